What follows belongs to an exercise in optimizing a design on an open flow for small area; a production flow would make more cautious choices.
RTL that was checked went through simulation tests only; none was proved equivalent to the original.
Order is by start time. A run may have started before the one above it ended, and the first run may already hold edits.
Not every run is shown, and edits may drop behaviour that the tests do not exercise.
Only the layout flow was run in run 1; the RTL was not checked for function there.
In runs 8 to 11 the design's own scripts or RTL, not TritonCTS, make the clock network.
No driver is modelled on the clock port, so clock power and skew are understated where the tree is cut down; a real chip needs a root buffer or a tree.
Power figures rest on the tool's default switching activity, not on a simulated workload.

==> flow/design.v <==
module mdu_rx_engine (
    input  wire        clk,
    input  wire        rst,           
    input  wire        t_valid,
    input  wire [31:0] t_us,
    output wire        t_ready,
    input  wire [2:0]  rate,          
    input  wire        selected,      
    input  wire        q_pop,         
    output reg         q_full,        
    output reg         rx_active,
    output reg         frame_start,   
    output reg         byte_valid,    
    output wire [7:0]  byte_data,
    output reg         pkt_done,      
    output wire        pkt_queued,
    output wire        pkt_nack,
    output wire        pkt_ack,
    output reg         ack_pulse,     
    output wire [31:0] ack_dur
);
    wire        lo8 = ~|t_us[31:8];
    wire        mid   = ~|t_us[31:12];
    wire [7:0]  y = t_us[7:0];
    wire [11:0] x = t_us[11:0];
    reg wz, wo, wa;
    always @* begin
        wz = 1'b0; wo = 1'b0; wa = 1'b0;
        if (rate[2]) begin
            wz = y >= 135 && y <= 165; wo = y >= 67 && y <= 82;  wa = y >= 202 && y <= 247;
        end else if (rate[1] & rate[0]) begin
            wz = y >= 60 && y <= 100;  wo = y >= 30 && y <= 50;  wa = y >= 90 && y <= 150;
        end else if (rate[1]) begin
            wz = y >= 30 && y <= 50;   wo = y >= 15 && y <= 25;  wa = y >= 45 && y <= 75;
        end else if (rate[0]) begin
            wz = y >= 15 && y <= 25;   wo = y >= 7 && y <= 12;   wa = y >= 30 && y <= 50;
        end
    end
    wire fz = mid && x >= 2160 && x <= 2640;
    wire fo = mid && x >= 1080 && x <= 1320;
    wire fa = mid && x >= 3240 && x <= 3960;
    wire c_zero = (lo8 & wz) | fz;
    wire c_one  = ~c_zero & ((lo8 & wo) | fo);
    wire c_ack  = ~c_zero & ~c_one & ((lo8 & wa) | fa);
    wire c_bit  = c_zero | c_one;
    reg fwin;
    always @(posedge clk) fwin <= fa;
    reg [6:0] dur;
    always @* begin
        if (fwin) dur = 7'd100;
        else case (rate)
            3'd1: dur = 7'd10;
            3'd2: dur = 7'd20;
            3'd3: dur = 7'd40;
            3'd4: dur = 7'd75;
            default: dur = 7'd100;
        endcase
    end
    assign ack_dur = {25'd0, dur};
    localparam [1:0] ST_PRE = 2'd0, ST_DATA = 2'd1, ST_END = 2'd2, ST_ACK = 2'd3;
    reg  [1:0] st;
    reg  [4:0] ph;
    assign t_ready = &ph;
    wire acc  = t_valid & t_ready;
    wire s_pre = st == ST_PRE, s_data = st == ST_DATA, s_end = st == ST_END, s_ack = st == ST_ACK;
    wire step = acc & s_data & c_bit;     
    always @(posedge clk) if (!step) ph <= ph + 5'd1;
    reg [7:0]  ab;       
    reg [31:0] c32;      
    reg [7:0]  c8;       
    reg [3:0]  cnt;
    assign byte_data = ab;
    always @(posedge clk) ab <= {ab[6:0], step ? c_one : ab[7]};
    wire fb32 = step & c32[31];
    localparam [31:0] POLY = 32'h04C11DB7;
    integer i;
    always @(posedge clk) begin
        c32[0] <= s_pre | (c32[31] ^ (step & c_one));
        for (i = 1; i < 32; i = i + 1)
            c32[i] <= c32[i-1] ^ (POLY[i] & fb32);
    end
    reg [7:0] vt;
    always @* begin
        case (cnt[2:0])
            3'd0: vt = 8'b01000000;
            3'd1: vt = 8'b00010000;
            3'd2: vt = 8'b00000100;
            3'd3: vt = 8'b00000001;
            3'd4: vt = 8'b01000110;
            3'd5: vt = 8'b10011101;
            3'd6: vt = 8'b01100001;
            default: vt = 8'b01011110;
        endcase
    end
    wire       fb8 = step & c8[0];
    wire [7:0] m8  = vt & {8{step & c_one}};
    always @(posedge clk) begin
        c8[7] <= ~s_pre & (c8[0] ^ m8[7]);
        c8[6] <= c8[7] ^ m8[6];
        c8[5] <= c8[6] ^ m8[5];
        c8[4] <= c8[5] ^ m8[4];
        c8[3] <= c8[4] ^ m8[3] ^ fb8;
        c8[2] <= c8[3] ^ m8[2] ^ fb8;
        c8[1] <= c8[2] ^ m8[1];
        c8[0] <= c8[1] ^ m8[0];
    end
    reg  [8:0] len;
    wire len_lt3 = ~|len[8:2];
    wire len_eq3 = ~|len[8:3] & (&len[2:0]);
    wire len_lt5 = ~|len[8:4] & (len[0] | ~len[1]) & (len[1] | ~len[2]) & (len[2] | ~len[3]);
    wire len_cap = len == 9'b011100110;
    reg  [1:0] cmd;
    wire [7:0] nb = {ab[6:0], c_one};    
    wire nb_ff = &nb[7:4];
    reg  [1:0] cls;
    always @* begin
        cls = 2'b00;
        if (nb == 8'hF2) cls = 2'b01;
        else if (nb == 8'hF7) cls = 2'b10;
        else if (nb == 8'hF8 || nb == 8'h08) cls = 2'b11;
    end
    reg nack, ack;
    assign pkt_nack   = nack;
    assign pkt_ack    = ack;
    assign pkt_queued = ~nack;
    wire crc8_ok  = ~|c8;
    wire crc32_ok = ~|c32;
    reg v_nack, v_ack;
    always @* begin
        if (len_lt5) begin
            v_nack = 1'b1; v_ack = 1'b0;
        end else if (q_full) begin
            v_nack = 1'b1; v_ack = (cmd == 2'b01) & crc8_ok;
        end else if (cmd == 2'b11) begin
            v_nack = ~crc32_ok; v_ack = ~crc32_ok;
        end else begin
            v_nack = ~crc8_ok; v_ack = (cmd == 2'b10) & ~crc8_ok;
        end
    end
    wire [3:0] n = cnt + {3'd0, ~&cnt};
    always @(posedge clk) begin
        frame_start <= 1'b0;
        byte_valid  <= 1'b0;
        pkt_done    <= 1'b0;
        ack_pulse   <= 1'b0;
        if (q_pop) q_full <= 1'b0;
        if (rst) begin
            st <= ST_PRE; cnt <= 4'd0; nack <= 1'b0; ack <= 1'b0;
            q_full <= 1'b0; rx_active <= 1'b0;
        end else if (acc) begin
            if (c_ack && !s_ack) begin
                st <= selected ? ST_ACK : ST_PRE;
                cnt <= {3'd0, selected};
            end else begin
                case (st)
                ST_PRE: begin
                    if (c_one) begin
                        if (!cnt[1]) cnt <= cnt + 4'd1;
                    end else if (c_zero && cnt[1]) begin
                        rx_active   <= 1'b1;
                        frame_start <= 1'b1;
                        cnt <= 4'd0; len <= 9'd0; cmd <= 2'b11;
                        st  <= ST_DATA;
                    end else begin
                        cnt <= 4'd0;
                    end
                end
                ST_DATA: begin
                    if (!c_bit) begin
                        st <= ST_PRE; cnt <= 4'd0;
                    end else if (cnt[2:0] == 3'd7) begin
                        cnt <= 4'd0;
                        if (len_cap) begin
                            st <= ST_PRE;
                        end else begin
                            len <= {len[7:0], ~(len[8] ^ len[4])};
                            if (len_lt3) begin
                                if (nb != 8'hFF) cmd <= 2'b00;
                            end else if (len_eq3) begin
                                cmd <= cmd[0] ? cls : 2'b00;
                            end
                            st <= ST_END;
                            byte_valid <= 1'b1;
                        end
                    end else begin
                        cnt <= cnt + 4'd1;
                    end
                end
                ST_END: begin
                    if (c_zero) begin
                        st <= ST_DATA;
                    end else if (c_one) begin
                        nack <= v_nack; ack <= v_ack;
                        if (!v_nack) q_full <= 1'b1;
                        pkt_done <= 1'b1;
                        cnt <= 4'd0;
                        st <= ST_ACK;
                    end else begin
                        st <= ST_PRE; cnt <= 4'd0;
                    end
                end
                default: begin
                    if (!selected || !c_ack) begin
                        st <= ST_PRE; cnt <= 4'd0; nack <= 1'b0; ack <= 1'b0;
                    end else begin
                        cnt <= n;
                        if ((n >= 4'd2 && n <= 4'd4 && nack) || (n >= 4'd6 && n <= 4'd8 && ack))
                            ack_pulse <= 1'b1;
                    end
                end
                endcase
            end
        end
    end
endmodule
==> flow/run.sh <==
#!/bin/bash
# synth_recipe.tcl (not shown) runs the flow's synth.tcl, then flattens the netlist and writes it again
# the make line also repeats each setting of config.mk as NAME=value (left out here)
make -C /OpenROAD-flow-scripts/flow DESIGN_CONFIG=/design/flow/config.mk WORK_HOME=/design/flow/orfs CLKGATE_MAP_FILE= SYNTH_SCRIPT=/design/flow/synth_recipe.tcl finish
==> flow/config.mk <==
export PLATFORM = sky130hd
export DESIGN_NAME = mdu_rx_engine
export DESIGN_NICKNAME = mdu_rx_engine
export VERILOG_FILES = /design/flow/design.v
export SDC_FILE = /design/flow/constraint.sdc
export NUM_CORES = 4
export LEC_CHECK = 0
export CAP_MARGIN = 20
export CORE_MARGIN = 2
export CORE_UTILIZATION = 40
export PLACE_DENSITY = 0.6
export SLEW_MARGIN = 20
==> flow/constraint.sdc <==
create_clock -name core_clock -period 10.0 [get_ports {clk}]
set_input_delay 2.0000 -clock core_clock [delete_from_list [all_inputs] [get_ports {clk}]]
set_output_delay 2.0000 -clock core_clock [all_outputs]
set_load 0.01 [all_outputs]
==> reports/results.ini, run 1 <==
[logic_synthesis]
synth_fa_ha_area_frac=0.0314
ys_ff_latch=79
async_flop_share=0
syn_area_per_cell_sq_um=9.19
synth.area.mux_share=0.0143
yosysUniqueCellTypes=72
synth_xor_area_frac=0.0600
synth_comb_area_leader=simple AND/OR/NAND/NOR gates
synth_compound_area_frac=0.193
synth-edff-count=16
synthCells=476
ys_seq_area_frac=0.398
synth_area_sq_um=4380
synthSimpleGateAreaFrac=0.219
ys.flop_type=dfxtp_1
yosysWarnings=1

[die]
placementRows=38
chipHeight_um=109
fp.dieW_um=109
dieArea_sq_um=11800
ioPinCount=90
initial_core_util=0.407
coreArea_sq_um=10700

[cts]
clkTransAtPathRegs_ps=90
cts_buffers=9
cts_resized=0
clock_latency_ps=350
cts_sinks=79
h-tree-depth=3
ctsHoldBuffers=0
clockBufferDepth=2
cts-root-buf=clkbuf_8
cts_tree=done
post_cts_buffers=0

[pwr]
ir_worst_vdd_v=0.0000744
leakage_nw=1.85
power_density_nw_per_um2=119
power_mw=0.620

[worst_setup_path]
crit_required_ps=8000
critical_path.endpoint_type=output pin
cp.arrival_ps=3800
crit_slowest_cell=clkdlybuf4s50_1
slowest_delay_ps=680
crit_fanout=16
cp-start-kind=input port
crit_path_frequent_cell=clkdlybuf4s50_1
crit_type=in -> out
critical_path.cell_chain=clkdlybuf4s50_1 > nor2_1 > nand2_1 > a21o_1 > inv_1 > clkdlybuf4s50_1

[placed_design]
place_congestion=0.955
dp_hpwl_mm=8.22
portBuffers=64
dpl_worst_slack_ps=4220

[timing]
skew_ps=10.9
fin_setup_tns_ps=0
post-route-period-util=0.580
worst_slew_pin_slew_ps=741
rsz0062_at_grt=false
slew_headroom=0.493
max_freq_ghz=0.172
hold_viol=0
fin_crit_ps=5800
worst_slack_ps=4200
setup_viol=0
slew_viol_final=0
fin_hold_ws_ps=354

[routing]
wl_per_cell_um=16.4
drtAntennaViolNets=0
first_pass_iters=5
drt_iter0_drc=376
vias=3826
avgViaCountPerCell=5.69
wl_mm=11.0
drc_errors=0

[run_status]
outcome=timing/DRC/antenna clean

[grt]
antenna_found_initial=0
grt_pass1_wl_mm=18.1
gr-total-overflow=0
grt_use_total=0.194
grt_max_degree=17
grt_pass1_vias=3694

[layout]
synthToLayoutAreaGrowth_pct=18.8
fin_nets=578
fillers=1056
post-route-util=0.484
drive_gt1_frac=0.0658
diodes=0

[hold_path]
hold_class=reg -> reg

[run]
maxCapViolations=0

## critical path: cells and delay by family
family	cells	cell delay (ps)
buffers and inverters	3	1250
and+or+nand+nor	2	350
AOI/OAI and AO/OA	1	200
## sequential cells by signal, indices dropped and copies added, names as in the netlist
name	count
ab	8
q_full	1
fwin	1
st	2
c8	8
c32	32
cmd	2
len	9
ph	5
cnt	4
rx_active	1
pkt_done	1
byte_valid	1
nack	1
ack	1
ack_pulse	1
frame_start	1
## Yosys cell counts (all sizes together), types with 3 or more instances
master	n	area share
and2	12	0.017
nor4	27	0.039
o31a	3	0.0060
and3	7	0.010
dfxtp	63	0.29
nor3	13	0.015
a211oi	6	0.010
nand3	19	0.022
o21a	5	0.0086
a311oi	4	0.011
a31oi	7	0.010
nor2b	5	0.0071
xnor2	24	0.048
clkbuf	18	0.015
or3	8	0.011
a41oi	4	0.0080
o31ai	5	0.0097
o21ai	13	0.016
mux2i	4	0.0091
ha	11	0.031
nand2b	4	0.0057
nor2	25	0.022
nand4	6	0.0086
inv	18	0.015
a21o	6	0.010
buf	31	0.052
nand3b	4	0.0069
or2	5	0.0071
xor2	6	0.012
nand2	31	0.027
edfxtp	16	0.11
o2111ai	5	0.010
a2111oi	10	0.027
a21oi	16	0.020
## final cells by class
class | count | area [sq um] | share of cell area
sequential | 79 | 1740 | 0.335
tap | 140 | 175 | 0.0337
clock inverter | 6 | 53.8 | 0.0103
clock buffer | 10 | 149 | 0.0286
timing repair buffer | 65 | 648 | 0.125
multi-input combinational | 354 | 2360 | 0.455
inverter | 18 | 67.6 | 0.0130
## worst paths after layout
path / start / to / slack [ps] / cells after the start
max: rate[1] / ack_dur[3] / 4200 / 6
max reg2reg: st[0] / ab[0] / 7270 / 5
min reg2reg: c32[13] / c32[14] / 350 / 0
min: c32[13] / c32[14] / 350 / 0
## logic make-up (layout without fill, tap and decap cells)
group           count (synthesis)  in the layout
buf+inv                        67             99
mux                             6              6
simple gates                  177            177
other cells                     1             25
flops                          79             79
compound gates                105            105
xor+xnor                       30             30
fa+ha+maj                      11             11
## power by group
group | leakage [nW] | internal [mW] | switching, mW
clock | 0.103 | 0.111 | 0.131
sequential | 0.658 | 0.323 | 0.0000000222
combinational | 1.09 | 0.0252 | 0.0299
total | 1.85 | 0.459 | 0.161
## metal layers
metal | part of all wire | vias to the layer above | GRT usage
met5 | 0 | - | 0
met2 | 0.47 | 165 | 0.328
met1 | 0.44 | 1812 | 0.248
met3 | 0.070 | 16 | 0.0470
met4 | 0.014 | 0 | 0.0540
li1 | - | 1833 | -
## cells in the final DEF, fill, tap and decap left out, types with 7 or more instances in the layout
cell type	count
or3_1	8
inv_1	18
conb_1	25
and2_1	12
nand3_1	19
dfxtp_1	63
and3_1	7
ha_1	11
nand2_1	31
clkbuf_8	9
o21ai_0	8
xnor2_1	24
a31oi_1	7
a21oi_1	14
nor2_1	24
nor3_1	13
nor4_1	27
clkdlybuf4s50_1	64
edfxtp_1	16
## per-stage QoR
stage | cells | area [sq um]
5_1_grt | 672 | 5200
4_1_cts | 672 | 5200
6_report | 672 | 5200
3_3_place_gp | 656 | 4990
2_1_floorplan | 500 | 4470
3_5_place_dp | 656 | 4990
==> run 2, diff against run 1 <==
==> flow/design.v (replaced) <==
module mdu_rx_engine (
    input  wire        clk,
    input  wire        rst,           
    input  wire        t_valid,
    input  wire [31:0] t_us,
    output wire        t_ready,
    input  wire [2:0]  rate,          
    input  wire        selected,      
    input  wire        q_pop,         
    output reg         q_full,        
    output reg         rx_active,
    output reg         frame_start,   
    output reg         byte_valid,    
    output wire [7:0]  byte_data,
    output reg         pkt_done,      
    output wire        pkt_queued,
    output wire        pkt_nack,
    output wire        pkt_ack,
    output reg         ack_pulse,     
    output wire [31:0] ack_dur
);
    wire k0, k1, k10, k100, k101, k102, k103, k104, k105, k106, k107, k108, k109, k11, k110, k111, k112, k113, k114, k115, k116, k117, k118, k119, k12, k120, k121, k122, k123, k124, k125, k126, k127, k128, k129, k13, k130, k131, k132, k133, k134, k135, k136, k137, k138, k139, k14, k140, k141, k142, k143, k144, k145, k146, k147, k148, k149, k15, k150, k151, k152, k153, k16, k17, k18, k19, k2, k20, k21, k22, k23, k24, k25, k26, k27, k28, k29, k3, k30, k31, k32, k33, k34, k35, k36, k37, k38, k39, k4, k40, k41, k42, k43, k44, k45, k46, k47, k48, k49, k5, k50, k51, k52, k53, k54, k55, k56, k57, k58, k59, k6, k60, k61, k62, k63, k64, k65, k66, k67, k68, k69, k7, k70, k71, k72, k73, k74, k75, k76, k77, k78, k79, k8, k80, k81, k82, k83, k84, k85, k86, k87, k88, k89, k9, k90, k91, k92, k93, k94, k95, k96, k97, k98, k99;
    wire c_bit, c_one, c_ack, fa;
    assign k114 = t_us[27] | t_us[26];
    assign k113 = t_us[25] | t_us[24];
    assign k112 = k113 | k114;
    assign k111 = t_us[31] | t_us[30];
    assign k110 = t_us[29] | t_us[28];
    assign k109 = k110 | k111;
    assign k108 = k109 | k112;
    assign k107 = t_us[15] | t_us[14];
    assign k106 = t_us[13] | t_us[12];
    assign k105 = k106 | k107;
    assign k104 = k105 | k108;
    assign k103 = t_us[19] | t_us[18];
    assign k102 = t_us[17] | t_us[16];
    assign k101 = k102 | k103;
    assign k100 = t_us[23] | t_us[22];
    assign k99 = t_us[21] | t_us[20];
    assign k98 = k99 | k100;
    assign k97 = k98 | k101;
    assign k96 = k97 | k104;
    assign k95 = ~(k96 | t_us[11]);
    assign k94 = t_us[9] | ~(t_us[10]);
    assign k93 = ~(t_us[8] | t_us[7]);
    assign k92 = k93 & ~(t_us[6]);
    assign k91 = ~t_us[3];
    assign k90 = t_us[5] & t_us[4];
    assign k89 = k90 & ~(k91);
    assign k88 = k92 & ~(k89);
    assign k87 = k88 | k94;
    assign k86 = ~t_us[6];
    assign k85 = k86 & ~(k90);
    assign k84 = ~(t_us[3] & t_us[5]);
    assign k83 = ~k84;
    assign k82 = ~(t_us[0] | t_us[1]);
    assign k81 = k82 & ~(t_us[2]);
    assign k80 = k83 & ~(k81);
    assign k79 = k80 | t_us[7];
    assign k78 = k85 & ~(k79);
    assign k77 = t_us[8] & ~(k78);
    assign k76 = k77 | k87;
    assign k75 = ~t_us[10];
    assign k74 = ~(t_us[9] | t_us[8]);
    assign k73 = ~(k74 & k75);
    assign k72 = ~rate[0];
    assign k71 = rate[2] | rate[1];
    assign k70 = k72 & ~(k71);
    assign k69 = k70 | k73;
    assign k68 = k95 & ~(k69);
    assign k67 = t_us[2] & t_us[1];
    assign k66 = ~(t_us[0] & t_us[1]);
    assign k65 = t_us[2] | t_us[3];
    assign k64 = k66 & ~(k65);
    assign k63 = t_us[4] & ~(k64);
    assign k62 = ~(k63 | t_us[5]);
    assign k61 = t_us[5] | ~(t_us[3]);
    assign k60 = k67 & ~(k61);
    assign k59 = k63 & ~(k60);
    assign k58 = k59 | k62;
    assign k57 = k86 & ~(k58);
    assign k56 = k57 & ~(k67);
    assign k55 = ~t_us[4];
    assign k54 = t_us[2] & ~(k66);
    assign k53 = k91 & ~(k54);
    assign k52 = ~(k53 & k55);
    assign k51 = k52 | k56;
    assign k50 = ~rate[2];
    assign k49 = t_us[5] | t_us[6];
    assign k48 = ~k49;
    assign k47 = k52 & ~(k48);
    assign k46 = k47 | k50;
    assign k45 = k51 & ~(k46);
    assign k44 = t_us[7] & ~(k45);
    assign k43 = k68 & ~(k44);
    assign k42 = ~(k64 & k55);
    assign k41 = ~(k42 & k62);
    assign k40 = k71 | t_us[6];
    assign k39 = t_us[2] & t_us[3];
    assign k38 = k39 & ~(k82);
    assign k37 = k38 | k40;
    assign k36 = k37 | k53;
    assign k35 = rate[2] & t_us[6];
    assign k34 = k36 & ~(k35);
    assign k33 = k34 | k41;
    assign k32 = rate[1] & rate[0];
    assign k31 = ~(k32 & k57);
    assign k30 = k55 & ~(k39);
    assign k29 = k30 | k49;
    assign k28 = t_us[1] & t_us[3];
    assign k27 = k28 | k39;
    assign k26 = k55 & ~(k66);
    assign k25 = k27 & ~(k26);
    assign k24 = k25 | k29;
    assign k23 = k72 & ~(k24);
    assign k22 = k31 & ~(k23);
    assign k21 = k50 & ~(k22);
    assign k20 = k33 & ~(k21);
    assign k19 = k43 & ~(k20);
    assign k18 = k76 & ~(k19);
    assign c_one = k95 & ~(k18);
    assign k17 = ~t_us[7];
    assign k16 = t_us[2] & ~(k84);
    assign k15 = k86 & ~(k16);
    assign k14 = k15 | k72;
    assign k13 = k14 & rate[1];
    assign k12 = k13 & ~(k57);
    assign k11 = k50 & ~(k12);
    assign k10 = t_us[2] & ~(k82);
    assign k9 = k10 | k52;
    assign k8 = ~(t_us[5] & t_us[6]);
    assign k7 = k9 & ~(k8);
    assign k6 = rate[1] & ~(k7);
    assign k5 = k24 & ~(k6);
    assign k4 = k11 & ~(k5);
    assign k3 = k17 & ~(k4);
    assign k2 = k43 & ~(k3);
    assign k1 = t_us[4] & ~(k82);
    assign k0 = k62 & ~(k1);
    assign k115 = t_us[6] & ~(k0);
    assign k116 = k115 | ~(k93);
    assign k117 = ~(k116 & t_us[9]);
    assign k118 = k90 & ~(k86);
    assign k119 = k17 & ~(k118);
    assign k120 = k119 & k74;
    assign k121 = k75 & ~(k120);
    assign k122 = t_us[11] & ~(k96);
    assign k123 = ~(k122 & k121);
    assign k124 = k117 & ~(k123);
    assign k125 = k124 | k2;
    assign c_bit = k125 | c_one;
    assign k126 = ~(t_us[9] & t_us[8]);
    assign k127 = k126 | k119;
    assign k128 = k79 & ~(k127);
    assign k129 = k128 | k75;
    assign k130 = k85 & ~(k83);
    assign k131 = t_us[7] & ~(k130);
    assign k132 = k74 & ~(k131);
    assign k133 = k132 | k129;
    assign fa = k122 & ~(k133);
    assign k134 = ~(k35 & t_us[7]);
    assign k135 = k134 | k89;
    assign k136 = k28 | t_us[5];
    assign k137 = k30 & ~(k136);
    assign k138 = k137 | k135;
    assign k139 = k32 | k57;
    assign k140 = k17 & ~(k5);
    assign k141 = k139 & ~(k140);
    assign k142 = ~(k49 & k72);
    assign k143 = t_us[6] & ~(k30);
    assign k144 = k143 | k142;
    assign k145 = k58 & ~(k144);
    assign k146 = k145 | k141;
    assign k147 = t_us[4] & ~(k53);
    assign k148 = k48 & ~(k147);
    assign k149 = t_us[7] & ~(k148);
    assign k150 = k149 | rate[2];
    assign k151 = k146 & ~(k150);
    assign k152 = k138 & ~(k151);
    assign k153 = k68 & ~(k152);
    assign c_ack = k153 | fa;
    reg fwin;
    always @(posedge clk) fwin <= fa;
    reg [6:0] dur;
    always @* begin
        if (fwin) dur = 7'd100;
        else case (rate)
            3'd1: dur = 7'd10;
            3'd2: dur = 7'd20;
            3'd3: dur = 7'd40;
            3'd4: dur = 7'd75;
            default: dur = 7'd100;
        endcase
    end
    assign ack_dur = {25'd0, dur};
    localparam [1:0] ST_PRE = 2'd0, ST_DATA = 2'd1, ST_END = 2'd2, ST_ACK = 2'd3;
    reg  [1:0] st;
    reg  [4:0] ph;
    assign t_ready = &ph;
    wire acc  = t_valid & t_ready & ~rst;
    wire s_pre = st == ST_PRE, s_data = st == ST_DATA, s_end = st == ST_END, s_ack = st == ST_ACK;
    wire step = acc & s_data & c_bit;     
    always @(posedge clk) ph <= (ph + 5'd1) | {5{step}};
    reg  [3:0] cnt;
    wire t0 = ~cnt[3] & ~cnt[0], t1 = cnt[0] & ~cnt[1], t2 = cnt[1] & ~cnt[2], t3 = cnt[2] & ~cnt[3];
    wire t4 =  cnt[3] &  cnt[0], t5 = ~cnt[0] & cnt[1], t6 = ~cnt[1] & cnt[2], t7 = ~cnt[2] & cnt[3];
    reg [7:0]  ab;       
    reg [31:0] c32;      
    reg [7:0]  c8;       
    assign byte_data = ab;
    always @(posedge clk) ab <= {ab[6:0], step ? c_one : ab[7]};
    wire fb32 = step & c32[31];
    localparam [31:0] POLY = 32'h04C11DB7;
    integer i;
    always @(posedge clk) begin
        c32[0] <= s_pre | (c32[31] ^ (step & c_one));
        for (i = 1; i < 32; i = i + 1)
            c32[i] <= c32[i-1] ^ (POLY[i] & fb32);
    end
    wire [7:0] vt;
    assign vt[0] = t3 | t5 | t6;
    assign vt[1] = t4 | t7;
    assign vt[2] = t2 | t4 | t5 | t7;
    assign vt[3] = t5 | t7;
    assign vt[4] = t1 | t5 | t7;
    assign vt[5] = t6;
    assign vt[6] = t0 | t4 | t6 | t7;
    assign vt[7] = t5;
    wire       fb8 = step & c8[0];
    wire [7:0] m8  = vt & {8{step & c_one}};
    always @(posedge clk) begin
        c8[7] <= ~s_pre & (c8[0] ^ m8[7]);
        c8[6] <= c8[7] ^ m8[6];
        c8[5] <= c8[6] ^ m8[5];
        c8[4] <= c8[5] ^ m8[4];
        c8[3] <= c8[4] ^ m8[3] ^ fb8;
        c8[2] <= c8[3] ^ m8[2] ^ fb8;
        c8[1] <= c8[2] ^ m8[1];
        c8[0] <= c8[1] ^ m8[0];
    end
    reg  [8:0] len;
    wire len_lt3 = ~|len[8:2];
    wire len_eq3 = ~|len[8:3] & (&len[2:0]);
    wire len_lt5 = ~|len[8:4] & (len[0] | ~len[1]) & (len[1] | ~len[2]) & (len[2] | ~len[3]);
    wire len_cap = len == 9'b011100110;
    reg  [1:0] cmd;
    wire [7:0] nb = {ab[6:0], c_one};    
    reg  [1:0] cls;
    always @* begin
        cls = 2'b00;
        if (nb == 8'hF2) cls = 2'b01;
        else if (nb == 8'hF7) cls = 2'b10;
        else if (nb == 8'hF8 || nb == 8'h08) cls = 2'b11;
    end
    reg nack, ack;
    assign pkt_nack   = nack;
    assign pkt_ack    = ack;
    assign pkt_queued = ~nack;
    wire crc8_ok  = ~|c8;
    wire crc32_ok = ~|c32;
    reg v_nack, v_ack;
    always @* begin
        if (len_lt5) begin
            v_nack = 1'b1; v_ack = 1'b0;
        end else if (q_full) begin
            v_nack = 1'b1; v_ack = (cmd == 2'b01) & crc8_ok;
        end else if (cmd == 2'b11) begin
            v_nack = ~crc32_ok; v_ack = ~crc32_ok;
        end else begin
            v_nack = ~crc8_ok; v_ack = (cmd == 2'b10) & ~crc8_ok;
        end
    end
    wire c_zero = c_bit & ~c_one;
    wire c_inv  = ~c_bit & ~c_ack;
    wire ovr    = c_ack & ~s_ack;                        
    wire go     = s_pre & c_zero & cnt[1];               
    wire last   = s_data & c_bit & t7;                   
    wire ackok  = s_ack & c_ack & selected;
    wire rxr    = (ovr & ~selected)
                | (s_pre & (c_inv | (c_zero & ~cnt[1])))
                | ((s_data | s_end) & c_inv)
                | (last & len_cap)
                | (s_ack & ~ackok);                      
    wire e_byte = last & ~len_cap;
    wire e_pkt  = s_end & c_one;
    wire e_ack  = ackok & ((nack & cnt[0] & ~cnt[3]) | (ack & cnt[3] & ~cnt[0]));
    always @(posedge clk) begin
        frame_start <= acc & go;
        byte_valid  <= acc & e_byte;
        pkt_done    <= acc & e_pkt;
        ack_pulse   <= acc & e_ack;
    end
    always @(posedge clk) begin
        if (rst | (acc & (rxr | go)))
            cnt <= 4'd0;
        else if (acc & ((s_pre & c_one) | (s_data & c_bit) | ackok))
            cnt <= {cnt[2:0], s_pre | ~cnt[3]};
    end
    always @(posedge clk) begin
        if (rst) begin
            st <= ST_PRE;
        end else if (acc) begin
            if (ovr)
                st <= selected ? ST_ACK : ST_PRE;
            else case (st)
                ST_PRE:  st <= go ? ST_DATA : ST_PRE;
                ST_DATA: st <= c_inv ? ST_PRE : last ? (len_cap ? ST_PRE : ST_END) : ST_DATA;
                ST_END:  st <= c_zero ? ST_DATA : c_one ? ST_ACK : ST_PRE;
                default: st <= ackok ? ST_ACK : ST_PRE;
            endcase
        end
    end
    always @(posedge clk) begin
        if (acc & go) begin
            len <= 9'd0; cmd <= 2'b11;
        end else if (acc & e_byte) begin
            len <= {len[7:0], ~(len[8] ^ len[4])};
            if (len_lt3) begin
                if (nb != 8'hFF) cmd <= 2'b00;
            end else if (len_eq3) begin
                cmd <= cmd[0] ? cls : 2'b00;
            end
        end
    end
    always @(posedge clk) begin
        if (rst | (acc & rxr) | (acc & ackok & t7)) begin
            nack <= 1'b0; ack <= 1'b0;
        end else if (acc & e_pkt) begin
            nack <= v_nack; ack <= v_ack;
        end
    end
    always @(posedge clk) begin
        if (rst)
            q_full <= 1'b0;
        else if (acc & e_pkt & ~v_nack)
            q_full <= 1'b1;
        else if (q_pop)
            q_full <= 1'b0;
    end
    always @(posedge clk) begin
        if (rst)
            rx_active <= 1'b0;
        else if (acc & go)
            rx_active <= 1'b1;
    end
endmodule
==> flow/flow/run.sh (new file) <==
#!/bin/bash
# Layout flow: the standard flow (standard.sh) with two changes.
#  1. After the standard synthesis, its combinational logic is re-mapped for
#     area by flow/ropt.sh; the registers stay as synthesis made them.
#  2. The port buffers that placement inserts use the smallest buffer cell,
#     and power recovery after global routing downsizes non-critical cells.
#  3. Clock tree synthesis uses clkbuf_8 and inserts no dummy loads.
# Each tool's output goes to a log file in this folder.
set -euo pipefail
R=orfs/results/$FLOW_PLATFORM/mdu_rx_engine/base
ARGS=("BUFFER_PORTS_ARGS=-buffer_cell sky130_fd_sc_hd__buf_1" "RECOVER_POWER=100"
      "CTS_ARGS=-sink_clustering_enable -repair_clock_nets -dont_use_dummy_load -buf_list sky130_fd_sc_hd__clkbuf_8")
bash standard.sh "${ARGS[@]}" synth > log_standard_synth.txt 2>&1
cp $R/1_2_yosys.v std_1_2_yosys.v
bash flow/ropt.sh std_1_2_yosys.v ropt_1_2_yosys.v > log_ropt.txt 2>&1
cp ropt_1_2_yosys.v $R/1_2_yosys.v
touch $R/1_2_yosys.v
bash standard.sh "${ARGS[@]}" finish > log_standard_finish.txt 2>&1
==> flow/flow/dontuse.txt (new file) <==
sky130_fd_sc_hd__fill_1
sky130_fd_sc_hd__fill_2
sky130_fd_sc_hd__fill_4
sky130_fd_sc_hd__fill_8
sky130_fd_sc_hd__lpflow_bleeder_1
sky130_fd_sc_hd__lpflow_clkbufkapwr_1
sky130_fd_sc_hd__lpflow_clkbufkapwr_16
sky130_fd_sc_hd__lpflow_clkbufkapwr_2
sky130_fd_sc_hd__lpflow_clkbufkapwr_4
sky130_fd_sc_hd__lpflow_clkbufkapwr_8
sky130_fd_sc_hd__lpflow_clkinvkapwr_1
sky130_fd_sc_hd__lpflow_clkinvkapwr_16
sky130_fd_sc_hd__lpflow_clkinvkapwr_2
sky130_fd_sc_hd__lpflow_clkinvkapwr_4
sky130_fd_sc_hd__lpflow_clkinvkapwr_8
sky130_fd_sc_hd__lpflow_decapkapwr_12
sky130_fd_sc_hd__lpflow_decapkapwr_3
sky130_fd_sc_hd__lpflow_decapkapwr_4
sky130_fd_sc_hd__lpflow_decapkapwr_6
sky130_fd_sc_hd__lpflow_decapkapwr_8
sky130_fd_sc_hd__lpflow_inputiso0n_1
sky130_fd_sc_hd__lpflow_inputiso0p_1
sky130_fd_sc_hd__lpflow_inputiso1n_1
sky130_fd_sc_hd__lpflow_inputiso1p_1
sky130_fd_sc_hd__lpflow_inputisolatch_1
sky130_fd_sc_hd__lpflow_isobufsrc_1
sky130_fd_sc_hd__lpflow_isobufsrc_16
sky130_fd_sc_hd__lpflow_isobufsrc_2
sky130_fd_sc_hd__lpflow_isobufsrc_4
sky130_fd_sc_hd__lpflow_isobufsrc_8
sky130_fd_sc_hd__lpflow_isobufsrckapwr_16
sky130_fd_sc_hd__lpflow_lsbuf_lh_hl_isowell_tap_1
sky130_fd_sc_hd__lpflow_lsbuf_lh_hl_isowell_tap_2
sky130_fd_sc_hd__lpflow_lsbuf_lh_hl_isowell_tap_4
sky130_fd_sc_hd__lpflow_lsbuf_lh_isowell_4
sky130_fd_sc_hd__lpflow_lsbuf_lh_isowell_tap_1
sky130_fd_sc_hd__lpflow_lsbuf_lh_isowell_tap_2
sky130_fd_sc_hd__lpflow_lsbuf_lh_isowell_tap_4
sky130_fd_sc_hd__probe_p_8
sky130_fd_sc_hd__probec_p_8
==> flow/flow/ropt.sh (new file) <==
#!/bin/bash
# Re-map the combinational logic of the standard synthesis netlist for area.
# The flip-flop instances (and so their names and cell types) are kept as they are.
# usage: ropt.sh in.v out.v
set -euo pipefail
LIB=$FLOW_HOME/platforms/$FLOW_PLATFORM/lib/sky130_fd_sc_hd__tt_025C_1v80.lib
HERE=$(cd "$(dirname "$0")" && pwd)
DU=$(sed 's/^/-dont_use /' "$HERE/dontuse.txt" | tr '\n' ' ')
S="strash;dc2;dch,-f;map,-a;mfs2;strash;dc2;&get,-n;&st;&dch,-f;&nf,-R,1000;&put;strash;dc2;&get,-n;&st;&dch,-f;&nf,-R,1000;&put"
cat > ropt.ys <<EOF
read_liberty -ignore_miss_func $LIB
blackbox sky130_fd_sc_hd__dfxtp_1
read_verilog $1
hierarchy -top $FLOW_TOP
flatten
opt_clean -purge
abc -liberty $LIB $DU -script +$S
opt_clean -purge
hilomap -singleton -hicell sky130_fd_sc_hd__conb_1 HI -locell sky130_fd_sc_hd__conb_1 LO
splitnets
opt_clean -purge
insbuf -buf sky130_fd_sc_hd__buf_4 A X
opt_clean -purge
autoname
read_liberty -lib $LIB
hierarchy -top $FLOW_TOP
check -assert
tee -o ropt_stat.txt stat -liberty $LIB
write_verilog -noattr -noexpr -nohex -nodec $2
EOF
yosys -s ropt.ys
==> flow/standard.sh (new file) <==
#!/bin/bash
# synth_recipe.tcl (not shown) runs the flow's synth.tcl, then flattens the netlist and writes it again
# the make line also repeats each setting of config.mk as NAME=value (left out here)
make -C /OpenROAD-flow-scripts/flow DESIGN_CONFIG=/design/flow/config.mk WORK_HOME=/design/flow/orfs CLKGATE_MAP_FILE= SYNTH_SCRIPT=/design/flow/synth_recipe.tcl "${@:-finish}"
removed: flow/run.sh
==> run 2 against run 1 <==
Effect of this change:
- clock-buffer cell count is 1 lower
- clock power down 27%
- combinational power fell by about 40%
- first-iteration DRC count fell by 64%
- sequential power is 2% lower
- critical path depth up 7
- via count fell by 22%
- area after synthesis fell by 20%
- sequential cell count unchanged
- critical endpoint is now len[7]
- largest cell class unchanged
- highest routed layer unchanged
==> reports/results.ini, run 2 <==
[worst_setup_path]
crit_required_ps=10210  ; +2210 ps
crit_type=in -> reg
cp.arrival_ps=5430  ; +1630 ps
cp-startpoint=rate[2]
cp-start-kind=input port
crit_fanout=14  ; -2
critical_path.endpoint_type=flop
r2r_start=ph[0]

[timing]
worst_slew_pin_slew_ps=781  ; +40.3 ps
setup_viol=0  ; unchanged
fin_crit_ps=5230  ; -575 ps
slew_headroom=0.479  ; -0.0144
fin_setup_tns_ps=0  ; unchanged
post-route-period-util=0.523  ; -0.0575
rsz0062_at_grt=false
hold_viol=0  ; unchanged
max_freq_ghz=0.191  ; +11%
slew_viol_final=0  ; unchanged
skew_ps=29.3  ; +18.4 ps

[grt]
grt_use_total=0.166  ; -0.0288
grt_pass1_vias=2817  ; -24%
grt_max_degree=16  ; -1
antenna_found_initial=0  ; unchanged
grt_pass1_wl_mm=13.0  ; -28%
gr-total-overflow=0  ; unchanged

[layout]
largest_reg_flops=32  ; unchanged
largest_register=c32
reg.largest.list=c32 (32), len (9)
diodes=0  ; unchanged
post-route-util=0.448  ; -0.0357
synthToLayoutAreaGrowth_pct=9.97
final_cell_mix=dfxtp_1 (79), buf_1 (59), nand2_1 (49)
fillers=884  ; -16%
layout_commonest_cell=dfxtp_1
fin_nets=523  ; -9.5%
drive_gt1_frac=0.0187  ; -0.0471

[routing]
vias=2986  ; -22%
drt_iter0_drc=137  ; -64%
avgViaCountPerCell=5.07  ; -11%
first_pass_iters=4  ; -1
wl_per_cell_um=12.8  ; -22%
drtAntennaViolNets=0  ; unchanged
wl_mm=7.54  ; -32%
drc_errors=0  ; unchanged

[pwr]
p_seq_frac=0.601  ; +0.080
p_clk_frac=0.335  ; -0.055
netSwitchingPower_mw=0.118  ; -27%
p_sw_frac=0.225  ; -0.0343
p_int_mw=0.406  ; -12%
ir_worst_vdd_v=0.0000819  ; +10%
leakage_nw=1.45  ; -22%
p_comb_frac=0.064  ; -0.025
power_density_nw_per_um2=136  ; +14%

[logic_synthesis]
syn_area_per_cell_sq_um=8.42  ; -8.4%
yosysWarnings=1  ; unchanged
synth_area_sq_um=3500  ; -20%
synthCells=416  ; -13%

[die]
placementRows=34  ; -11%
initial_core_util=0.408  ; about the same
fp.dieW_um=97.6  ; -10%
dieArea_sq_um=9520  ; -19%
chipHeight_um=97.6  ; -10%
ioPinCount=90  ; unchanged
coreArea_sq_um=8590  ; -20%

[cts]
clkTransAtPathRegs_ps=90  ; about the same
clockBufferDepth=2  ; unchanged
ctsHoldBuffers=0  ; unchanged
post_cts_buffers=0  ; unchanged
cts_sinks=79  ; unchanged
cts-root-buf=clkbuf_8
h-tree-depth=3  ; unchanged
cts_tree=done
cts_resized=0  ; unchanged
cts_buffers=9  ; unchanged
clock_latency_ps=350  ; about the same

[hold_path]
hold_class=reg -> reg
min_from=c32[14]

[run_status]
outcome=timing/DRC/antenna clean

[placed_design]
dp_hpwl_mm=5.68  ; -31%
portBuffers=64  ; unchanged
place_congestion=0.854  ; -11%

[run]
maxCapViolations=0  ; unchanged

[run 2: final cells by class]
class	count	area, sq um	area share
timing repair buffer	64	240	0.0624
inverter	13	48.8	0.0127
multi-input combinational	316	1720	0.447
sequential	79	1580	0.411
clock buffer	9	124	0.0322
tap	108	135	0.0351
[run 2: power by group through the flow]
stage	clock, mW	combinational [mW]	sequential, mW
final	0.175	0.0333	0.315
after detailed placement	0	0.0327	0.322
after CTS	0.181	0.0329	0.315
after global placement	0	0.0323	0.322
after floorplan	0	0.0249	0.322
after global routing	0.195	0.0373	0.314
[run 2: layer usage]
layer / vias to the layer above / track usage / part of all wire
met5: - / 0 / 0
met4: 0 / 0.0502 / 0.012
met3: 7 / 0.0353 / 0.043
met2: 83 / 0.263 / 0.45
met1: 1355 / 0.227 / 0.49
li1: 1541 / - / -
[run 2: critical path: stages]
cell and delay [ps]:
clkbuf_1 230, nor3_1 260, o211ai_1 120, a2111oi_0 460
nor3_1 90, nor4_1 240, a21oi_1 100, a21oi_1 200
nand3_1 320, nor2_1 400, and2_0 690, mux2i_1 260
nor2_1 60
[run 2: final timing paths]
check                                to  cells after the start  slack, ps
worst min register to register  c32[15]                      0        340
worst max register to register   len[7]                      9       6760
worst min-delay path            c32[15]                      0        340
worst max-delay path             len[7]                     13       4770
[run 2: stage by stage]
| stage | setup slack, ps | total power, mW | instances | hold slack [ps] | instance area, sq um |
|---|---|---|---|---|---|
| after floorplan | 5140 | 0.347 | 440 | 331 | 3590 |
| after global placement | 4530 | 0.354 | 580 | 337 | 3730 |
| after detailed placement | 4470 | 0.354 | 580 | 337 | 3730 |
| after CTS | 4820 | 0.529 | 589 | 341 | 3850 |
| after global routing | 4410 | 0.546 | 589 | 347 | 3850 |
| final | 4770 | 0.523 | 589 | 336 | 3850 |
==> run 3, diff against run 2 <==
--- a/flow/design.v
+++ b/flow/design.v
@@ -181,4 +181,3 @@
     assign c_ack = k153 | fa;
-    reg fwin;
-    always @(posedge clk) fwin <= fa;
+    wire fwin;
     reg [6:0] dur;
@@ -202,3 +201,4 @@
     wire step = acc & s_data & c_bit;     
-    always @(posedge clk) ph <= (ph + 5'd1) | {5{step}};
+    wire ph_in = ph[4] ^ ph[2] ^ ~|ph[3:0];
+    always @(posedge clk) ph <= {ph[3:0], ph_in} | {5{step}};
     reg  [3:0] cnt;
@@ -210,3 +210,4 @@
     assign byte_data = ab;
-    always @(posedge clk) ab <= {ab[6:0], step ? c_one : ab[7]};
+    always @(posedge clk) ab <= {ab[6:0], step ? c_one : (acc & s_ack) ? fa : ab[7]};
+    assign fwin = ab[0];
     wire fb32 = step & c32[31];
--- a/flow/flow/run.sh
+++ b/flow/flow/run.sh
@@ -1,3 +1,3 @@
 #!/bin/bash
-# Layout flow: the standard flow (standard.sh) with two changes.
+# Layout flow: the standard flow (standard.sh) with these changes.
 #  1. After the standard synthesis, its combinational logic is re-mapped for
@@ -7,2 +7,3 @@
 #  3. Clock tree synthesis uses clkbuf_8 and inserts no dummy loads.
+#  4. The constant outputs share one tie cell (no tie fanout repair).
 # Each tool's output goes to a log file in this folder.
@@ -11,3 +12,4 @@
 ARGS=("BUFFER_PORTS_ARGS=-buffer_cell sky130_fd_sc_hd__buf_1" "RECOVER_POWER=100"
-      "CTS_ARGS=-sink_clustering_enable -repair_clock_nets -dont_use_dummy_load -buf_list sky130_fd_sc_hd__clkbuf_8")
+      "CTS_ARGS=-sink_clustering_enable -repair_clock_nets -dont_use_dummy_load -buf_list sky130_fd_sc_hd__clkbuf_8"
+      "SKIP_REPAIR_TIE_FANOUT=1")
 bash standard.sh "${ARGS[@]}" synth > log_standard_synth.txt 2>&1
--- a/flow/flow/ropt.sh
+++ b/flow/flow/ropt.sh
@@ -3,4 +3,5 @@
 # The flip-flop instances (and so their names and cell types) are kept as they are.
+# First ABC's deepsyn (time-limited) is tried; if that fails, a fixed script.
 # usage: ropt.sh in.v out.v
-set -euo pipefail
+set -uo pipefail
 LIB=$FLOW_HOME/platforms/$FLOW_PLATFORM/lib/sky130_fd_sc_hd__tt_025C_1v80.lib
@@ -8,4 +9,6 @@
 DU=$(sed 's/^/-dont_use /' "$HERE/dontuse.txt" | tr '\n' ' ')
-S="strash;dc2;dch,-f;map,-a;mfs2;strash;dc2;&get,-n;&st;&dch,-f;&nf,-R,1000;&put;strash;dc2;&get,-n;&st;&dch,-f;&nf,-R,1000;&put"
-cat > ropt.ys <<EOF
+S1="${ROPT_S1:-&get,-n;&deepsyn,-S,1,-T,120;&put;strash;dch,-f;map,-a}"
+S2='strash;dc2;dch,-f;map,-a;mfs2;strash;dc2;&get,-n;&st;&dch,-f;&nf,-R,1000;&put;strash;dc2;&get,-n;&st;&dch,-f;&nf,-R,1000;&put'
+run() {
+cat > ropt_$3.ys <<EOF
 read_liberty -ignore_miss_func $LIB
@@ -16,3 +19,3 @@
 opt_clean -purge
-abc -liberty $LIB $DU -script +$S
+abc -liberty $LIB $DU -script +$4
 opt_clean -purge
@@ -27,5 +30,13 @@
 check -assert
-tee -o ropt_stat.txt stat -liberty $LIB
+tee -o ropt_stat_$3.txt stat -liberty $LIB
 write_verilog -noattr -noexpr -nohex -nodec $2
 EOF
-yosys -s ropt.ys
+timeout ${5:-900} yosys -s ropt_$3.ys
+}
+if run "$1" "$2" ds "$S1" 900 && [ -s "$2" ]; then
+  echo "ropt: deepsyn script used"
+else
+  echo "ropt: deepsyn script failed, using the fixed script"
+  rm -f "$2"
+  run "$1" "$2" fixed "$S2" 900
+fi
==> run 3 against run 2 <==
Effect of this change:
- still clean
- sequential cell count fell by 1
- register-to-register slack better by 90 ps
- clock skew shrank 6.9 ps
- area after synthesis shrank 2.3%
- critical path type unchanged
- critical endpoint is now cmd[1]
- highest routed layer unchanged
==> reports/results.ini, run 3 <==
[run]
maxCapViolations=0  ; unchanged

[timing]
post-route-period-util=0.550  ; +0.0273
slew_viol_final=0  ; unchanged
rsz0062_at_grt=false
fin_crit_ps=5500  ; +273 ps
max_freq_ghz=0.182  ; -5.0%
worst_slew_pin_slew_ps=783  ; +1.70 ps
setup_viol=0  ; unchanged
slew_headroom=0.465  ; -0.0143
hold_viol=0  ; unchanged
skew_ps=22.5  ; -6.87 ps
fin_setup_tns_ps=0  ; unchanged

[worst_setup_path]
crit_family=compound AO/OA/AOI/OAI gates
r2r_slack_ps=6850  ; +90 ps
critical_path.cell_chain=clkbuf_1 > clkinv_1 > nor2_1 > o21ai_0 > clkinv_1 > a21oi_1 > a21oi_1 > o21bai_1 > o2111ai_1 > o311ai_0 > nand4_1 > o21ai_0 > nand2_1 > nor2_1 > clkinv_1 > nand2_1 > nand2_1 > nor2_1 > clkinv_1 > a2111oi_0 > o211a_1 > o21ai_0
crit_required_ps=10230  ; +20 ps
crit_fanout=8  ; -6
crit_type=in -> reg
cp-start-kind=input port
crit_slowest_cell=a2111oi_0
cp.buffers_inverters=5  ; +4
crit_path_frequent_cell=clkinv_1
critical_path.endpoint_type=flop
cp.arrival_ps=5730  ; +300 ps
slowest_delay_ps=660  ; -30 ps

[cts]
cts_sinks=78  ; -1.3%
post_cts_buffers=0  ; unchanged
h-tree-depth=3  ; unchanged
cts_tree=done
clock_latency_ps=350  ; about the same
ctsHoldBuffers=0  ; unchanged
clkTransAtPathRegs_ps=90  ; about the same
cts_resized=0  ; unchanged
cts-root-buf=clkbuf_8
cts_buffers=9  ; unchanged
clockBufferDepth=2  ; unchanged

[die]
coreArea_sq_um=8260  ; -3.9%
chipHeight_um=96.5  ; -1.1%
initial_core_util=0.415  ; +0.00700
placementRows=33  ; -2.9%
fp.dieW_um=96.5  ; -1.1%
dieArea_sq_um=9310  ; -2.2%
ioPinCount=90  ; unchanged

[routing]
wl_mm=7.88  ; +4.4%
vias=2995  ; +0.30%
avgViaCountPerCell=5.16  ; +1.9%
drtAntennaViolNets=0  ; unchanged
drt_iter0_drc=87  ; -36%
first_pass_iters=5  ; +1
wl_per_cell_um=13.6  ; +6.0%
drc_errors=0  ; unchanged

[grt]
grt_use_met1=0.250  ; +0.0220
grt_use_total=0.187  ; +0.0212
grt_use_met3=0.0442  ; +0.00897
gr-total-overflow=0  ; unchanged
grt-busiest-layer=met2
antenna_found_initial=0  ; unchanged
grt_max_degree=26  ; +10
grt_pass1_vias=2836  ; +0.67%
globalRouteMet2Util=0.304  ; +0.0418
grt_pass1_wl_mm=13.3  ; +2.9%

[placed_design]
dp.cells=571  ; -1.6%
place_congestion=0.924  ; +8.2%
dp_hpwl_mm=6.31  ; +11%
portBuffers=64  ; unchanged

[pwr]
ir_worst_vdd_v=0.0000619  ; -24%
leakage_nw=1.30  ; -11%
power_density_nw_per_um2=142  ; +4.9%

[layout]
layout_commonest_cell=dfxtp_1
largest_reg_flops=32  ; unchanged
synthToLayoutAreaGrowth_pct=7.46
diodes=0  ; unchanged
reg.largest.list=c32 (32), len (9)
largest_register=c32
final_cell_mix=dfxtp_1 (78), clkinv_1 (71), buf_1 (61)
drive_gt1_frac=0.0232  ; +0.00445
fin_nets=517  ; -1.1%
instances_no_fill=580  ; -1.5%

[hold_path]
hold_class=reg -> reg

[logic_synthesis]
yosysWarnings=1  ; unchanged
synth_area_sq_um=3420  ; -2.3%
synthCells=434  ; +4.3%
syn_area_per_cell_sq_um=7.89  ; -6.3%

[run_status]
outcome=timing/DRC/antenna clean

## run 3: stage by stage
stage	power (mW)	utilization	worst slack (ps)	hold WS (ps)	instance area [sq um]
floorplan	0.345	-	5130	324	3420
finish	0.524	0.445	4500	324	3680
global route	0.547	0.445	4130	326	3680
CTS	0.529	0.445	4650	327	3680
global placement	0.353	0.430	4520	335	3550
detailed placement	0.352	0.430	4300	335	3550
## run 3: power by group
part	switching (mW)	leakage, nW	internal, mW
clock network	0.0979	0.0647	0.0804
logic	0.0240	0.603	0.0103
registers	0.000385	0.632	0.311
total	0.122	1.30	0.402
## run 3: final timing paths
check | start | to | depth (start not counted)
setup / recovery | t_us[4] | cmd[1] | 22
hold reg to reg | c32[23] | c32[24] | 0
setup reg to reg | ph[3] | cmd[1] | 14
hold / removal | c32[23] | c32[24] | 0
## run 3: metal layers
layer	part of all wire	vias to the layer above	routed length (um)
met3	0.053	8	420
li1	-	1516	-
met1	0.48	1356	3740
met5	0	-	0
met2	0.46	115	3620
met4	0.011	0	90
## run 3: final cells by class
class	count	area [sq um]
well taps	105	131
fillers	854	4580
multi-input cells	253	1360
clock buffers	9	124
repair buffers	64	240
flip-flops and latches	78	1560
inverters	71	267
==> run 4, diff against run 3 <==
--- a/flow/flow/ropt.sh
+++ b/flow/flow/ropt.sh
@@ -3,3 +3,4 @@
 # The flip-flop instances (and so their names and cell types) are kept as they are.
-# First ABC's deepsyn (time-limited) is tried; if that fails, a fixed script.
+# ABC's deepsyn (time-limited) runs with four seeds in parallel and the smallest
+# result is kept; if all fail, a fixed ABC script is used.
 # usage: ropt.sh in.v out.v
@@ -9,3 +10,3 @@
 DU=$(sed 's/^/-dont_use /' "$HERE/dontuse.txt" | tr '\n' ' ')
-S1="${ROPT_S1:-&get,-n;&deepsyn,-S,1,-T,120;&put;strash;dch,-f;map,-a}"
+DST=${ROPT_T:-150}
 S2='strash;dc2;dch,-f;map,-a;mfs2;strash;dc2;&get,-n;&st;&dch,-f;&nf,-R,1000;&put;strash;dc2;&get,-n;&st;&dch,-f;&nf,-R,1000;&put'
@@ -33,10 +34,22 @@
 EOF
-timeout ${5:-900} yosys -s ropt_$3.ys
+timeout 900 yosys -s ropt_$3.ys > log_ropt_$3.txt 2>&1
 }
-if run "$1" "$2" ds "$S1" 900 && [ -s "$2" ]; then
-  echo "ropt: deepsyn script used"
+for s in 1 2 3 4; do
+  run "$1" ropt_ds$s.v ds$s "&get,-n;&deepsyn,-S,$s,-T,$DST;&put;strash;&get,-n;&st;&dch,-f;&nf,-R,1000;&put" &
+done
+wait
+best=""; barea=""
+for s in 1 2 3 4; do
+  a=$(grep -s 'Chip area' ropt_stat_ds$s.txt | awk '{print $NF}')
+  if [ -n "$a" ] && [ -s ropt_ds$s.v ]; then
+    echo "ropt: seed $s area $a"
+    if [ -z "$barea" ] || awk "BEGIN{exit !($a < $barea)}"; then best=$s; barea=$a; fi
+  fi
+done
+if [ -n "$best" ]; then
+  echo "ropt: deepsyn seed $best used"
+  cp ropt_ds$best.v "$2"
 else
-  echo "ropt: deepsyn script failed, using the fixed script"
-  rm -f "$2"
-  run "$1" "$2" fixed "$S2" 900
+  echo "ropt: deepsyn failed, using the fixed script"
+  run "$1" "$2" fixed "$S2"
 fi
==> run 4 against run 3 <==
Effect of this change:
- fmax shrank 6.2%
- core utilization decreased by 0.40 points
- register-to-register slack gained 650 ps
- global-route usage fell by 1.5 points
- clock skew is 11 ps higher
- sequential power about the same
- worst setup slack got worse by 360 ps
- first-iteration DRC count increased by 70%
- non-clock buffer count grew 1
- sequential cell count unchanged
==> reports/results.ini, run 4 <==
[grt]
grt_pass1_wl_mm=11.9  ; -11%
grt_max_degree=26  ; unchanged
gr-total-overflow=0  ; unchanged
grt_use_total=0.172  ; -0.0151
antenna_found_initial=0  ; unchanged
grt_pass1_vias=2552  ; -10%

[logic_synthesis]
syn_area_per_cell_sq_um=8.81  ; +12%
synthCells=378  ; -13%
yosysWarnings=1  ; unchanged
synth_area_sq_um=3330  ; -2.7%

[timing]
setup_viol=0  ; unchanged
fin_crit_ps=5860  ; +365 ps
skew_ps=33.9  ; +11.5 ps
slew_viol_final=0  ; unchanged
worst_slew_pin_slew_ps=861  ; +78.1 ps
post-route-period-util=0.586  ; +0.0365
rsz0062_at_grt=false
fin_setup_tns_ps=0  ; unchanged
max_freq_ghz=0.171  ; -6.2%
hold_viol=0  ; unchanged
slew_headroom=0.426  ; -0.0386

[routing]
drtAntennaViolNets=0  ; unchanged
vias=2767  ; -7.6%
avgViaCountPerCell=5.27  ; +2.1%
first_pass_iters=4  ; -1
drt_iter0_drc=148  ; +70%
drc_errors=0  ; unchanged
wl_per_cell_um=14.0  ; +2.8%
wl_mm=7.33  ; -7.0%

[layout]
layout_commonest_cell=dfxtp_1
regArea_sq_um=1560  ; unchanged
post-route-util=0.441  ; -0.00398
synthToLayoutAreaGrowth_pct=7.77
largest_register=c32
fillers=823  ; -3.6%
largest_reg_flops=32  ; unchanged
multiInputGateArea_sq_um=1490  ; +9.6%
diodes=0  ; unchanged
instances_no_fill=525  ; -9.5%
final_cell_mix=dfxtp_1 (78), buf_1 (62), nand2_1 (48)
reg.largest.list=c32 (32), len (9)
fin_nets=462  ; -11%
drive_gt1_frac=0.0214  ; -0.00173

[die]
dieArea_sq_um=9080  ; -2.6%
fp.dieW_um=95.3  ; -1.3%
initial_core_util=0.410  ; -0.00492
ioPinCount=90  ; unchanged
coreArea_sq_um=8130  ; -1.5%
chipHeight_um=95.3  ; -1.3%
placementRows=33  ; unchanged

[cts]
clock_latency_ps=350  ; about the same
clockBufferDepth=2  ; unchanged
ctsHoldBuffers=0  ; unchanged
cts-root-buf=clkbuf_8
clkTransAtPathRegs_ps=90  ; about the same
post_cts_buffers=0  ; unchanged
cts_tree=done
cts_buffers=9  ; unchanged
h-tree-depth=3  ; unchanged
cts_sinks=78  ; unchanged
cts_resized=0  ; unchanged

[placed_design]
dp.cells=516  ; -9.6%
dp_hpwl_mm=5.63  ; -11%
portBuffers=64  ; unchanged
place_congestion=0.918  ; -0.67%

[run_status]
outcome=timing/DRC/antenna clean

[worst_setup_path]
cp.arrival_ps=6090  ; +360 ps
crit_fanout=9  ; +1
crit_type=in -> reg
critical_path.endpoint_type=flop
crit_required_ps=10230  ; about the same
cp-start-kind=input port

[pwr]
leakage_nw=1.29  ; -0.70%
ir_worst_vdd_v=0.0000664  ; +7.2%
power_density_nw_per_um2=144  ; +1.3%

[hold_path]
hold_class=reg -> reg

[run]
maxCapViolations=0  ; unchanged

-- run 4: layout make-up --
class                           instances  share of cell area
Clock buffer                            9              0.0345
Inverter                               12              0.0125
Multi-Input combinational cell        256               0.414
Sequential cell                        78               0.435
Tap cell                              105              0.0366
Timing Repair Buffer                   65              0.0679
-- run 4: where the power goes --
part / switching, mW / internal [mW]
logic: 0.0225 / 0.0106
clock network: 0.0938 / 0.0802
registers: 0.000489 / 0.311
-- run 4: metrics by stage --
stage                     hold slack [ps]  power [mW]  setup WS, ps  cell area, sq um
after global placement                337       0.351          4190              3470
after CTS                             326       0.526          4240              3590
final                                 328       0.519          4140              3590
after global routing                  331       0.542          3840              3590
after detailed placement              338       0.351          3880              3470
after floorplan                       323       0.343          4870              3330
-- run 4: critical path: stages --
cell and delay [ps]:
clkbuf_1 170, nor2_1 170, nand2_1 100, and3_1 210, nor4_1 480, a21oi_1 120, o32ai_1 290, o21ai_0 110
a211oi_1 670, a21oi_1 110, nor3_1 260, nand2_1 150, nor2_1 440, and2_0 400, nor2_1 190, a22o_1 220
-- run 4: layer usage --
metal,part of all wire,global-route usage,vias up
met5,0,0,-
met4,0.0074,0.0435,0
met3,0.042,0.0601,8
met2,0.47,0.279,57
met1,0.48,0.218,1295
li1,-,-,1407
-- run 4: final timing paths --
path,startpoint,endpoint,slack (ps),cells after the start
worst max-delay path,t_us[3],len[1],4140,16
worst min-delay path,c32[14],c32[15],330,0
worst max register to register,ph[0],len[1],7500,9
worst min register to register,c32[14],c32[15],330,0
==> run 5, diff against run 4 <==
--- a/flow/flow/ropt.sh
+++ b/flow/flow/ropt.sh
@@ -3,3 +3,3 @@
 # The flip-flop instances (and so their names and cell types) are kept as they are.
-# ABC's deepsyn (time-limited) runs with four seeds in parallel and the smallest
+# ABC's deepsyn (time-limited) runs with eight seeds, four at a time, and the smallest
 # result is kept; if all fail, a fixed ABC script is used.
@@ -36,4 +36,8 @@
 }
-for s in 1 2 3 4; do
+SEEDS="1 2 3 4 5 6 7 8"
+n=0
+for s in $SEEDS; do
   run "$1" ropt_ds$s.v ds$s "&get,-n;&deepsyn,-S,$s,-T,$DST;&put;strash;&get,-n;&st;&dch,-f;&nf,-R,1000;&put" &
+  n=$((n+1))
+  if [ $((n % 4)) -eq 0 ]; then wait; fi
 done
@@ -41,3 +45,3 @@
 best=""; barea=""
-for s in 1 2 3 4; do
+for s in $SEEDS; do
   a=$(grep -s 'Chip area' ropt_stat_ds$s.txt | awk '{print $NF}')
==> run 5 against run 4 <==
Effect of this change:
- total power rose by 0.17%
- core utilization fell by 0.17 points
- global-route usage fell by 0.13 points
- register-to-register slack got worse by 300 ps
- fmax fell by 8.5%
- sequential power barely moved
- highest routed layer unchanged
- largest power group unchanged
- critical path depth fell by 2
- sequential cell count did not move
- combinational power fell by 4%
- first-iteration DRC count fell by 7.4%
- area after synthesis fell by 0.30%
- clock skew fell by 5.7 ps
==> reports/results.ini, run 5 <==
[routing]
wl_mm=7.28  ; -0.64%
drtAntennaViolNets=0  ; unchanged
met1_length_mm=3.35  ; -4.4%
drt_iter0_drc=137  ; -7.4%
first_pass_iters=4  ; unchanged
wl_per_cell_um=13.7  ; -1.8%
drc_errors=0  ; unchanged
avgViaCountPerCell=5.24  ; -0.52%
dr_wl_met3_um=477  ; +56%
vias=2784  ; +0.61%
wl_met2_mm=3.34  ; -3.5%
dr.max_layer_used=met4

[worst_setup_path]
crit_type=in -> reg
r2r_start=st[0]
r2r_end=len[0]
crit_required_ps=10230  ; about the same
critical_path.endpoint_type=flop
r2r_slack_ps=7200  ; -300 ps
cp.arrival_ps=6640  ; +550 ps
crit_fanout=11  ; +2
cp-start-kind=input port
reg2reg_depth=6  ; -3

[timing]
slew_headroom=0.227  ; -0.199
max_freq_ghz=0.156  ; -8.5%
hold_viol=0  ; unchanged
skew_ps=28.2  ; -5.74 ps
worst_slew_pin_slew_ps=1150  ; +289 ps
slew_viol_final=0  ; unchanged
rsz0062_at_grt=false
post-route-period-util=0.641  ; +0.0548
fin_crit_ps=6410  ; +548 ps
setup_viol=0  ; unchanged
fin_setup_tns_ps=0  ; unchanged

[pwr]
p_sw_frac=0.227  ; +0.00225
leakage_nw=1.23  ; -4.4%
p_seq_frac=0.600  ; about the same
power_density_nw_per_um2=145  ; +0.56%
p_comb_frac=0.061  ; -0.003
p_clk_frac=0.339  ; +0.003
ir_worst_vdd_v=0.0000478  ; -28%
p_int_mw=0.401  ; -0.12%
netSwitchingPower_mw=0.118  ; +1.2%

[layout]
post-route-util=0.440  ; -0.00169
final_cell_mix=dfxtp_1 (78), buf_1 (62), nor2_1 (46)
fillers=810  ; -1.6%
diodes=0  ; unchanged
instances_no_fill=531  ; +1.1%
largest_register=c32
drive_gt1_frac=0.0211  ; -0.000302
largest_reg_flops=32  ; unchanged
final_area_sq_um=3580  ; -0.38%
layout_commonest_cell=dfxtp_1
regArea_sq_um=1560  ; unchanged
fin_nets=468  ; +1.3%
reg.largest.list=c32 (32), len (9)
synthToLayoutAreaGrowth_pct=7.68  ; about the same
multiInputGateArea_sq_um=1460  ; -1.7%

[cts]
cts-root-buf=clkbuf_8
post_cts_buffers=0  ; unchanged
ctsHoldBuffers=0  ; unchanged
clockBufferDepth=2  ; unchanged
clock_latency_ps=360  ; about the same
cts_sinks=78  ; unchanged
cts_buffers=9  ; unchanged
cts_resized=0  ; unchanged
cts_tree=done
h-tree-depth=3  ; unchanged
clkTransAtPathRegs_ps=90  ; about the same

[grt]
grt_use_total=0.171  ; -0.00128
grt_pass1_wl_mm=12.0  ; +0.87%
grt_max_degree=26  ; unchanged
antenna_found_initial=0  ; unchanged
gr-total-overflow=0  ; unchanged
grt_pass1_vias=2537  ; -0.59%

[run]
maxCapViolations=0  ; unchanged

[placed_design]
dp.cells=522  ; +1.2%
placed_area_sq_um=3450  ; -0.50%
portBuffers=64  ; unchanged
dp_hpwl_mm=5.46  ; -3.0%
place_congestion=0.886  ; -3.5%

[logic_synthesis]
syn_area_per_cell_sq_um=8.63  ; -2.1%
synthCells=385  ; +1.9%
synth_area_sq_um=3320  ; -0.30%
yosysWarnings=1  ; unchanged

[hold_path]
min_to=c32[27]
min_from=c32[26]
min_path_cells=0  ; unchanged
hold_class=reg -> reg

[die]
dieArea_sq_um=9050  ; -0.29%
fp.dieW_um=95.1  ; -0.15%
initial_core_util=0.408  ; -0.00123
placementRows=33  ; unchanged
coreArea_sq_um=8130  ; unchanged
chipHeight_um=95.1  ; -0.15%
ioPinCount=90  ; unchanged

[run_status]
outcome=timing/DRC/antenna clean

run 5: area by class of cell:
cell class,count,area share
Tap cell,105,0.0367
Timing Repair Buffer,64,0.0672
Multi-Input combinational cell,259,0.408
Sequential cell,78,0.437
Clock buffer,9,0.0346
Inverter,16,0.0168
run 5: layer usage:
metal | track usage | up-vias
li1 | - | 1414
met1 | 0.225 | 1267
met2 | 0.261 | 92
met3 | 0.0490 | 11
met4 | 0.0700 | 0
met5 | 0 | -
run 5: critical path: stages:
cell and delay (ps):
clkbuf_1 160, a211o_1 330, a2111oi_0 590, a22oi_1 130, a2111oi_0 480, nor2_1 130, nor2_1 440, nor2b_1 100
a21oi_1 200, nand4_1 200, or2_0 300, nor3_1 890, nor2_1 350, a22o_1 330
run 5: worst max-delay path by stage:
stage	from	to	slack [ps]	cells after the start
detailed placement	t_us[3]	len[0]	3360	14
CTS	t_us[3]	len[0]	3710	14
global route	t_us[3]	len[0]	3140	14
floorplan	t_us[0]	len[0]	4400	13
global placement	t_us[3]	len[0]	3560	14
finish	t_us[3]	len[0]	3590	14
run 5: power by group through the flow:
stage / Clock, mW / Sequential [mW] / Combinational (mW)
final: 0.176 / 0.312 / 0.0318
after global routing: 0.194 / 0.311 / 0.0357
after CTS: 0.183 / 0.311 / 0.0316
after detailed placement: 0 / 0.319 / 0.0315
after global placement: 0 / 0.319 / 0.0315
after floorplan: 0 / 0.318 / 0.0238
run 5: metrics by stage:
step | hold WS (ps) | total power [mW] | setup WS [ps]
floorplan | 323 | 0.342 | 4400
global placement | 331 | 0.350 | 3560
detailed placement | 334 | 0.350 | 3360
CTS | 320 | 0.526 | 3710
global route | 335 | 0.541 | 3140
finish | 315 | 0.519 | 3590
==> run 6, diff against run 5 <==
--- a/flow/design.v
+++ b/flow/design.v
@@ -221,10 +221,10 @@
     wire [7:0] vt;
-    assign vt[0] = t3 | t5 | t6;
-    assign vt[1] = t4 | t7;
-    assign vt[2] = t2 | t4 | t5 | t7;
-    assign vt[3] = t5 | t7;
-    assign vt[4] = t1 | t5 | t7;
-    assign vt[5] = t6;
-    assign vt[6] = t0 | t4 | t6 | t7;
-    assign vt[7] = t5;
+    assign vt[0] = t1 | t3 | t7;
+    assign vt[1] = t0;
+    assign vt[2] = t0 | t2 | t6;
+    assign vt[3] = t1 | t3;
+    assign vt[4] = t0 | t3 | t5;
+    assign vt[5] = t2;
+    assign vt[6] = t2 | t4;
+    assign vt[7] = t1;
     wire       fb8 = step & c8[0];
==> run 6 against run 5 <==
Effect of this change:
- largest power group unchanged
- global-route usage fell by 1.1 points
- still clean
- register-to-register slack got worse by 240 ps
- fmax rose by 16%
- first-iteration DRC count fell by 12%
==> reports/results.ini, run 6 <==
[run_status]
outcome=timing/DRC/antenna clean

[routing]
drt_iter0_drc=120  ; -12%
drtAntennaViolNets=0  ; unchanged
first_pass_iters=4  ; unchanged
wl_mm=7.05  ; -3.2%
avgViaCountPerCell=5.28  ; +0.79%
drc_errors=0  ; unchanged
wl_per_cell_um=13.8  ; +0.80%
vias=2695  ; -3.2%

[hold_path]
min_from=c32[13]
hold_class=reg -> reg

[pwr]
leakage_nw=1.24  ; +0.44%
ir_worst_vdd_v=0.0000562  ; +17%
power_density_nw_per_um2=146  ; +0.86%

[worst_setup_path]
cp-startpoint=t_us[3]
crit_fanout=10  ; -1
crit_type=in -> reg
cp.arrival_ps=5780  ; -860 ps
crit_required_ps=10240  ; about the same
critical_path.endpoint_type=flop
cp-start-kind=input port
r2r_start=ph[2]

[cts]
cts_resized=0  ; unchanged
clock_latency_ps=370  ; about the same
clkTransAtPathRegs_ps=90  ; about the same
ctsHoldBuffers=0  ; unchanged
cts-root-buf=clkbuf_8
cts_tree=done
cts_buffers=9  ; unchanged
clockBufferDepth=2  ; unchanged
post_cts_buffers=0  ; unchanged
h-tree-depth=3  ; unchanged
cts_sinks=78  ; unchanged

[layout]
diodes=0  ; unchanged
synthToLayoutAreaGrowth_pct=7.73  ; about the same
drive_gt1_frac=0.0222  ; +0.00110
final_cell_mix=dfxtp_1 (78), buf_1 (60), nor2_1 (32)
final_area_sq_um=3560  ; -0.52%
largest_reg_flops=32  ; unchanged
fin_nets=447  ; -4.5%
layout_commonest_cell=dfxtp_1
reg.largest.list=c32 (32), len (9)
largest_register=c32

[grt]
gr-total-overflow=0  ; unchanged
antenna_found_initial=0  ; unchanged
grt_use_met1=0.209  ; -0.0160
grt-busiest-layer=met2
grt_pass1_vias=2432  ; -4.1%
grt_max_degree=26  ; unchanged
grt_pass1_wl_mm=11.1  ; -7.1%
grt_use_met3=0.0399  ; -0.00911
globalRouteMet2Util=0.251  ; -0.00997
grt_use_total=0.160  ; -0.0108

[timing]
slew_headroom=0.534  ; +0.307
post-route-period-util=0.554  ; -0.0873
worst_slew_pin_slew_ps=697  ; -453 ps
fin_setup_tns_ps=0  ; unchanged
rsz0062_at_grt=false
skew_ps=27.7  ; -0.499 ps
slew_viol_final=0  ; unchanged
worst_slack_ps=4460  ; +873 ps
max_freq_ghz=0.181  ; +16%
fin_crit_ps=5540  ; -873 ps
hold_viol=0  ; unchanged
setup_viol=0  ; unchanged

[die]
fp.dieW_um=94.9  ; -0.27%
initial_core_util=0.408  ; about the same
placementRows=33  ; unchanged
chipHeight_um=94.9  ; -0.27%
ioPinCount=90  ; unchanged
dieArea_sq_um=9000  ; -0.54%
coreArea_sq_um=8090  ; -0.51%

[placed_design]
dp_hpwl_mm=5.28  ; -3.2%
portBuffers=64  ; unchanged
dpl_worst_slack_ps=4110  ; +750 ps
placed_area_sq_um=3430  ; -0.54%
place_congestion=0.872  ; -1.6%

[logic_synthesis]
syn_area_per_cell_sq_um=9.07  ; +5.2%
synthCells=364  ; -5.5%
synth_area_sq_um=3300  ; -0.56%
yosysWarnings=1  ; unchanged

[run]
maxCapViolations=0  ; unchanged

==> run 6: changes by cell type in the layout (fill, tap and decap cells not counted), moves of 3 or more <==
cell and change:
and2_0 +3, nand2_1 -12, o21ai_0 -5, nand3_1 +7
clkinv_1 -5, and3_1 +3, nand4_1 -3, nor2_1 -14
a21oi_1 -9, a22o_1 +3
==> run 6: where the power goes <==
group	total (mW)	leakage [nW]	switching, mW	internal (mW)
combinational	0.0317	0.543	0.0215	0.0102
sequential	0.311	0.631	0.000166	0.311
clock	0.179	0.0647	0.0983	0.0803
total	0.521	1.24	0.120	0.401
==> run 6: final cells by class <==
cell class | count | area [sq um]
Clock buffer | 9 | 124
Fill cell | 834 | 4530
Inverter | 11 | 41.3
Multi-Input combinational cell | 243 | 1460
Sequential cell | 78 | 1560
Tap cell | 105 | 131
Timing Repair Buffer | 64 | 240
==> run 6: path summary, 6_finish.rpt <==
check | end | slack (ps) | cells past startpoint
worst max-delay path | len[0] | 4460 | 16
worst min register to register | c32[14] | 330 | 0
worst min-delay path | c32[14] | 330 | 0
worst max register to register | len[0] | 6960 | 9
==> run 6: worst max-delay path, stage by stage <==
cell	delay [ps]
clkbuf_1	250
and2_0	290
a31o_1	170
o21ai_0	100
nor2_1	190
a22oi_1	120
o32a_1	160
o22ai_1	230
and2_0	270
clkinv_1	120
nand2_1	110
and3_1	270
nor2b_1	290
nor2b_1	590
nor2_1	310
a22o_1	300
==> run 6: metal layers <==
metal  wire length, um  up-vias  part of all wire
met5                 0        -                 0
li1                  -     1375                 -
met4               123        0             0.017
met2              3120       86              0.44
met3               432       13             0.061
met1              3380     1221              0.48
==> run 6: per-stage QoR <==
step	util	instances	hold WS, ps	total power, mW
2_1_floorplan	-	364	323	0.342
3_3_place_gp	0.424	501	329	0.349
3_5_place_dp	0.424	501	328	0.349
4_1_cts	0.440	510	333	0.525
5_1_grt	0.440	510	341	0.540
6_report	0.440	510	329	0.521
==> run 7, diff against run 6 <==
--- a/flow/design.v
+++ b/flow/design.v
@@ -203,5 +203,5 @@
     always @(posedge clk) ph <= {ph[3:0], ph_in} | {5{step}};
-    reg  [3:0] cnt;
-    wire t0 = ~cnt[3] & ~cnt[0], t1 = cnt[0] & ~cnt[1], t2 = cnt[1] & ~cnt[2], t3 = cnt[2] & ~cnt[3];
-    wire t4 =  cnt[3] &  cnt[0], t5 = ~cnt[0] & cnt[1], t6 = ~cnt[1] & cnt[2], t7 = ~cnt[2] & cnt[3];
+    reg  [2:0] cnt;
+    wire t0 = cnt == 3'd0, t1 = cnt == 3'd1, t2 = cnt == 3'd2, t3 = cnt == 3'd3;
+    wire t4 = cnt == 3'd4, t5 = cnt == 3'd5, t6 = cnt == 3'd6, t7 = cnt == 3'd7;
     reg [7:0]  ab;       
@@ -286,3 +286,3 @@
     wire e_pkt  = s_end & c_one;
-    wire e_ack  = ackok & ((nack & cnt[0] & ~cnt[3]) | (ack & cnt[3] & ~cnt[0]));
+    wire e_ack  = ackok & ((nack & (t1 | t2 | t3)) | (ack & (t5 | t6 | t7)));
     always @(posedge clk) begin
@@ -295,5 +295,5 @@
         if (rst | (acc & (rxr | go)))
-            cnt <= 4'd0;
-        else if (acc & ((s_pre & c_one) | (s_data & c_bit) | ackok))
-            cnt <= {cnt[2:0], s_pre | ~cnt[3]};
+            cnt <= 3'd0;
+        else if (acc & ((s_pre & c_one & ~cnt[1]) | (s_data & c_bit) | ackok))
+            cnt <= cnt + 3'd1;
     end
--- a/flow/flow/ropt.sh
+++ b/flow/flow/ropt.sh
@@ -3,3 +3,3 @@
 # The flip-flop instances (and so their names and cell types) are kept as they are.
-# ABC's deepsyn (time-limited) runs with eight seeds, four at a time, and the smallest
+# ABC's deepsyn (time-limited) runs with twelve seeds, four at a time, and the smallest
 # result is kept; if all fail, a fixed ABC script is used.
@@ -36,3 +36,3 @@
 }
-SEEDS="1 2 3 4 5 6 7 8"
+SEEDS="1 2 3 4 5 6 7 8 9 10 11 12"
 n=0
==> run 7 against run 6 <==
Effect of this change:
- clock-buffer cell count unchanged
- register-to-register slack got worse by 140 ps
- non-clock buffer count increased by 1
- still clean on timing, DRC and antenna
- first-iteration DRC count increased by 18%
- fmax decreased by 5.1%
- routed wire length decreased by 0.50%
==> reports/results.ini, run 7 <==
[layout]
synthToLayoutAreaGrowth_pct=7.90
largest_register=c32
largest_reg_flops=32  ; unchanged
instances_no_fill=501  ; -1.8%
final_area_sq_um=3540  ; -0.63%
diodes=0  ; unchanged
post-route-util=0.437  ; -0.00278
final_cell_mix=dfxtp_1 (77), buf_1 (61), nor2_1 (34)
reg.largest.list=c32 (32), len (9)
layout_commonest_cell=dfxtp_1
drive_gt1_frac=0.0227  ; +0.000505
fin_nets=438  ; -2.0%
fillers=836  ; +0.24%

[timing]
worst_slew_pin_slew_ps=796  ; +98.9 ps
slew_viol_final=0  ; unchanged
skew_ps=36.5  ; +8.79 ps
setup_viol=0  ; unchanged
rsz0062_at_grt=false
max_freq_ghz=0.171  ; -5.1%
fin_setup_tns_ps=0  ; unchanged
fin_crit_ps=5830  ; +295 ps
worst_slack_ps=4170  ; -295 ps
hold_viol=0  ; unchanged
post-route-period-util=0.583  ; +0.0295
fin_hold_ws_ps=327  ; -1.86 ps
slew_headroom=0.468  ; -0.0663

[grt]
gr-total-overflow=0  ; unchanged
antenna_found_initial=0  ; unchanged
grt_pass1_wl_mm=11.3  ; +1.6%
grt_pass1_vias=2354  ; -3.2%
grt_use_total=0.162  ; +0.00213
grt_max_degree=26  ; unchanged

[routing]
wl_per_cell_um=14.0  ; +1.3%
vias=2684  ; -0.41%
first_pass_iters=4  ; unchanged
drt_iter0_drc=142  ; +18%
wl_mm=7.01  ; -0.50%
drtAntennaViolNets=0  ; unchanged
drc_errors=0  ; unchanged
avgViaCountPerCell=5.36  ; +1.4%

[placed_design]
dp_hpwl_mm=5.18  ; -1.9%
portBuffers=64  ; unchanged
dpl_worst_slack_ps=4000  ; -116 ps
placed_area_sq_um=3420  ; -0.55%
dp.cells=492  ; -1.8%
place_congestion=0.833  ; -4.5%

[worst_setup_path]
crit_fanout=10  ; unchanged
crit_required_ps=10220  ; -20 ps
critical_path.endpoint_type=flop
cp.arrival_ps=6050  ; +270 ps
cp-start-kind=input port
crit_type=in -> reg

[die]
dieArea_sq_um=8930  ; -0.77%
placementRows=33  ; unchanged
coreArea_sq_um=8090  ; unchanged
chipHeight_um=94.5  ; -0.38%
initial_core_util=0.405  ; -0.00325
fp.dieW_um=94.5  ; -0.38%
ioPinCount=90  ; unchanged

[logic_synthesis]
syn_area_per_cell_sq_um=9.26  ; +2.0%
synthCells=354  ; -2.7%
yosysWarnings=1  ; unchanged
synth_area_sq_um=3280  ; -0.80%

[cts]
post_cts_buffers=0  ; unchanged
ctsHoldBuffers=0  ; unchanged
cts_tree=done
cts_resized=0  ; unchanged
clkTransAtPathRegs_ps=100  ; about the same
clockBufferDepth=2  ; unchanged
clock_latency_ps=360  ; about the same
cts-root-buf=clkbuf_8
h-tree-depth=3  ; unchanged
cts_buffers=9  ; unchanged
cts_sinks=77  ; -1.3%

[run_status]
outcome=timing/DRC/antenna clean

[pwr]
leakage_nw=1.25  ; +0.74%
power_mw=0.513  ; -1.5%
power_density_nw_per_um2=145  ; -0.90%
ir_worst_vdd_v=0.0000922  ; +64%

[run]
maxCapViolations=0  ; unchanged

[hold_path]
hold_class=reg -> reg

==> run 7: cell types whose count changed in the layout (fill, tap and decap cells not counted), sizes merged, moves of 4 or more <==
cell    previous run  this run
clkinv            11         7
a22o              13         9
xor2               5         9
o21ai             15        11
nand2             30        19
==> run 7: final timing paths <==
check / startpoint / endpoint / slack [ps] / cells after the start
max: t_us[3] / len[0] / 4170 / 13
min: c32[13] / c32[14] / 330 / 0
max reg2reg: ph[1] / len[0] / 6820 / 10
min reg2reg: c32[13] / c32[14] / 330 / 0
==> run 7: critical path, stage by stage <==
cell and delay, ps:
clkbuf_1 270, and2_0 280, a32oi_1 150, a2111oi_0 610
a21oi_1 140, o41ai_1 350, clkbuf_1 300, and2_0 270
o21a_1 220, and3_1 280, nor2b_1 570, nor2_1 300
a22o_1 300
==> run 7: cell type report <==
cell class	count	area, sq um	share of cell area
Clock buffer	9	124	0.0350
Inverter	7	26.3	0.00743
Sequential cell	77	1540	0.436
Timing Repair Buffer	65	244	0.0690
Tap cell	105	131	0.0372
Multi-Input combinational cell	238	1470	0.415
==> run 7: per-layer routing <==
metal,vias up,part of all wire,global-route usage,routed length (um)
li1,1350,-,-,-
met1,1245,0.51,0.240,3570
met2,79,0.42,0.226,2930
met3,10,0.062,0.0479,437
met4,0,0.011,0.0471,78
met5,-,0,0,0
==> run 7: power by group <==
part	switching (mW)	total, mW	internal, mW	leakage, nW
Sequential	0.000000000257	0.307	0.307	0.623
Combinational	0.0227	0.0333	0.0105	0.560
Clock	0.0931	0.173	0.0803	0.0647
==> run 8, diff against run 7 <==
--- a/flow/flow/run.sh
+++ b/flow/flow/run.sh
@@ -6,3 +6,4 @@
 #     and power recovery after global routing downsizes non-critical cells.
-#  3. Clock tree synthesis uses clkbuf_8 and inserts no dummy loads.
+#  3. The clock tree is four clkbuf_8, one per quarter of the flip-flops,
+#     built by flow/clock_tree.tcl as the cts step's PRE_CTS hook.
 #  4. The constant outputs share one tie cell (no tie fanout repair).
@@ -12,3 +13,3 @@
 ARGS=("BUFFER_PORTS_ARGS=-buffer_cell sky130_fd_sc_hd__buf_1" "RECOVER_POWER=100"
-      "CTS_ARGS=-sink_clustering_enable -repair_clock_nets -dont_use_dummy_load -buf_list sky130_fd_sc_hd__clkbuf_8"
+      "PRE_CTS_TCL=$(pwd)/flow/clock_tree.tcl"
       "SKIP_REPAIR_TIE_FANOUT=1")
==> flow/flow/clock_tree.tcl (new file) <==
# Clock tree for this small design, run as the PRE_CTS hook of the standard
# cts step. The flip-flops are split into four groups by position (halves
# by x, then halves by y); each group gets one clkbuf_8, placed at the
# group's centre, which the clock port drives directly (four cell pins).
# TritonCTS is then not run: its H-tree would use nine buffers here.
set block [ord::get_db_block]
set db [ord::get_db]
set clkname [get_full_name [lindex [get_property [lindex [all_clocks] 0] sources] 0]]
set clknet [$block findNet $clkname]
set bufm [$db findMaster sky130_fd_sc_hd__clkbuf_8]
set sinks {}
foreach it [$clknet getITerms] {
  set inst [$it getInst]
  if {[[$it getMTerm] getName] eq "CLK"} {
    set loc [$inst getLocation]
    set m [$inst getMaster]
    lappend sinks [list [expr {[lindex $loc 0] + [$m getWidth] / 2}] [expr {[lindex $loc 1] + [$m getHeight] / 2}] $it]
  }
}
set n [llength $sinks]
puts "manual clock tree: $n sinks"
set byx [lsort -integer -index 0 $sinks]
set h [expr {$n / 2}]
set groups {}
foreach half [list [lrange $byx 0 [expr {$h - 1}]] [lrange $byx $h end]] {
  set byy [lsort -integer -index 1 $half]
  set q [expr {[llength $byy] / 2}]
  lappend groups [lrange $byy 0 [expr {$q - 1}]] [lrange $byy $q end]
}
set i 0
foreach g $groups {
  set sx 0; set sy 0
  foreach s $g { incr sx [lindex $s 0]; incr sy [lindex $s 1] }
  set cx [expr {$sx / [llength $g]}]
  set cy [expr {$sy / [llength $g]}]
  set buf [odb::dbInst_create $block $bufm "clkbuf_manual_$i"]
  set net [odb::dbNet_create $block "clk_manual_$i"]
  $net setSigType CLOCK
  [$buf findITerm A] connect $clknet
  [$buf findITerm X] connect $net
  foreach s $g {
    set it [lindex $s 2]
    $it disconnect
    $it connect $net
  }
  $buf setLocation [expr {$cx - [$bufm getWidth] / 2}] [expr {$cy - [$bufm getHeight] / 2}]
  $buf setPlacementStatus PLACED
  puts "manual clock tree: buffer $i drives [llength $g] sinks at ($cx, $cy)"
  incr i
}
proc clock_tree_synthesis {args} {
  puts "clock_tree_synthesis skipped: the clock tree was built by the PRE_CTS hook"
}
==> run 8 against run 7 <==
Effect of this change:
- global-route usage down 0.62 points
- core utilization decreased by 0.65 points
- combinational power fell by 6.0%
- die area is 0.58% higher
- fmax rose by 12%
- sequential power hardly changed
- clock skew fell by 28 ps
- sequential share of layout area increased by 0.66 points
- register-to-register slack better by 430 ps
- still clean on timing, DRC and antenna
- largest cell class unchanged
- cell count up 1.8%
- final area down 1.5%
==> reports/results.ini, run 8 <==
[timing]
post-route-period-util=0.523  ; -0.0605
fin_setup_tns_ps=0  ; unchanged
setup_viol=0  ; unchanged
fin_crit_ps=5230  ; -605 ps
hold_viol=0  ; unchanged
slew_viol_final=0  ; unchanged
worst_slew_pin_slew_ps=810  ; +14.0 ps
rsz0062_at_grt=false
slew_headroom=0.458  ; -0.00982
skew_ps=8.65  ; -27.8 ps
fin_hold_ws_ps=357  ; +30.0 ps
max_freq_ghz=0.191  ; +12%

[routing]
avgViaCountPerCell=5.21  ; -2.8%
wl_per_cell_um=13.4  ; -4.3%
wl_mm=6.83  ; -2.6%
first_pass_iters=4  ; unchanged
drc_errors=0  ; unchanged
drtAntennaViolNets=0  ; unchanged
vias=2655  ; -1.1%
drt_iter0_drc=97  ; -32%

[worst_setup_path]
r2r_start=ph[0]
cp.arrival_ps=3230  ; -2820 ps
cp-start-kind=input port
r2r_slack_ps=7250  ; +430 ps
crit_required_ps=8000  ; -2220 ps
crit_type=in -> out
r2r_end=cnt[0]
critical_path.endpoint_type=output pin
crit_fanout=6  ; -4
reg2reg_depth=15  ; +5

[hold_path]
min_from=c32[26]
hold_class=reg -> reg
min_path_cells=0  ; unchanged
min_to=c32[27]

[layout]
final_cell_mix=dfxtp_1 (77), buf_1 (60), nor2_1 (41)
final_area_sq_um=3480  ; -1.5%
synthToLayoutAreaGrowth_pct=5.65
drive_gt1_frac=0.00988  ; -0.0129
diodes=0  ; unchanged
fillers=847  ; +1.3%
largest_register=c32
fin_nets=447  ; +2.1%
instances_no_fill=510  ; +1.8%
reg.largest.list=c32 (32), len (9)
layout_commonest_cell=dfxtp_1
largest_reg_flops=32  ; unchanged

[grt]
gr-total-overflow=0  ; unchanged
grt_use_total=0.156  ; -0.00616
grt_pass1_wl_mm=11.7  ; +3.6%
grt_pass1_vias=2503  ; +6.3%
grt_max_degree=26  ; unchanged
antenna_found_initial=0  ; unchanged

[die]
ioPinCount=90  ; unchanged
initial_core_util=0.407  ; +0.00247
fp.dieW_um=94.8  ; +0.29%
chipHeight_um=94.8  ; +0.29%
dieArea_sq_um=8980  ; +0.58%
coreArea_sq_um=8090  ; unchanged
placementRows=33  ; unchanged

[pwr]
netSwitchingPower_mw=0.0950  ; -18%
power_mw=0.449  ; -13%
p_int_mw=0.354  ; -11%
p_sw_frac=0.212  ; -0.0141
p_clk_frac=0.248  ; -0.090
p_seq_frac=0.683  ; +0.086
leakage_nw=1.18  ; -5.8%
p_comb_frac=0.070  ; +0.005
power_density_nw_per_um2=129  ; -11%
ir_worst_vdd_v=0.0000552  ; -40%

[logic_synthesis]
synthCells=369  ; +4.2%
syn_area_per_cell_sq_um=8.93  ; -3.5%
synth_area_sq_um=3300  ; +0.61%
yosysWarnings=1  ; unchanged

[placed_design]
dp.cells=506  ; +2.8%
placed_area_sq_um=3430  ; +0.37%
place_congestion=0.899  ; +8.0%
portBuffers=64  ; unchanged
dp_hpwl_mm=5.20  ; +0.38%

[cts]
clkTransAtPathRegs_ps=110  ; about the same
clock_latency_ps=170  ; -190 ps
cts_resized=0  ; unchanged
ctsHoldBuffers=0  ; unchanged
post_cts_buffers=0  ; unchanged

[run]
maxCapViolations=0  ; unchanged

[run_status]
outcome=timing/DRC/antenna clean

-- run 8: layer usage --
| metal | up-vias | share of wire | GRT usage |
|---|---|---|---|
| li1 | 1374 | - | - |
| met1 | 1229 | 0.50 | 0.227 |
| met2 | 44 | 0.46 | 0.259 |
| met3 | 8 | 0.037 | 0.0144 |
| met4 | 0 | 0.0098 | 0.0169 |
| met5 | - | 0 | 0 |
-- run 8: power groups by stage --
stage	combinational (mW)	clock, mW	sequential (mW)
after CTS	0.0311	0.0834	0.314
after detailed placement	0.0310	0	0.314
after floorplan	0.0239	0	0.314
final	0.0313	0.111	0.306
after global routing	0.0353	0.127	0.307
after global placement	0.0310	0	0.314
-- run 8: worst max path at each step --
stage / slack (ps) / start / end / cells past startpoint
after floorplan: 4940 / rate[2] / ack_dur[5] / 4
after global placement: 4780 / rate[1] / ack_dur[5] / 7
after detailed placement: 4730 / t_us[3] / cnt[0] / 17
after CTS: 4740 / t_us[4] / cnt[0] / 16
after global routing: 4420 / t_us[4] / cnt[2] / 17
final: 4770 / rate[1] / ack_dur[5] / 7
-- run 8: layout make-up --
type,instances,area (sq um),share of cell area
plain buffers,4,55.1,0.0158
repair buffers,64,240,0.0690
well taps,105,131,0.0377
inverters,9,33.8,0.00970
flip-flops and latches,77,1540,0.443
multi-input cells,251,1480,0.425
-- run 8: worst max-delay path: stages --
cell,delay [ps]
clkbuf_1,210
nor2_1,120
or3_1,360
o22a_1,240
nor2_1,120
nor2_1,60
buf_1,120
-- run 8: through the flow --
stage | setup WS [ps] | utilization
2_1_floorplan | 4940 | -
3_3_place_gp | 4780 | 0.424
3_5_place_dp | 4730 | 0.424
4_1_cts | 4740 | 0.430
5_1_grt | 4420 | 0.430
6_report | 4770 | 0.430
==> run 9, diff against run 8 <==
--- a/flow/design.v
+++ b/flow/design.v
@@ -202,3 +202,3 @@
     wire ph_in = ph[4] ^ ph[2] ^ ~|ph[3:0];
-    always @(posedge clk) ph <= {ph[3:0], ph_in} | {5{step}};
+    always @(posedge clk) ph <= {ph[3:0], ph_in | step};
     reg  [2:0] cnt;
--- a/flow/flow/ropt.sh
+++ b/flow/flow/ropt.sh
@@ -3,3 +3,3 @@
 # The flip-flop instances (and so their names and cell types) are kept as they are.
-# ABC's deepsyn (time-limited) runs with twelve seeds, four at a time, and the smallest
+# ABC's deepsyn (time-limited) runs with sixteen seeds, four at a time, and the smallest
 # result is kept; if all fail, a fixed ABC script is used.
@@ -36,3 +36,3 @@
 }
-SEEDS="1 2 3 4 5 6 7 8 9 10 11 12"
+SEEDS="1 2 3 4 5 6 7 8 9 10 11 12 13 14 15 16"
 n=0
==> run 9 against run 8 <==
Effect of this change:
- synthesized cell count is 0.27% higher
- final area fell by 0.47%
- first-iteration DRC count grew 12%
- critical path depth rose by 8
- worst setup slack worse by 860 ps
- fmax fell by 14%
- register-to-register slack got worse by 580 ps
- largest power group unchanged
- highest routed layer unchanged
==> reports/results.ini, run 9 <==
[pwr]
p_clk_frac=0.249  ; about the same
p_sw_frac=0.214  ; +0.00288
netSwitchingPower_mw=0.0967  ; +1.8%
p_seq_frac=0.681  ; -0.002
p_comb_frac=0.069  ; about the same
ir_worst_vdd_v=0.0000855  ; +55%
p_int_mw=0.354  ; about the same
leakage_nw=1.20  ; +2.1%
power_density_nw_per_um2=130  ; +0.93%

[worst_setup_path]
crit_family=simple AND/OR/NAND/NOR gates
slowest_delay_ps=620  ; +260 ps
cp-startpoint=t_us[23]
crit_type=in -> reg
cp.buffers_inverters=1  ; -1
crit_required_ps=10070  ; +2070 ps
r2r_start=ph[1]
cp-start-kind=input port
crit_slowest_cell=a31oi_1
timing.critical_path.to=len[0]
cp.depth=15  ; +8
r2r_slack_ps=6670  ; -580 ps
cp.arrival_ps=6160  ; +2930 ps
reg2reg_depth=10  ; -5
critical_path.endpoint_type=flop
critical_path.cell_chain=buf_1 > nor4_1 > nand3_1 > nor4_1 > nand3_1 > a21oi_1 > a21oi_1 > a2111o_1 > o311a_1 > or2_0 > or3b_1 > or2_0 > a31oi_1 > nor2_1 > a22o_1
r2r_end=len[0]
crit_fanout=10  ; +4

[placed_design]
dp.cells=507  ; +0.20%
portBuffers=64  ; unchanged
dp_hpwl_mm=5.22  ; +0.39%
place_congestion=0.855  ; -4.9%
dpl_worst_slack_ps=3820  ; -913 ps

[layout]
largest_register=c32
drive_gt1_frac=0.00985  ; -0.0000243
final_cell_mix=dfxtp_1 (77), buf_1 (62), nor2_1 (38)
post-route-util=0.428  ; -0.00201
diodes=0  ; unchanged
fin_nets=448  ; +0.22%
layout_commonest_cell=dfxtp_1
instances_no_fill=511  ; +0.20%
synthToLayoutAreaGrowth_pct=5.68  ; about the same
reg.largest.list=c32 (32), len (9)
largest_reg_flops=32  ; unchanged

[run]
maxCapViolations=0  ; unchanged

[routing]
drt_iter0_drc=109  ; +12%
drc_errors=0  ; unchanged
wl_mm=6.87  ; +0.51%
avgViaCountPerCell=5.26  ; +1.0%
wl_per_cell_um=13.4  ; +0.32%
drtAntennaViolNets=0  ; unchanged
first_pass_iters=4  ; unchanged
vias=2687  ; +1.2%

[die]
ioPinCount=90  ; unchanged
coreArea_sq_um=8090  ; unchanged
initial_core_util=0.405  ; -0.00201
fp.dieW_um=94.6  ; -0.24%
chipHeight_um=94.6  ; -0.24%
dieArea_sq_um=8940  ; -0.47%
placementRows=33  ; unchanged

[timing]
worst_slack_ps=3910  ; -861 ps
slew_headroom=0.457  ; -0.00127
fin_hold_ws_ps=355  ; -2.53 ps
max_freq_ghz=0.164  ; -14%
rsz0062_at_grt=false
worst_slew_pin_slew_ps=811  ; +1.11 ps
hold_viol=0  ; unchanged
fin_crit_ps=6090  ; +861 ps
fin_setup_tns_ps=0  ; unchanged
skew_ps=10.5  ; +1.89 ps
post-route-period-util=0.609  ; +0.0861
slew_viol_final=0  ; unchanged
setup_viol=0  ; unchanged

[cts]
clock_latency_ps=170  ; about the same
post_cts_buffers=0  ; unchanged
cts_resized=0  ; unchanged
clkTransAtPathRegs_ps=110  ; about the same
ctsHoldBuffers=0  ; unchanged

[grt]
grt_max_degree=26  ; unchanged
gr-total-overflow=0  ; unchanged
grt_pass1_vias=2553  ; +2.0%
grt_pass1_wl_mm=11.7  ; -0.18%
grt_use_total=0.154  ; -0.00139
antenna_found_initial=0  ; unchanged

[logic_synthesis]
yosysWarnings=1  ; unchanged
synthCells=370  ; +0.27%
syn_area_per_cell_sq_um=8.87  ; -0.76%
synth_area_sq_um=3280  ; -0.49%

[hold_path]
hold_class=reg -> reg

[run_status]
outcome=timing/DRC/antenna clean

run 9: worst min-delay path by stage:
| stage | from | end | cells past startpoint |
|---|---|---|---|
| 3_5_place_dp | c32[26] | c32[27] | 0 |
| 6_report | c32[12] | c32[13] | 0 |
| 4_1_cts | c32[26] | c32[27] | 0 |
| 2_1_floorplan | c32[20] | c32[21] | 0 |
| 3_3_place_gp | c32[2] | c32[3] | 0 |
| 5_1_grt | c32[2] | c32[3] | 0 |
run 9: worst register-to-register path, delay by kind of cell, from the launching register on:
| family | cells | cell delay, ps |
|---|---|---|
| DFF | 1 | 370 |
| and+or+nand+nor | 8 | 1950 |
| AOI/OAI and AO/OA | 2 | 910 |
run 9: through the flow:
stage | power [mW] | cell area, sq um
global route | 0.466 | 3470
detailed placement | 0.345 | 3410
CTS | 0.429 | 3470
global placement | 0.345 | 3410
finish | 0.451 | 3470
floorplan | 0.338 | 3280
run 9: power by group through the flow:
stage,Clock [mW],Sequential (mW),Combinational (mW)
2_1_floorplan,0,0.314,0.0236
3_3_place_gp,0,0.314,0.0307
3_5_place_dp,0,0.314,0.0307
4_1_cts,0.0834,0.314,0.0309
5_1_grt,0.124,0.308,0.0347
6_report,0.113,0.307,0.0312
run 9: per-layer routing:
metal	routed length, um	track usage	up-vias
li1	-	-	1361
met1	3040	0.206	1244
met2	3390	0.276	70
met3	352	0.0120	12
met4	92	0.0278	0
met5	0	0	-
run 9: final cells by class:
| cell class | instances | area (sq um) |
|---|---|---|
| tap | 105 | 131 |
| sequential | 77 | 1540 |
| inverter | 13 | 48.8 |
| multi-input combinational | 248 | 1450 |
| buffer | 4 | 55.1 |
| timing repair buffer | 64 | 240 |
| fill | 849 | 4630 |
==> run 10, diff against run 9 <==
--- a/flow/design.v
+++ b/flow/design.v
@@ -210,3 +210,3 @@
     assign byte_data = ab;
-    always @(posedge clk) ab <= {ab[6:0], step ? c_one : (acc & s_ack) ? fa : ab[7]};
+    always @(posedge clk) ab <= {ab[6:0], acc ? (s_data ? c_one : fa) : ab[7]};
     assign fwin = ab[0];
--- a/flow/flow/ropt.sh
+++ b/flow/flow/ropt.sh
@@ -3,3 +3,3 @@
 # The flip-flop instances (and so their names and cell types) are kept as they are.
-# ABC's deepsyn (time-limited) runs with sixteen seeds, four at a time, and the smallest
+# ABC's deepsyn (time-limited) runs with 24 seeds, four at a time, and the smallest
 # result is kept; if all fail, a fixed ABC script is used.
@@ -36,3 +36,3 @@
 }
-SEEDS="1 2 3 4 5 6 7 8 9 10 11 12 13 14 15 16"
+SEEDS="$(seq -s " " 1 24)"
 n=0
==> run 10 against run 9 <==
Effect of this change:
- critical endpoint is now len[4]
- combinational power is 14% higher
- synthesized cell count is 1.9% lower
- area after synthesis is 0.31% lower
- largest power group unchanged
- routed wire length is 0.60% lower
==> reports/results.ini, run 10 <==
[timing]
post-route-period-util=0.569  ; -0.0403
slew_viol_final=0  ; unchanged
hold_viol=0  ; unchanged
fin_crit_ps=5690  ; -403 ps
rsz0062_at_grt=false
setup_viol=0  ; unchanged
skew_ps=12.5  ; +2.01 ps
slew_headroom=0.351  ; -0.105
max_freq_ghz=0.176  ; +7.1%
fin_hold_ws_ps=350  ; -4.25 ps
worst_slew_pin_slew_ps=965  ; +155 ps
fin_setup_tns_ps=0  ; unchanged

[grt]
grt_max_degree=26  ; unchanged
antenna_found_initial=0  ; unchanged
grt_use_total=0.152  ; -0.00212
grt_pass1_wl_mm=11.4  ; -2.1%
gr-total-overflow=0  ; unchanged
grt_pass1_vias=2402  ; -5.9%

[pwr]
p_int_mw=0.357  ; +0.83%
ir_worst_vdd_v=0.0000658  ; -23%
power_density_nw_per_um2=132  ; +1.6%
p_seq_frac=0.681  ; about the same
power_mw=0.456  ; +1.2%
netSwitchingPower_mw=0.0991  ; +2.5%
p_clk_frac=0.241  ; -0.008
p_comb_frac=0.078  ; +0.009
leakage_nw=1.19  ; -1.2%
p_sw_frac=0.217  ; +0.00276

[logic_synthesis]
syn_area_per_cell_sq_um=9.01  ; +1.6%
synth_area_sq_um=3270  ; -0.31%
yosysWarnings=1  ; unchanged
synthCells=363  ; -1.9%

[cts]
cts_resized=0  ; unchanged
clock_latency_ps=170  ; about the same
clkTransAtPathRegs_ps=110  ; about the same
post_cts_buffers=0  ; unchanged
ctsHoldBuffers=0  ; unchanged

[routing]
first_pass_iters=5  ; +1
drtAntennaViolNets=0  ; unchanged
vias=2679  ; -0.30%
wl_mm=6.83  ; -0.60%
avgViaCountPerCell=5.35  ; +1.7%
drt_iter0_drc=146  ; +34%
drc_errors=0  ; unchanged
wl_per_cell_um=13.6  ; +1.4%

[run]
maxCapViolations=0  ; unchanged

[layout]
final_area_sq_um=3450  ; -0.40%
largest_reg_flops=32  ; unchanged
fillers=784  ; -7.7%
synthToLayoutAreaGrowth_pct=5.59  ; about the same
fin_nets=441  ; -1.6%
layout_commonest_cell=dfxtp_1
reg.largest.list=c32 (32), len (9)
drive_gt1_frac=0.0100  ; +0.000173
regArea_sq_um=1540  ; unchanged
multiInputGateArea_sq_um=1440  ; -0.43%
largest_register=c32
final_cell_mix=dfxtp_1 (77), buf_1 (60), nor2_1 (38)
diodes=0  ; unchanged
post-route-util=0.442  ; +0.0139

[die]
placementRows=32  ; -3.0%
ioPinCount=90  ; unchanged
dieArea_sq_um=8920  ; -0.29%
chipHeight_um=94.4  ; -0.14%
fp.dieW_um=94.4  ; -0.14%
initial_core_util=0.419  ; +0.0135
coreArea_sq_um=7810  ; -3.5%

[hold_path]
hold_class=reg -> reg
min_path_cells=0  ; unchanged

[worst_setup_path]
timing.critical_path.to=len[4]
reg2reg_depth=9  ; -1
r2r_end=len[4]
critical_path.endpoint_type=flop
r2r_slack_ps=7000  ; +330 ps
crit_fanout=9  ; -1
cp-startpoint=t_us[1]
r2r_start=ph[0]
crit_type=in -> reg
crit_required_ps=10070  ; about the same
cp-start-kind=input port
cp.arrival_ps=5760  ; -400 ps

[placed_design]
portBuffers=64  ; unchanged
place_congestion=0.904  ; +5.7%
placed_area_sq_um=3400  ; -0.40%
dp_hpwl_mm=5.23  ; +0.17%

[run_status]
outcome=timing/DRC/antenna clean

[run 10: final cells by class]
type | count | area share
Inverter | 12 | 0.0130
Tap cell | 102 | 0.0370
Timing Repair Buffer | 64 | 0.0696
Sequential cell | 77 | 0.446
Buffer | 4 | 0.0159
Multi-Input combinational cell | 242 | 0.418
[run 10: worst min-delay path by stage]
stage,start,endpoint
5_1_grt,c32[20],c32[21]
3_5_place_dp,c32[20],c32[21]
6_report,c32[20],c32[21]
4_1_cts,c32[20],c32[21]
3_3_place_gp,c32[20],c32[21]
2_1_floorplan,c32[20],c32[21]
[run 10: through the flow]
| step | std cells | worst slack (ps) |
|---|---|---|
| 2_1_floorplan | 363 | 4870 |
| 3_3_place_gp | 497 | 4460 |
| 3_5_place_dp | 497 | 4200 |
| 4_1_cts | 501 | 4190 |
| 5_1_grt | 501 | 3820 |
| 6_report | 501 | 4310 |
[run 10: power groups by stage]
stage | combinational, mW | clock (mW) | sequential [mW]
final | 0.0356 | 0.110 | 0.311
after global routing | 0.0397 | 0.127 | 0.311
after floorplan | 0.0276 | 0 | 0.317
after global placement | 0.0350 | 0 | 0.318
after CTS | 0.0349 | 0.0834 | 0.318
after detailed placement | 0.0347 | 0 | 0.317
[run 10: worst max-delay path, stage by stage]
cell	delay [ps]
clkbuf_1	160
a211oi_1	320
nor2_1	90
nand2_1	80
a22oi_1	90
nor3_1	300
nor2b_1	90
nor3_1	210
a221oi_1	80
nor2_1	100
o21ai_0	190
o31ai_1	170
nor2b_1	310
nand2_1	140
nor3_1	810
nor2_1	330
a22o_1	270
[run 10: per-layer routing]
metal,track usage,vias up,part of all wire
li1,-,1335,-
met1,0.224,1214,0.46
met2,0.248,119,0.44
met3,0.0192,11,0.084
met5,0,-,0
met4,0.0145,0,0.013
==> run 11, diff against run 10 <==
--- a/flow/flow/ropt.sh
+++ b/flow/flow/ropt.sh
@@ -3,3 +3,3 @@
 # The flip-flop instances (and so their names and cell types) are kept as they are.
-# ABC's deepsyn (time-limited) runs with 24 seeds, four at a time, and the smallest
+# ABC's deepsyn (time-limited) runs with sixteen seeds (25..40), four at a time, and the smallest
 # result is kept; if all fail, a fixed ABC script is used.
@@ -36,3 +36,3 @@
 }
-SEEDS="$(seq -s " " 1 24)"
+SEEDS="$(seq -s " " 25 40)"
 n=0
==> run 11 against run 10 <==
Effect of this change:
- first-iteration DRC count up 9.6%
- die area increased by 0.33%
- combinational power is 6.7% lower
- area after synthesis up 0.34%
- sequential power decreased by 1%
- largest power group unchanged
- core utilization decreased by 1.3 points
==> reports/results.ini, run 11 <==
[worst_setup_path]
cp-start-kind=input port
crit_required_ps=10070  ; about the same
r2r_start=ph[1]
r2r_slack_ps=7130  ; +130 ps
cp.arrival_ps=5630  ; -130 ps
critical_path.endpoint_type=flop
crit_fanout=12  ; +3
reg2reg_depth=9  ; unchanged
r2r_end=len[6]
crit_type=in -> reg

[cts]
ctsHoldBuffers=0  ; unchanged
clkTransAtPathRegs_ps=110  ; about the same
post_cts_buffers=0  ; unchanged
cts_resized=0  ; unchanged
clock_latency_ps=170  ; about the same

[routing]
vias=2674  ; -0.19%
wl_mm=6.99  ; +2.4%
drt_iter0_drc=160  ; +9.6%
first_pass_iters=4  ; -1
drtAntennaViolNets=0  ; unchanged
wl_per_cell_um=13.9  ; +2.2%
drc_errors=0  ; unchanged
avgViaCountPerCell=5.33  ; -0.39%

[timing]
skew_ps=14.4  ; +1.86 ps
rsz0062_at_grt=false
hold_viol=0  ; unchanged
post-route-period-util=0.556  ; -0.0125
max_freq_ghz=0.180  ; +2.3%
slew_headroom=0.547  ; +0.195
worst_slew_pin_slew_ps=678  ; -287 ps
fin_crit_ps=5560  ; -125 ps
setup_viol=0  ; unchanged
slew_viol_final=0  ; unchanged
fin_setup_tns_ps=0  ; unchanged

[pwr]
ir_worst_vdd_v=0.000125  ; +90%
p_comb_frac=0.074  ; -0.004
netSwitchingPower_mw=0.0947  ; -4.4%
p_int_mw=0.355  ; -0.64%
p_clk_frac=0.243  ; +0.002
leakage_nw=1.22  ; +2.6%
p_sw_frac=0.211  ; -0.00655
power_density_nw_per_um2=130  ; -2.0%
power_mw=0.450  ; -1.5%
p_seq_frac=0.684  ; +0.003

[layout]
drive_gt1_frac=0.0101  ; +0.0000505
synthToLayoutAreaGrowth_pct=5.79
diodes=0  ; unchanged
final_cell_mix=dfxtp_1 (77), buf_1 (61), nor2_1 (31)
layout_commonest_cell=dfxtp_1
reg.largest.list=c32 (32), len (9)
largest_register=c32
largest_reg_flops=32  ; unchanged
fin_nets=439  ; -0.45%

[die]
placementRows=33  ; +3.1%
dieArea_sq_um=8950  ; +0.33%
coreArea_sq_um=8090  ; +3.7%
initial_core_util=0.406  ; -0.0134
chipHeight_um=94.6  ; +0.16%
ioPinCount=90  ; unchanged
fp.dieW_um=94.6  ; +0.16%

[grt]
grt_max_degree=26  ; unchanged
grt_pass1_wl_mm=11.2  ; -2.3%
gr-total-overflow=0  ; unchanged
grt_pass1_vias=2420  ; +0.75%
antenna_found_initial=0  ; unchanged
grt_use_total=0.150  ; -0.00241

[logic_synthesis]
synth_area_sq_um=3280  ; +0.34%
synthCells=360  ; -0.83%
syn_area_per_cell_sq_um=9.12  ; +1.2%
yosysWarnings=1  ; unchanged

[run]
maxCapViolations=0  ; unchanged

[run_status]
outcome=timing/DRC/antenna clean

[hold_path]
min_to=c32[6]
hold_class=reg -> reg
min_path_cells=0  ; unchanged
min_from=c32[5]

[placed_design]
portBuffers=64  ; unchanged
place_congestion=0.872  ; -3.5%
dp_hpwl_mm=5.31  ; +1.6%

run 11: changes by cell type in the layout (fill, tap and decap cells not counted), sizes merged, moves of 3 or more:
cell,delta
clkinv,-3
nor2,-7
nand2,-6
and3,+6
nand4,+5
run 11: stage by stage:
stage | instance area (sq um) | utilization | setup WS [ps] | std cells | hold WS, ps
after floorplan | 3280 | - | 4640 | 360 | 331
after global placement | 3420 | 0.423 | 4610 | 498 | 336
after detailed placement | 3420 | 0.423 | 4480 | 498 | 339
after CTS | 3480 | 0.429 | 4470 | 502 | 339
after global routing | 3470 | 0.429 | 4030 | 502 | 364
final | 3470 | 0.429 | 4440 | 502 | 355
run 11: layer usage:
layer / part of all wire / GRT usage / vias to the layer above
li1: - / - / 1352
met1: 0.48 / 0.210 / 1239
met2: 0.46 / 0.259 / 75
met5: 0 / 0 / -
met3: 0.047 / 0.0120 / 8
met4: 0.011 / 0.0205 / 0
run 11: critical path, stage by stage:
cell,delay (ps)
clkbuf_1,170
and3_1,250
nor2_1,180
nor2b_1,70
nor3_1,260
a32oi_1,170
o21ai_0,220
a32o_1,180
nor3b_1,550
a21o_1,200
nand2_1,120
nor4_1,300
clkbuf_1,440
nor2_1,280
a22o_1,240
run 11: layout make-up:
type,count,area [sq um]
fillers,856,4620
flip-flops and latches,77,1540
multi-input cells,242,1470
repair buffers,65,244
well taps,105,131
plain buffers,4,55.1
inverters,9,33.8
run 11: how the worst max path moves through the flow:
| stage | slack [ps] | endpoint | from |
|---|---|---|---|
| floorplan | 4640 | len[0] | t_us[2] |
| global placement | 4610 | cmd[0] | t_us[2] |
| detailed placement | 4480 | c32[5] | t_us[2] |
| CTS | 4470 | c32[5] | t_us[2] |
| global route | 4030 | len[6] | t_us[2] |
| finish | 4440 | len[6] | t_us[2] |
run 11: power groups by stage:
stage	Clock (mW)	Combinational [mW]	Sequential, mW
floorplan	0	0.0246	0.314
global placement	0	0.0330	0.314
detailed placement	0	0.0325	0.314
CTS	0.0834	0.0326	0.314
global route	0.125	0.0370	0.308
finish	0.109	0.0332	0.307

[static timing again, ports no longer ideal]
Ports are ideal in the flow. The routed layouts listed here were re-timed in OpenROAD. Step 1 (the two cells are an assumption about what drives the block):
set clk [get_ports {clk}]
set_driving_cell -lib_cell sky130_fd_sc_hd__clkbuf_16 $clk
set_driving_cell -lib_cell sky130_fd_sc_hd__buf_2 [delete_from_list [all_inputs] $clk]
Step 2 adds t to the input delays and takes it off the output delays; t is the mean of the earliest and latest rising clock arrival at the registers after step 1. Input paths then give back, and output paths get back, about the clock's delay inside the block. Three values: ideal ports, drivers, drivers and shift; two values: the first two.
run	t (ns)	setup WS [ns]	pins driven straight from the clock port
run 1	0.379	4.200 / 4.179 / 4.179	1
run 2	0.363	4.775 / 4.783 / 4.420	1
run 3	0.367	4.502 / 4.502 / 4.135	1
run 4	0.368	4.137 / 4.146 / 3.778	1
run 5	0.370	3.589 / 3.598 / 3.228	1
run 6	0.378	4.462 / 4.468 / 4.090	1
run 7	0.368	4.167 / 4.171 / 3.802	1
run 8	0.221	4.771 / 4.749 / 4.699	4
run 9	0.224	3.910 / 3.950 / 3.726	4
run 10	0.220	4.313 / 4.349 / 4.130	4
run 11	0.215	4.439 / 4.473 / 4.257	4
After both steps setup and hold are still met in every run listed. The setup slack of run 6, which loses most, moves by +0.006 ns with the drivers and by -0.372 ns with both steps.
